This design comes from an exercise in tuning for small area, a short achievable clock period and few clock cycles per item on the open sky130 flow, not from production work. Where RTL was checked, it was by simulation tests only, not by an equivalence proof against the original. The runs stand in the order in which they began. Some may have run side by side, so a run need not build on the results above it, and the first need not be the original design. Some runs may be left out. An edit can pass the tests and still lose a function that they never use. The RTL of runs 1 and 7 was laid out without a check of its function. No activity file was given, so power comes from the tool's default toggle rates.

File: flow/config.mk
export PLATFORM = sky130hd
export DESIGN_NAME = carcluster_crc
export DESIGN_NICKNAME = carcluster_crc
export VERILOG_FILES = /design/flow/design.v
export SDC_FILE = /design/flow/constraint.sdc
export NUM_CORES = 4
export LEC_CHECK = 0
export ABC_CLOCK_PERIOD_IN_PS = 4000
export CAP_MARGIN = 20
export CORE_MARGIN = 2
export CORE_UTILIZATION = 50
export SETUP_SLACK_MARGIN = 5
export SLEW_MARGIN = 20
export SYNTH_HIERARCHICAL = 1
File: flow/design.v
module cc_crc8_chunk (
  input  wire [7:0]  ci,
  input  wire [63:0] w,
  output wire [7:0]  co
);
  wire [63:0] x = {w[63:8], w[7:0] ^ ci};
  assign co[0] = x[0] ^ x[2] ^ x[4] ^ x[5] ^ x[8] ^ x[10] ^ x[12] ^ x[13] ^ x[15] ^ x[18] ^ x[26] ^ x[27] ^ x[29] ^ x[30] ^ x[31] ^ x[32] ^ x[33] ^ x[36] ^ x[39] ^ x[40] ^ x[41] ^ x[50] ^ x[53] ^ x[55] ^ x[56] ^ x[60] ^ x[61] ^ x[62];
  assign co[1] = x[0] ^ x[1] ^ x[3] ^ x[5] ^ x[6] ^ x[9] ^ x[11] ^ x[13] ^ x[14] ^ x[16] ^ x[19] ^ x[24] ^ x[27] ^ x[28] ^ x[30] ^ x[31] ^ x[33] ^ x[34] ^ x[37] ^ x[40] ^ x[41] ^ x[42] ^ x[51] ^ x[54] ^ x[57] ^ x[61] ^ x[62] ^ x[63];
  assign co[2] = x[0] ^ x[1] ^ x[5] ^ x[6] ^ x[7] ^ x[8] ^ x[13] ^ x[14] ^ x[16] ^ x[17] ^ x[18] ^ x[20] ^ x[25] ^ x[26] ^ x[27] ^ x[28] ^ x[30] ^ x[32] ^ x[33] ^ x[34] ^ x[35] ^ x[36] ^ x[38] ^ x[39] ^ x[40] ^ x[42] ^ x[43] ^ x[48] ^ x[50] ^ x[52] ^ x[53] ^ x[56] ^ x[58] ^ x[60] ^ x[61] ^ x[63];
  assign co[3] = x[0] ^ x[1] ^ x[4] ^ x[5] ^ x[6] ^ x[7] ^ x[8] ^ x[9] ^ x[10] ^ x[12] ^ x[13] ^ x[14] ^ x[17] ^ x[19] ^ x[21] ^ x[24] ^ x[28] ^ x[30] ^ x[32] ^ x[34] ^ x[35] ^ x[37] ^ x[40] ^ x[43] ^ x[44] ^ x[48] ^ x[49] ^ x[50] ^ x[51] ^ x[54] ^ x[55] ^ x[56] ^ x[57] ^ x[59] ^ x[60];
  assign co[4] = x[0] ^ x[1] ^ x[4] ^ x[6] ^ x[7] ^ x[8] ^ x[9] ^ x[11] ^ x[12] ^ x[14] ^ x[20] ^ x[22] ^ x[25] ^ x[26] ^ x[27] ^ x[30] ^ x[32] ^ x[35] ^ x[38] ^ x[39] ^ x[44] ^ x[45] ^ x[49] ^ x[51] ^ x[52] ^ x[53] ^ x[56] ^ x[57] ^ x[58] ^ x[62];
  assign co[5] = x[1] ^ x[2] ^ x[5] ^ x[7] ^ x[9] ^ x[10] ^ x[12] ^ x[13] ^ x[15] ^ x[21] ^ x[23] ^ x[24] ^ x[26] ^ x[27] ^ x[28] ^ x[31] ^ x[33] ^ x[36] ^ x[39] ^ x[45] ^ x[46] ^ x[50] ^ x[52] ^ x[53] ^ x[54] ^ x[57] ^ x[58] ^ x[59] ^ x[63];
  assign co[6] = x[0] ^ x[2] ^ x[3] ^ x[6] ^ x[8] ^ x[10] ^ x[11] ^ x[13] ^ x[14] ^ x[16] ^ x[22] ^ x[24] ^ x[25] ^ x[27] ^ x[28] ^ x[29] ^ x[34] ^ x[37] ^ x[46] ^ x[47] ^ x[48] ^ x[51] ^ x[53] ^ x[54] ^ x[55] ^ x[58] ^ x[59] ^ x[60];
  assign co[7] = x[1] ^ x[3] ^ x[4] ^ x[7] ^ x[9] ^ x[11] ^ x[12] ^ x[14] ^ x[15] ^ x[17] ^ x[23] ^ x[25] ^ x[26] ^ x[28] ^ x[29] ^ x[30] ^ x[32] ^ x[35] ^ x[38] ^ x[40] ^ x[47] ^ x[49] ^ x[52] ^ x[54] ^ x[55] ^ x[59] ^ x[60] ^ x[61];
endmodule
module cc_crc8_pre (
  input  wire [2:0] m,
  output reg  [7:0] v
);
  always @(*) begin
    case (m)
      3'd0: v = 8'hFF;
      3'd1: v = 8'h7E;
      3'd2: v = 8'h73;
      3'd3: v = 8'hAA;
      3'd4: v = 8'h54;
      3'd5: v = 8'hA9;
      3'd6: v = 8'hCC;
      3'd7: v = 8'h93;
    endcase
  end
endmodule
module cc_xcrc (
  input  wire [1:0]  t,
  input  wire [3:0]  seq,
  input  wire [63:0] w,
  output reg  [7:0]  r
);
  wire [7:0] l0;
  assign l0[0] = w[17] ^ w[18] ^ w[19] ^ w[21] ^ w[22] ^ w[26] ^ w[28] ^ w[29] ^ w[30] ^ w[32] ^ w[33] ^ w[35] ^ w[36] ^ w[37] ^ w[38] ^ w[40] ^ w[41] ^ w[43] ^ w[46] ^ w[47] ^ w[53] ^ w[54] ^ w[55] ^ w[56] ^ w[57] ^ w[58] ^ w[59] ^ w[60] ^ w[63];
  assign l0[1] = w[17] ^ w[20] ^ w[21] ^ w[23] ^ w[26] ^ w[27] ^ w[28] ^ w[31] ^ w[34] ^ w[35] ^ w[39] ^ w[42] ^ w[43] ^ w[44] ^ w[46] ^ w[48] ^ w[53] ^ w[61] ^ w[63];
  assign l0[2] = w[16] ^ w[17] ^ w[19] ^ w[24] ^ w[26] ^ w[27] ^ w[30] ^ w[32] ^ w[33] ^ w[37] ^ w[38] ^ w[40] ^ w[41] ^ w[44] ^ w[45] ^ w[46] ^ w[48] ^ w[49] ^ w[53] ^ w[55] ^ w[57] ^ w[58] ^ w[59] ^ w[60] ^ w[62] ^ w[63];
  assign l0[3] = w[19] ^ w[20] ^ w[21] ^ w[22] ^ w[25] ^ w[26] ^ w[27] ^ w[29] ^ w[30] ^ w[31] ^ w[32] ^ w[34] ^ w[35] ^ w[36] ^ w[37] ^ w[39] ^ w[42] ^ w[43] ^ w[45] ^ w[48] ^ w[49] ^ w[50] ^ w[53] ^ w[55] ^ w[56] ^ w[57] ^ w[61];
  assign l0[4] = w[16] ^ w[20] ^ w[21] ^ w[22] ^ w[23] ^ w[24] ^ w[26] ^ w[27] ^ w[28] ^ w[30] ^ w[31] ^ w[33] ^ w[35] ^ w[36] ^ w[37] ^ w[38] ^ w[40] ^ w[43] ^ w[44] ^ w[46] ^ w[49] ^ w[50] ^ w[51] ^ w[54] ^ w[57] ^ w[58] ^ w[62];
  assign l0[5] = w[16] ^ w[18] ^ w[19] ^ w[23] ^ w[25] ^ w[26] ^ w[27] ^ w[30] ^ w[31] ^ w[32] ^ w[33] ^ w[34] ^ w[35] ^ w[39] ^ w[40] ^ w[43] ^ w[44] ^ w[45] ^ w[46] ^ w[50] ^ w[51] ^ w[52] ^ w[53] ^ w[54] ^ w[56] ^ w[57] ^ w[60];
  assign l0[6] = w[16] ^ w[17] ^ w[19] ^ w[20] ^ w[24] ^ w[26] ^ w[27] ^ w[28] ^ w[31] ^ w[33] ^ w[34] ^ w[35] ^ w[36] ^ w[41] ^ w[44] ^ w[45] ^ w[46] ^ w[47] ^ w[51] ^ w[52] ^ w[53] ^ w[54] ^ w[55] ^ w[56] ^ w[57] ^ w[58] ^ w[61];
  assign l0[7] = w[16] ^ w[17] ^ w[18] ^ w[20] ^ w[21] ^ w[25] ^ w[27] ^ w[28] ^ w[29] ^ w[32] ^ w[34] ^ w[35] ^ w[36] ^ w[37] ^ w[40] ^ w[42] ^ w[45] ^ w[46] ^ w[47] ^ w[52] ^ w[53] ^ w[54] ^ w[55] ^ w[56] ^ w[57] ^ w[58] ^ w[59] ^ w[62];
  wire [7:0] l1;
  assign l1[0] = w[13] ^ w[14] ^ w[15] ^ w[16] ^ w[17] ^ w[18] ^ w[19] ^ w[20] ^ w[23] ^ w[24] ^ w[25] ^ w[27] ^ w[30] ^ w[31];
  assign l1[1] = w[8] ^ w[13] ^ w[21] ^ w[23] ^ w[26] ^ w[27] ^ w[28] ^ w[30];
  assign l1[2] = w[8] ^ w[9] ^ w[13] ^ w[15] ^ w[17] ^ w[18] ^ w[19] ^ w[20] ^ w[22] ^ w[23] ^ w[24] ^ w[25] ^ w[28] ^ w[29] ^ w[30];
  assign l1[3] = w[8] ^ w[9] ^ w[10] ^ w[13] ^ w[15] ^ w[16] ^ w[17] ^ w[21] ^ w[26] ^ w[27] ^ w[29];
  assign l1[4] = w[9] ^ w[10] ^ w[11] ^ w[14] ^ w[17] ^ w[18] ^ w[22] ^ w[24] ^ w[27] ^ w[28] ^ w[30];
  assign l1[5] = w[10] ^ w[11] ^ w[12] ^ w[13] ^ w[14] ^ w[16] ^ w[17] ^ w[20] ^ w[24] ^ w[27] ^ w[28] ^ w[29] ^ w[30];
  assign l1[6] = w[11] ^ w[12] ^ w[13] ^ w[14] ^ w[15] ^ w[16] ^ w[17] ^ w[18] ^ w[21] ^ w[25] ^ w[28] ^ w[29] ^ w[30] ^ w[31];
  assign l1[7] = w[12] ^ w[13] ^ w[14] ^ w[15] ^ w[16] ^ w[17] ^ w[18] ^ w[19] ^ w[22] ^ w[24] ^ w[26] ^ w[29] ^ w[30] ^ w[31];
  wire [7:0] l2;
  assign l2[0] = 1'b0;
  assign l2[1] = 1'b0;
  assign l2[2] = 1'b0;
  assign l2[3] = 1'b0;
  assign l2[4] = 1'b0;
  assign l2[5] = 1'b0;
  assign l2[6] = 1'b0;
  assign l2[7] = 1'b0;
  reg [7:0] k;
  always @(*) begin
    case ({t, seq})
      6'd0: k = 8'hD0;
      6'd1: k = 8'h9F;
      6'd2: k = 8'hF1;
      6'd3: k = 8'hF3;
      6'd4: k = 8'h8E;
      6'd5: k = 8'h3D;
      6'd6: k = 8'h31;
      6'd7: k = 8'hAD;
      6'd8: k = 8'hD7;
      6'd9: k = 8'h64;
      6'd10: k = 8'hD5;
      6'd11: k = 8'h42;
      6'd12: k = 8'hE2;
      6'd13: k = 8'hDD;
      6'd14: k = 8'hF8;
      6'd15: k = 8'hBF;
      6'd16: k = 8'h39;
      6'd17: k = 8'h94;
      6'd18: k = 8'h4C;
      6'd19: k = 8'hE1;
      6'd20: k = 8'hD3;
      6'd21: k = 8'h7E;
      6'd22: k = 8'hA6;
      6'd23: k = 8'h0B;
      6'd24: k = 8'hC2;
      6'd25: k = 8'h6F;
      6'd26: k = 8'hB7;
      6'd27: k = 8'h1A;
      6'd28: k = 8'h28;
      6'd29: k = 8'h85;
      6'd30: k = 8'h5D;
      6'd31: k = 8'hF0;
      6'd32: k = 8'h0D;
      6'd33: k = 8'h26;
      6'd34: k = 8'h19;
      6'd35: k = 8'h7F;
      6'd36: k = 8'hEC;
      6'd37: k = 8'h3B;
      6'd38: k = 8'h66;
      6'd39: k = 8'h9E;
      6'd40: k = 8'hDE;
      6'd41: k = 8'h09;
      6'd42: k = 8'hE9;
      6'd43: k = 8'h1A;
      6'd44: k = 8'h54;
      6'd45: k = 8'h0F;
      6'd46: k = 8'h7B;
      6'd47: k = 8'h58;
      default: k = 8'h00;
    endcase
    case (t)
      2'd0: r = k ^ l0;
      2'd1: r = k ^ l1;
      default: r = k ^ l2;
    endcase
  end
endmodule
module cc_andor16 (
  input  wire [1023:0] d,
  input  wire [15:0]   s,
  output wire [63:0]   y
);
  reg [63:0] t;
  integer k;
  always @(*) begin
    t = 64'd0;
    for (k = 0; k < 16; k = k + 1) t = t | ({64{s[k]}} & d[64*k +: 64]);
  end
  assign y = t;
endmodule
module carcluster_crc (
  input  wire        clk,
  input  wire        rst,         
  input  wire        cmd_valid,
  output wire        cmd_ready,
  input  wire [63:0] cmd,
  output wire [7:0]  res,
  output wire [3:0]  seq,
  output wire        tabv,
  output wire [7:0]  fault,
  output wire [63:0] fcmd
);
  localparam [7:0] OP_BUILD  = 8'h01, OP_CRC8 = 8'h02, OP_XCRC = 8'h03,
                   OP_SEQADV = 8'h04, OP_PACK = 8'h05, OP_XSUM = 8'h06,
                   OP_CNXT   = 8'h07, OP_WRB  = 8'h08, OP_RDB  = 8'h09,
                   OP_STRES  = 8'h0A;
  localparam [2:0] F_ILLEGAL = 3'd1, F_BADOP = 3'd2, F_BADFT = 3'd3,
                   F_NOTAB   = 3'd4, F_RANGE = 3'd5;
  reg [2047:0] mem;           
  reg        busy;            
  reg [63:0] cw;              
  reg [2:0]  pf;              
  reg        g_rdb, g_imm, g_seq, g_build, g_wr;   
  reg        f_pack, f_stres;
  reg [7:0]  imm_val;         
  reg [2:0]  col_q;           
  reg [7:0]  res_r;
  reg [3:0]  seq_r;
  reg        tabv_r;
  reg [2:0]  fault_r;
  reg [63:0] erow_q, orow_q;  
  reg        par_q;           
  reg        b_ok;            
  reg [15:0] es_b, os_b;      
  reg        rb0;             
  reg [4:0]  cnt;             
  reg        first;           
  reg [2:0]  mlead;           
  reg [7:0]  acc;             
  reg [1:0]  kind;            
  wire [7:0]  rdb_val;
  assign res   = g_rdb ? rdb_val : g_imm ? imm_val : res_r;
  assign seq   = seq_r + {3'd0, g_seq};
  assign tabv  = tabv_r | g_build;
  wire [2:0] fault3 = fault_r | pf;
  wire halted = (fault3 != 3'd0);
  assign fault = {5'd0, fault3};
  assign fcmd  = halted ? cw : 64'd0;
  assign cmd_ready = ~busy;
  wire [7:0]  i_op  = cmd[63:56];
  wire [7:0]  i_a   = cmd[55:48];
  wire [7:0]  i_b   = cmd[47:40];
  wire [7:0]  i_c   = cmd[39:32];
  wire [31:0] i_imm = cmd[31:0];
  wire take = cmd_valid & ~busy & ~halted;
  reg legal;
  always @(*) begin
    case (i_op)
      OP_BUILD, OP_SEQADV:       legal = (cmd[55:0] == 56'd0);
      OP_CRC8:                   legal = (i_imm == 32'd0);
      OP_XCRC, OP_XSUM, OP_CNXT: legal = (i_c == 8'd0) && (i_imm == 32'd0);
      OP_PACK:                   legal = 1'b1;
      OP_WRB:                    legal = (i_b == 8'd0) && (i_imm == 32'd0);
      OP_RDB, OP_STRES:          legal = (i_b == 8'd0) && (i_c == 8'd0) && (i_imm == 32'd0);
      default:                   legal = 1'b0;
    endcase
  end
  wire [8:0] i_pk_last = {1'b0, i_b} + {1'b0, i_c} - 9'd1;            
  wire [8:0] i_pk_hi   = {1'b0, i_a} + {3'd0, i_pk_last[8:3]};
  wire [8:0] i_sum_ab  = {1'b0, i_a} + {1'b0, i_b};
  wire       i_xrange  = (i_b[1:0] == 2'd0) ? (i_a > 8'd248) :
                         (i_b[1:0] == 2'd1) ? (i_a > 8'd252) : 1'b0;
  reg [2:0] fcode_i;
  always @(*) begin
    fcode_i = 3'd0;
    if (!legal)
      fcode_i = F_ILLEGAL;
    else if (i_op == OP_PACK && (i_c == 8'd0 || i_c > 8'd32))
      fcode_i = F_BADOP;
    else if (i_op == OP_XCRC && i_b >= 8'd3)
      fcode_i = F_BADFT;
    else if (i_op == OP_CRC8 && !tabv)
      fcode_i = F_NOTAB;
    else if ((i_op == OP_CRC8 || i_op == OP_XSUM) && i_sum_ab > 9'd256)
      fcode_i = F_RANGE;
    else if (i_op == OP_XCRC && i_xrange)
      fcode_i = F_RANGE;
    else if (i_op == OP_PACK && i_pk_hi[8])
      fcode_i = F_RANGE;
  end
  wire i_ok = (fcode_i == 3'd0);
  wire       i_bz    = (i_b == 8'd0);
  wire       i_xcrc  = (i_op == OP_XCRC);
  wire       i_multi = i_xcrc || ((i_op == OP_CRC8 || i_op == OP_XSUM) && !i_bz);
  wire [8:0] cn_next = {1'b0, i_a} + 9'd1;
  wire [8:0] cn_mod  = i_bz ? 9'd256 : {1'b0, i_b};
  wire [7:0] cn_res  = (cn_next >= cn_mod) ? 8'd0 : cn_next[7:0];
  wire [2:0] i_m     = (i_op == OP_CRC8 || i_op == OP_XSUM) ? 3'd0 - i_b[2:0] : 3'd0;
  wire [3:0] i_ws    = i_a[3:0] - {1'b0, i_m};     
  wire       i_brw   = i_ws[3] ^ i_a[3];           
  wire [7:0]  c_a = cw[55:48];
  wire [7:0]  c_b = cw[47:40];
  wire [7:0]  c_c = cw[39:32];
  wire [31:0] wval = f_pack ? cw[31:0] : {24'd0, f_stres ? res_r : c_c};
  wire [7:0]  ws   = f_pack ? c_b : 8'd0;
  wire [5:0]  ww   = f_pack ? c_c[5:0] : 6'd8;
  wire [7:0]  wlo  = c_a + {3'd0, ws[7:3]};
  wire [4:0]  wr0  = wlo[7:3];
  wire [4:0]  wr1  = wr0 + 5'd1;
  wire [5:0]  wrot = {wlo[2:0], ws[2:0]};          
  wire [6:0]  wend = {1'b0, wrot} + {1'b0, ww};
  wire [63:0] wrot32 = {2{(wval << wrot[4:0]) | (wval >> (6'd32 - {1'b0, wrot[4:0]}))}};
  reg [63:0] wmask;
  integer j;
  always @(*) begin
    for (j = 0; j < 64; j = j + 1)
      wmask[j] = wend[6] ? ((j >= wrot) || (j < wend[5:0]))
                         : ((j >= wrot) && (j < wend[5:0]));
  end
  reg [39:0] colrow;
  reg [63:0] we_even, we_odd;
  integer c;
  always @(*) begin
    for (c = 0; c < 8; c = c + 1) begin
      colrow[5*c +: 5] = (c >= wlo[2:0]) ? wr0 : wr1;
      we_even[8*c +: 8] = (g_wr & ~colrow[5*c]) ? wmask[8*c +: 8] : 8'd0;
      we_odd[8*c +: 8]  = (g_wr &  colrow[5*c]) ? wmask[8*c +: 8] : 8'd0;
    end
  end
  wire [15:0] we_es = 16'd1 << wr1[4:1];
  wire [15:0] we_os = 16'd1 << wr0[4:1];
  genvar gr, gb;
  generate
    for (gr = 0; gr < 32; gr = gr + 1) begin : g_row
      wire rh = (gr % 2 == 0) ? we_es[gr / 2] : we_os[gr / 2];
      wire [63:0] we = (gr % 2 == 0) ? we_even : we_odd;
      for (gb = 0; gb < 64; gb = gb + 1) begin : g_bit
        always @(posedge clk)
          if (rh & we[gb]) mem[64*gr + gb] <= wrot32[gb];
      end
    end
  endgenerate
  wire [4:0]  i_r  = i_a[7:3];
  wire [15:0] i_d  = 16'd1 << i_r[4:1];
  wire [15:0] i_dr = {i_d[14:0], i_d[15]};
  wire [15:0] i_es = i_r[0] ? i_dr : i_d;
  wire [15:0] es   = busy ? es_b : i_es;
  wire [15:0] os   = busy ? os_b : i_d;
  wire        par  = busy ? rb0 : i_ws[3];
  reg [1023:0] ebank, obank;
  integer k;
  always @(*) begin
    for (k = 0; k < 16; k = k + 1) begin
      ebank[64*k +: 64] = mem[128*k +: 64];
      obank[64*k +: 64] = mem[128*k + 64 +: 64];
    end
  end
  wire [63:0] erow, orow;
  cc_andor16 u_ebank (.d(ebank), .s(es), .y(erow));
  cc_andor16 u_obank (.d(obank), .s(os), .y(orow));
  wire        e_hit = |(es & we_es);
  wire        o_hit = |(os & we_os);
  wire [63:0] erow_d = (e_hit ? we_even : 64'd0) & wrot32 | ~(e_hit ? we_even : 64'd0) & erow;
  wire [63:0] orow_d = (o_hit ? we_odd  : 64'd0) & wrot32 | ~(o_hit ? we_odd  : 64'd0) & orow;
  wire [127:0] pair = par_q ? {erow_q, orow_q} : {orow_q, erow_q};
  wire [63:0]  win  = pair[{col_q, 3'b000} +: 64];
  assign rdb_val = win[7:0];
  reg  [63:0]  winm;
  always @(*) begin
    for (k = 0; k < 8; k = k + 1)
      winm[8*k +: 8] = (first && k < mlead) ? 8'd0 : win[8*k +: 8];
  end
  wire [7:0] pre;
  cc_crc8_pre u_pre (.m(mlead), .v(pre));
  wire [7:0] crc_out;
  cc_crc8_chunk u_crc (.ci(first ? pre : acc), .w(winm), .co(crc_out));
  wire [7:0] xs_out = (first ? 8'd0 : acc) ^ winm[7:0] ^ winm[15:8] ^ winm[23:16] ^
                      winm[31:24] ^ winm[39:32] ^ winm[47:40] ^ winm[55:48] ^ winm[63:56];
  wire [7:0] xc_out;
  cc_xcrc u_xcrc (.t(cw[41:40]), .seq(seq_r), .w(win), .r(xc_out));
  wire [7:0] busy_res = (kind == 2'd0) ? (crc_out ^ c_c) :
                        (kind == 2'd1) ? xs_out : xc_out;
  wire       busy_end = (cnt == 5'd0) | ~b_ok;
  always @(posedge clk) begin
    erow_q  <= erow_d;
    orow_q  <= orow_d;
    par_q   <= par;
    f_pack  <= (i_op == OP_PACK);
    f_stres <= (i_op == OP_STRES);
    imm_val <= (i_op == OP_CNXT) ? cn_res : (i_op == OP_CRC8) ? ~i_c : 8'd0;
    if (take)
      cw <= cmd;
    if (rst) begin
      busy    <= 1'b0;
      pf      <= 3'd0;
      g_rdb   <= 1'b0;
      g_imm   <= 1'b0;
      g_seq   <= 1'b0;
      g_build <= 1'b0;
      g_wr    <= 1'b0;
      res_r   <= 8'd0;
      seq_r   <= 4'd0;
      tabv_r  <= 1'b0;
      fault_r <= 3'd0;
    end else begin
      seq_r   <= seq;
      tabv_r  <= tabv;
      fault_r <= fault3;
      res_r   <= (busy & busy_end & b_ok) ? busy_res : res;
      pf      <= take ? fcode_i : 3'd0;
      g_rdb   <= take & i_ok & (i_op == OP_RDB);
      g_imm   <= take & i_ok & ((i_op == OP_CNXT) ||
                                ((i_op == OP_CRC8 || i_op == OP_XSUM) && i_bz));
      g_seq   <= take & i_ok & (i_op == OP_SEQADV);
      g_build <= take & i_ok & (i_op == OP_BUILD);
      g_wr    <= take & i_ok & ((i_op == OP_WRB) || (i_op == OP_STRES) || (i_op == OP_PACK));
      if (take & i_multi)
        busy <= 1'b1;
      else if (busy_end)
        busy <= 1'b0;
    end
    if (!busy) begin
      b_ok   <= i_ok;
      col_q  <= i_ws[2:0];
      es_b   <= i_brw ? i_es : i_dr;
      os_b   <= (i_brw | ~i_r[0]) ? i_d : i_dr;
      rb0    <= i_brw ? i_r[0] : ~i_r[0];
      cnt    <= i_xcrc ? 5'd0 : (i_b - 8'd1) >> 3;
      first  <= 1'b1;
      mlead  <= i_m;
      kind   <= (i_op == OP_CRC8) ? 2'd0 : (i_op == OP_XSUM) ? 2'd1 : 2'd2;
    end else begin
      first <= 1'b0;
      acc   <= (kind == 2'd0) ? crc_out : xs_out;
      cnt   <= cnt - 5'd1;
      rb0   <= ~rb0;
      if (rb0) os_b <= {os_b[14:0], os_b[15]};
      else     es_b <= {es_b[14:0], es_b[15]};
    end
  end
endmodule
File: flow/run.sh
#!/bin/bash
# synth_recipe.tcl (not shown) runs the flow's synth.tcl, then flattens the netlist and writes it again
# the make line also repeats each setting of config.mk as NAME=value (left out here)
make -C /OpenROAD-flow-scripts/flow DESIGN_CONFIG=/design/flow/config.mk WORK_HOME=/design/flow/orfs CLKGATE_MAP_FILE= SYNTH_SCRIPT=/design/flow/synth_recipe.tcl finish
File: flow/constraint.sdc
create_clock -name core_clock -period 12.0 [get_ports {clk}]
set_input_delay 2.4000 -clock core_clock [delete_from_list [all_inputs] [get_ports {clk}]]
set_output_delay 2.4000 -clock core_clock [all_outputs]
set_load 0.01 [all_outputs]
==> summary.txt, run 1 <==
Floorplanning
  – Die Y-Extent: 479 um
  – Core box area: 225000 sq um
  – Num rows: 174
  – Initial core utilization: 0.503
  – Die extent in x: 479 um
  – Die ar.: 230000 sq um
  – Num ports: 153

Setup path
  – CP most frequent cell: buf_8
  – CP top delay family: buffers and inverters
  – Critical path class: flip-flop to output port
  – Slowest stage delay, CP: 0.71 ns
  – Buf/Inv on CP: 3
  – Max stage delay cell, worst path: clkdlybuf4s50_1
  – Critical Path Start: col_q[0]$_DFFE_PN_
  – Critical path fanouts, max: 52
  – Kind of end point of the critical path: output port
  – Flop2flop setup slack: 5.33 ns
  – Startpoint Class: flip-flop
  – Worst path arrival time: 4.46 ns
  – Reg2Reg Launch Point: f_pack$_DFF_P_
  – Worst Path Required: 9.60 ns
  – Critical-path cell list: buf_8 > buf_8 > mux2i_1 > mux4_2 > mux2i_4 > nand2_1 > o21ai_0 > clkdlybuf4s50_1

Synthesis
  – Post-Syn Instances: 9401
  – Register bit total from synthesis: 2332
  – Post-synth top area cell: edfxtp_1
  – Main flop type after synthesis: edfxtp_1
  – Synthesized cell area: 113000 sq um
  – Post-synth top area share: 0.575
  – Async SR Flop Fraction: 0
  – Synth warnings: 10
  – Register area share after synthesis: 0.605
  – Mapped Avg Cell Area: 12.0 sq um
  – Netlist cell types: 100
  – Number of enable flip-flop cells after synthesis: 2161
  – Top cells by area, synth: edfxtp_1 57%, nor2_1 7.8%, a221oi_1 4.0%

STA
  – Worst setup margin: 5.14 ns
  – Period utilization: 0.572
  – Total negative slack: 0 ns
  – Tmin final: 6.86 ns
  – Setup violators final: 0
  – Worst Tran Pin Value: 1.25 ns
  – Worst Skew: 0.102 ns
  – Hold WS: 0.544 ns
  – RSZ-0062 raised after global routing: false
  – Count of final hold-check violations: 0
  – Max Fclk: 0.146 GHz
  – Normalized max-slew margin: 0.165
  – Max-slew violation count: 0

Routing
  – DR vias/cell: 6.59
  – Via count: 81600
  – Routed length per instance: 32.9 um
  – 1st-pass router iterations: 7
  – Drt total wl: 407000 um
  – DRT antenna net count: 0
  – DRC viols: 0
  – Number of DRC markers in iteration 0: 11200

Placed design
  – Dpl ws: 4.46 ns
  – Dpl hpwl: 258000 um
  – Port-buffer cells: 147
  – RD Place Congestion: 1.01

Layout
  – Commonest non-fill, non-tap cell in the layout: nor2_1
  – Final Util: 0.555
  – P&R area growth vs syn: 10.5%
  – Filler cell count: 19200
  – Commonest non-fill, non-tap cells in the layout: 2345 x nor2_1, 2161 x edfxtp_1, 518 x a221oi_1
  – Nets: 9319
  – Share of layout cells above drive strength 1: 0.106

Clock network
  – Clock transition at path regs: 0.07 ns
  – Clk latency of the worst-skew pair: 0.95 ns
  – Number of CTS-inserted buffers: 234
  – Root buf cell: clkbuf_16
  – H-Tree Depth: 4
  – Clock Path Buffers: 3
  – CTS Hold Buffers Added: 0
  – Clk sinks: 2332
  – CTS tree: built

Global routing
  – First-pass GRT wire length: 572000 um
  – Antenna violations before repair: 14
  – Grt total ovfl: 0
  – Largest net degree at the start of global routing: 134
  – GRT Total Usage: 0.348
  – Vias in the first global route: 78000

Min path
  – HP Start: fault_r[0]$_SDFF_PP0_
  – Hold Path Class: flip-flop to flip-flop

Pwr
  – Worst vdd ir: 0.232 mV
  – Power Total: 22.0 mW
  – Leakage power: 39.8 nW
  – Pwr Density: 176 nW/um^2

Run
  – Max-cap violations: 0

Run status
  – Status: finished clean
per-module statistics from Yosys (local to each module, per instance):
module / area [sq um] / flops+latches
cc_crc8_chunk: 1340 / 0
cc_andor16: 5720 / 0
cc_xcrc: 2450 / 0
carcluster_crc: 97600 / 2332
cc_crc8_pre: 155 / 0
worst reg2reg max path, cell delays in order, from the launching register on:
cell       delay, ns
dfxtp_2         0.68
and2_1          0.29
ha_1            0.26
a211o_1         0.33
a21oi_1         0.60
nor2_2          0.33
ha_1            0.43
inv_1           0.28
a31oi_1         0.20
and4_1          0.39
o31ai_4         0.74
o2bb2ai_1       0.35
nor3_4          0.54
buf_6           0.60
nor2_1          0.14
mux2_1          0.35
cell type report:
| cell class | instances | area (sq um) | share of cell area |
|---|---|---|---|
| Antenna cell | 6 | 15.0 | 0.000120 |
| Clock buffer | 312 | 6410 | 0.0514 |
| Clock inverter | 135 | 1600 | 0.0128 |
| Inverter | 111 | 419 | 0.00336 |
| Multi-Input combinational cell | 6143 | 41200 | 0.330 |
| Sequential cell | 2332 | 68300 | 0.548 |
| Tap cell | 2992 | 3740 | 0.0300 |
| Timing Repair Buffer | 350 | 3040 | 0.0244 |
what timing repair did:
action / in CTS / in global routing
setup endpoints to repair: 5 / 55
setup buffers: 0 / 0
pin swaps: 0 / 1
gates cloned: 0 / 1
gates resized for setup: 11 / 7
sequential cells by signal, summed over array words and instances (netlist names), 2 cells and up:
name,flops
pf,3
cnt,5
es_b,16
acc,8
os_b,16
mlead,3
seq_r,4
orow_q,64
kind,2
col_q,3
res_r,8
fault_r,3
imm_val,8
mem,2048
erow_q,64
cw,64
worst paths after layout:
path	end	depth (start not counted)
worst min-delay path	fault_r[0]$_SDFF_PP0_	2
worst min register to register	fault_r[0]$_SDFF_PP0_	2
worst max-delay path	res[1]	8
worst max register to register	erow_q[61]$_DFF_P_	15
per-stage QoR:
| step | area [sq um] | std cells |
|---|---|---|
| 3_3_place_gp | 117000 | 11900 |
| 3_5_place_dp | 117000 | 11900 |
| 6_report | 125000 | 12400 |
| 5_1_grt | 125000 | 12400 |
| 2_1_floorplan | 113000 | 9405 |
| 4_1_cts | 125000 | 12400 |
Yosys cell counts, drive strengths merged, types with 30 or more instances:
master	n
xnor3	36
mux2	200
a21oi	146
mux4	125
o21ai	194
nor2b	103
nand4	139
maj3	38
nand2b	50
dfxtp	171
ha	76
buf	251
nor2	2350
a22o	515
xnor2	287
a211oi	45
and2	112
o211ai	30
nand3	94
a221oi	519
mux2i	174
clkbuf	569
a31oi	37
nor3	48
edfxtp	2161
nand2	406
xor2	77
inv	105
per-layer routing:
metal  vias up  GRT usage  wire (um)
met2      4544      0.529     182000
met5         -          0         51
li1      34500          -          -
met3       773     0.0606      40200
met1     41800      0.496     166000
met4         8      0.142      18600
kinds of logic (layout without fill, tap and decap cells):
logic type / Yosys count / count (layout) / synth area share
AOI/OAI and AO/OA: 1716 / 1716 / 0.119
xor gates and xnor gates: 405 / 405 / 0.0368
adders and majority gates: 118 / 118 / 0.0125
buffers and inverters: 931 / 908 / 0.0398
DFF: 2332 / 2332 / 0.605
muxes: 499 / 499 / 0.0603
other: 1 / 11 / 0.0000332
and+or+nand+nor: 3399 / 3400 / 0.127
power breakdown:
part           leakage (nW)  switching, mW  internal, mW  total, mW
sequential             21.7          0.198          9.07       9.27
clock                  3.89           3.25          4.37       7.62
combinational          14.3           3.07          2.02       5.10
total                  39.8           6.52          15.5       22.0
==> inputs of run 2 (changes only) <==
--- a/flow/design.v
+++ b/flow/design.v
@@ -156,4 +156,5 @@
                    F_NOTAB   = 3'd4, F_RANGE = 3'd5;
   reg [2047:0] mem;           
+  wire [2047:0] mem_nx;       
   reg        busy;            
   reg [63:0] cw;              
@@ -161,4 +162,7 @@
   reg        g_rdb, g_imm, g_seq, g_build, g_wr;   
   reg        f_pack, f_stres;
+  reg [7:0]  w_lo;            
+  reg [5:0]  w_rot;           
+  reg [6:0]  w_end;           
   reg [7:0]  imm_val;         
   reg [2:0]  col_q;           
@@ -234,18 +238,21 @@
   wire [8:0] cn_mod  = i_bz ? 9'd256 : {1'b0, i_b};
   wire [7:0] cn_res  = (cn_next >= cn_mod) ? 8'd0 : cn_next[7:0];
+  wire       i_pack  = (i_op == OP_PACK);
+  wire [7:0] i_ws    = i_pack ? i_b : 8'd0;
+  wire [5:0] i_ww    = i_pack ? i_c[5:0] : 6'd8;
+  wire [7:0] i_wlo   = i_a + {3'd0, i_ws[7:3]};
+  wire [5:0] i_wrot  = {i_wlo[2:0], i_ws[2:0]};
   wire [2:0] i_m     = (i_op == OP_CRC8 || i_op == OP_XSUM) ? 3'd0 - i_b[2:0] : 3'd0;
-  wire [3:0] i_ws    = i_a[3:0] - {1'b0, i_m};     
-  wire       i_brw   = i_ws[3] ^ i_a[3];           
+  wire [3:0] i_wst   = i_a[3:0] - {1'b0, i_m};     
+  wire       i_brw   = i_wst[3] ^ i_a[3];          
   wire [7:0]  c_a = cw[55:48];
   wire [7:0]  c_b = cw[47:40];
   wire [7:0]  c_c = cw[39:32];
   wire [31:0] wval = f_pack ? cw[31:0] : {24'd0, f_stres ? res_r : c_c};
-  wire [7:0]  ws   = f_pack ? c_b : 8'd0;
-  wire [5:0]  ww   = f_pack ? c_c[5:0] : 6'd8;
-  wire [7:0]  wlo  = c_a + {3'd0, ws[7:3]};
+  wire [7:0]  wlo  = w_lo;
   wire [4:0]  wr0  = wlo[7:3];
   wire [4:0]  wr1  = wr0 + 5'd1;
-  wire [5:0]  wrot = {wlo[2:0], ws[2:0]};          
-  wire [6:0]  wend = {1'b0, wrot} + {1'b0, ww};
+  wire [5:0]  wrot = w_rot;
+  wire [6:0]  wend = w_end;
   wire [63:0] wrot32 = {2{(wval << wrot[4:0]) | (wval >> (6'd32 - {1'b0, wrot[4:0]}))}};
   reg [63:0] wmask;
@@ -273,7 +280,10 @@
       wire rh = (gr % 2 == 0) ? we_es[gr / 2] : we_os[gr / 2];
       wire [63:0] we = (gr % 2 == 0) ? we_even : we_odd;
+      wire [63:0] w1 = we & wrot32;      
+      wire [63:0] w0 = we & ~wrot32;     
       for (gb = 0; gb < 64; gb = gb + 1) begin : g_bit
+        assign mem_nx[64*gr + gb] = (rh & w1[gb]) | (mem[64*gr + gb] & ~(rh & w0[gb]));
         always @(posedge clk)
-          if (rh & we[gb]) mem[64*gr + gb] <= wrot32[gb];
+          mem[64*gr + gb] <= mem_nx[64*gr + gb];
       end
     end
@@ -285,11 +295,11 @@
   wire [15:0] es   = busy ? es_b : i_es;
   wire [15:0] os   = busy ? os_b : i_d;
-  wire        par  = busy ? rb0 : i_ws[3];
+  wire        par  = busy ? rb0 : i_wst[3];
   reg [1023:0] ebank, obank;
   integer k;
   always @(*) begin
     for (k = 0; k < 16; k = k + 1) begin
-      ebank[64*k +: 64] = mem[128*k +: 64];
-      obank[64*k +: 64] = mem[128*k + 64 +: 64];
+      ebank[64*k +: 64] = mem_nx[128*k +: 64];
+      obank[64*k +: 64] = mem_nx[128*k + 64 +: 64];
     end
   end
@@ -297,8 +307,4 @@
   cc_andor16 u_ebank (.d(ebank), .s(es), .y(erow));
   cc_andor16 u_obank (.d(obank), .s(os), .y(orow));
-  wire        e_hit = |(es & we_es);
-  wire        o_hit = |(os & we_os);
-  wire [63:0] erow_d = (e_hit ? we_even : 64'd0) & wrot32 | ~(e_hit ? we_even : 64'd0) & erow;
-  wire [63:0] orow_d = (o_hit ? we_odd  : 64'd0) & wrot32 | ~(o_hit ? we_odd  : 64'd0) & orow;
   wire [127:0] pair = par_q ? {erow_q, orow_q} : {orow_q, erow_q};
   wire [63:0]  win  = pair[{col_q, 3'b000} +: 64];
@@ -321,8 +327,11 @@
   wire       busy_end = (cnt == 5'd0) | ~b_ok;
   always @(posedge clk) begin
-    erow_q  <= erow_d;
-    orow_q  <= orow_d;
+    erow_q  <= erow;
+    orow_q  <= orow;
     par_q   <= par;
-    f_pack  <= (i_op == OP_PACK);
+    f_pack  <= i_pack;
+    w_lo    <= i_wlo;
+    w_rot   <= i_wrot;
+    w_end   <= {1'b0, i_wrot} + {1'b0, i_ww};
     f_stres <= (i_op == OP_STRES);
     imm_val <= (i_op == OP_CNXT) ? cn_res : (i_op == OP_CRC8) ? ~i_c : 8'd0;
@@ -360,5 +369,5 @@
     if (!busy) begin
       b_ok   <= i_ok;
-      col_q  <= i_ws[2:0];
+      col_q  <= i_wst[2:0];
       es_b   <= i_brw ? i_es : i_dr;
       os_b   <= (i_brw | ~i_r[0]) ? i_d : i_dr;
==> run 2 against run 1 <==
Via count increased by 19%. Final area fell by 4.0%. Cell count is 18% higher. Synthesized area is 3.0% lower. Sequential cell count grew 18. Maximum frequency is 1.3% higher. Still clean. Global-route usage rose by 1.8 points. Non-clock buffer count grew 70. Worst hold slack worse by 0.070 ns. Sequential share of layout area fell by 15 points. Core utilization fell by 0.41 points. Critical endpoint is now res[5]. Clock skew decreased by 0.015 ns.
==> summary.txt, run 2 <==
Synthesis
  – Synth warnings: 10 (unchanged)
  – Most numerous cell in the Yosys netlist: dfxtp_1
  – Post-synth top area share: 0.409 (-0.166)
  – Synthesized cell area: 110000 sq um (-3.0%)
  – Async SR Flop Fraction: 0 (unchanged)
  – Register area share after synthesis: 0.440 (-0.165)
  – Main flop type after synthesis: dfxtp_1
  – Synth cell count leaders: 2237 x dfxtp_1, 2080 x a21oi_1, 1423 x a31oi_1
  – Top cells by area, synth: dfxtp_1 41%, a21oi_1 9.5%, a31oi_1 8.1%
  – Number of enable flip-flop cells after synthesis: 113 (-95%)
  – Post-synth top area cell: dfxtp_1
  – Mapped Avg Cell Area: 8.98 sq um (-25%)
  – Netlist cell types: 102 (+2.0%)
  – Register bit total from synthesis: 2350 (+0.77%)
  – Post-Syn Instances: 12200 (+30%)

Clock network
  – Clock Path Buffers: 3 (unchanged)
  – Root buf cell: clkbuf_16
  – Clock transition at path regs: 0.06 ns (about the same)
  – CTS tree: built
  – CTS Hold Buffers Added: 0 (unchanged)
  – Clk sinks: 2350 (+0.77%)
  – Number of CTS-inserted buffers: 236 (+0.85%)
  – H-Tree Depth: 4 (unchanged)
  – Clk latency of the worst-skew pair: 0.91 ns (-0.04 ns)

Layout
  – Footprint of the multi-input gates: 55600 sq um (+35%)
  – Top reg by flops: mem
  – P&R area growth vs syn: 9.39%
  – Commonest non-fill, non-tap cell in the layout: dfxtp_1
  – Commonest non-fill, non-tap cells in the layout: 2232 x dfxtp_1, 2068 x a21oi_1, 1423 x a31oi_1
  – Share of layout cells above drive strength 1: 0.102 (-0.00315)
  – Register area: 48200 sq um (-29%)
  – Nets: 11600 (+25%)
  – Filler cell count: 19600 (+2.3%)
  – Max reg flops: 2048 (unchanged)
  – Cell area after layout: 120000 sq um (-4.0%)

Setup path
  – Critical path fanouts, max: 56 (+7.7%)
  – Startpoint Class: flip-flop
  – Worst Path Required: 9.60 ns (about the same)
  – Worst path arrival time: 4.37 ns (-0.09 ns)
  – Critical path class: flip-flop to output port
  – Kind of end point of the critical path: output port

Global routing
  – First-pass GRT wire length: 608000 um (+6.4%)
  – Grt total ovfl: 0 (unchanged)
  – GRT Total Usage: 0.366 (+0.0181)
  – Antenna violations before repair: 14 (unchanged)
  – Largest net degree at the start of global routing: 131 (-2.2%)
  – Vias in the first global route: 88600 (+14%)

Routing
  – DR vias/cell: 6.69 (+1.4%)
  – Top Metal Used: met5
  – WL met1: 175000 um (+5.2%)
  – Routed length per instance: 29.3 um (-11%)
  – 1st-pass router iterations: 8 (+1)
  – Number of DRC markers in iteration 0: 12500 (+11%)
  – Via count: 97400 (+19%)
  – Drt total wl: 426000 um (+4.7%)
  – DRC viols: 0 (unchanged)
  – Met2 routed WL: 188000 um (+3.3%)
  – Routed wl met3: 41600 um (+3.4%)
  – DRT antenna net count: 0 (unchanged)

Placed design
  – RD Place Congestion: 1.02 (+0.35%)
  – Dpl hpwl: 269000 um (+4.3%)
  – Area after DPL: 111000 sq um (-4.5%)
  – Port-buffer cells: 147 (unchanged)

Floorplanning
  – Core box area: 217000 sq um (-3.2%)
  – Die ar.: 223000 sq um (-3.0%)
  – Die extent in x: 472 um (-1.5%)
  – Die Y-Extent: 472 um (-1.5%)
  – Num rows: 171 (-1.7%)
  – Initial core utilization: 0.504 (+0.00111)
  – Num ports: 153 (unchanged)

Min path
  – Hold Path Class: flip-flop to flip-flop

STA
  – Setup violators final: 0 (unchanged)
  – Worst Tran Pin Value: 1.22 ns (-0.0258 ns)
  – Normalized max-slew margin: 0.182 (+0.0172)
  – Worst Skew: 0.0872 ns (-0.0152 ns)
  – Max-slew violation count: 0 (unchanged)
  – RSZ-0062 raised after global routing: false
  – Count of final hold-check violations: 0 (unchanged)
  – Total negative slack: 0 ns (unchanged)
  – Max Fclk: 0.148 GHz (+1.3%)
  – Tmin final: 6.77 ns (-0.0886 ns)
  – Period utilization: 0.564 (-0.00738)

Pwr
  – Leakage power: 43.0 nW (+8.0%)
  – Worst vdd ir: 0.168 mV (-28%)
  – Pwr Density: 144 nW/um^2 (-18%)

Run
  – Max-cap violations: 0 (unchanged)

Run status
  – Status: finished clean
run 2: cell types whose count changed in the layout (fill, tap and decap cells not counted), sizes merged, moves of 69 or more:
cell | previous run | this run
buf | 203 | 272
o21ai | 194 | 300
o31ai | 29 | 98
a21oi | 146 | 2088
nor2 | 2350 | 1385
edfxtp | 2161 | 113
nand2 | 406 | 265
a31oi | 37 | 1423
dfxtp | 171 | 2237
run 2: cell families (layout without fill, tap and decap cells):
| family | Yosys count | in the layout | synth area share |
|---|---|---|---|
| AO/OA/AOI/OAI | 5146 | 5146 | 0.296 |
| flip-flops | 2350 | 2350 | 0.440 |
| AND/OR/NAND/NOR | 2252 | 2252 | 0.0903 |
| buffers and inverters | 1478 | 978 | 0.0629 |
| multiplexers | 465 | 465 | 0.0600 |
| XOR/XNOR | 387 | 387 | 0.0379 |
| adder cells (fa/ha/maj) | 121 | 121 | 0.0131 |
| other | 1 | 14 | 0.0000342 |
run 2: metrics by stage:
| stage | total power [mW] | hold WS (ns) | setup WS [ns] | utilization | instances |
|---|---|---|---|---|---|
| final | 17.2 | 0.475 | 5.23 | 0.551 | 14600 |
| after global routing | 17.7 | 0.482 | 5.12 | 0.551 | 14600 |
| after CTS | 17.3 | 0.475 | 5.00 | 0.550 | 14600 |
| after detailed placement | 9.59 | 0.461 | 5.16 | 0.512 | 14100 |
| after global placement | 9.58 | 0.456 | 5.08 | 0.512 | 14100 |
| after floorplan | 9.05 | 0.435 | 6.52 | - | 12200 |
run 2: final timing paths:
path	from	cells past startpoint	end	slack, ns
setup reg to reg	w_rot[2]$_DFF_P_	14	orow_q[26]$_DFF_P_	6.20
hold / removal	mem[808]$_DFF_P_	1	mem[808]$_DFF_P_	0.47
hold reg to reg	mem[808]$_DFF_P_	1	mem[808]$_DFF_P_	0.47
setup / recovery	par_q$_DFF_P_	8	res[5]	5.23
run 2: cell type report:
type / instances / share of cell area
antenna: 9 / 0.000188
clock buffer: 367 / 0.0609
clock inverter: 76 / 0.00841
inverter: 115 / 0.00360
multi-input combinational: 8376 / 0.464
sequential: 2350 / 0.402
tap: 2854 / 0.0298
timing repair buffer: 420 / 0.0306
run 2: per-module statistics from Yosys, one instance, submodules excluded:
| module | flip-flops and latches | area, sq um | copies in the design |
|---|---|---|---|
| carcluster_crc | 2350 | 94100 | 1 |
| cc_andor16 | 0 | 5720 | 2 |
| cc_xcrc | 0 | 2450 | 1 |
| cc_crc8_chunk | 0 | 1340 | 1 |
| cc_crc8_pre | 0 | 155 | 1 |
run 2: critical path, cell delays in order, from the launching register on:
cell,delay (ns)
dfxtp_4,0.80
buf_16,0.39
mux4_2,0.55
mux2_4,0.31
nand2_1,0.07
o21ai_0,0.33
nand2_1,0.17
o21ai_0,0.19
clkdlybuf4s50_1,0.57
run 2: repair_timing:
action                                 CTS  global route
gates cloned                             0             1
endpoints found under the hold margin    0             0
setup endpoints to repair                2             4
gates resized for setup                  2             0
setup buffers                            0             0
pin swaps                                0             0
run 2: where the power goes:
group | total (mW) | internal (mW) | leakage, nW | switching, mW
combinational | 1.54 | 0.463 | 19.7 | 1.07
sequential | 7.92 | 7.89 | 19.2 | 0.0323
clock | 7.77 | 4.50 | 4.10 | 3.27
total | 17.2 | 12.9 | 43.0 | 4.38
run 2: routing by layer:
metal	up-vias	track usage
met2	4953	0.572
met4	10	0.165
li1	44300	-
met1	47100	0.486
met5	-	0
met3	1072	0.0750
Testbench counts for the RTL of run 2, summed over its fixed seeds: cycles 13,640, commands 12,744.
==> inputs of run 3 (changes only) <==
==> flow/flow/run.sh (new file) <==
#!/bin/bash
set -euo pipefail
MARGIN=7.5
bash standard.sh SETUP_SLACK_MARGIN=$MARGIN finish > standard.log 2>&1
==> flow/standard.sh (new file) <==
#!/bin/bash
# synth_recipe.tcl (not shown) runs the flow's synth.tcl, then flattens the netlist and writes it again
# the make line also repeats each setting of config.mk as NAME=value (left out here)
make -C /OpenROAD-flow-scripts/flow DESIGN_CONFIG=/design/flow/config.mk WORK_HOME=/design/flow/orfs CLKGATE_MAP_FILE= SYNTH_SCRIPT=/design/flow/synth_recipe.tcl "${@:-finish}"
removed: flow/run.sh
==> run 3 against run 2 <==
Critical path depth up 1. Synthesized cell count unchanged. Die area unchanged. First-iteration DRC count up 2.2%. Clock-buffer cell count down 7. Wire length up 4.3%. Sequential cell count unchanged. Via count up 3.0%. Global-route usage up 0.79 points. Largest power group is now the clock network. Highest routed layer unchanged.
==> summary.txt, run 3 <==
Floorplanning
  – Die extent in x: 472 um (unchanged)
  – Die Y-Extent: 472 um (unchanged)
  – Num rows: 171 (unchanged)
  – Num ports: 153 (unchanged)
  – Core box area: 217000 sq um (unchanged)
  – Initial core utilization: 0.504 (unchanged)
  – Die ar.: 223000 sq um (unchanged)

Global routing
  – Largest net degree at the start of global routing: 111 (-15%)
  – GRT Total Usage: 0.374 (+0.00793)
  – Antenna violations before repair: 17 (+3)
  – Vias in the first global route: 91300 (+3.1%)
  – Grt total ovfl: 0 (unchanged)
  – First-pass GRT wire length: 623000 um (+2.4%)

Setup path
  – Kind of end point of the critical path: output port
  – Startpoint Class: flip-flop
  – Worst path arrival time: 3.01 ns (-1.36 ns)
  – Critical path fanouts, max: 8 (-86%)
  – Critical path class: flip-flop to output port
  – Worst Path Required: 9.60 ns (about the same)
  – R2R depth: 17 (+3)

STA
  – Worst Tran Pin Value: 1.08 ns (-0.145 ns)
  – Tmin final: 5.41 ns (-1.37 ns)
  – Worst setup margin: 6.59 ns (+1.37 ns)
  – Max-slew violation count: 0 (unchanged)
  – Setup violators final: 0 (unchanged)
  – Max Fclk: 0.185 GHz (+25%)
  – RSZ-0062 raised after global routing: true
  – Period utilization: 0.450 (-0.114)
  – Hold WS: 0.475 ns (-0.0000750 ns)
  – Total negative slack: 0 ns (unchanged)
  – Worst Skew: 0.0503 ns (-0.0370 ns)
  – Normalized max-slew margin: 0.282 (+0.0997)
  – Count of final hold-check violations: 0 (unchanged)

Pwr
  – Leakage power: 45.7 nW (+6.2%)
  – Worst vdd ir: 0.148 mV (-12%)
  – Power Total: 17.7 mW (+3.0%)
  – Pwr Density: 142 nW/um^2 (-1.5%)

Placed design
  – Area after DPL: 111000 sq um (+0.15%)
  – RD Place Congestion: 1.04 (+2.1%)
  – Dpl hpwl: 265000 um (-1.5%)
  – Port-buffer cells: 147 (unchanged)
  – Dpl ws: 5.43 ns (+0.277 ns)
  – Dpl cells: 14100 (+0.085%)

Clock network
  – H-Tree Depth: 4 (unchanged)
  – CTS Hold Buffers Added: 0 (unchanged)
  – CTS tree: built
  – Root buf cell: clkbuf_16
  – Clk sinks: 2350 (unchanged)
  – Clk latency of the worst-skew pair: 0.91 ns (about the same)
  – Clock transition at path regs: 0.06 ns (about the same)
  – Clock Path Buffers: 3 (unchanged)
  – Number of CTS-inserted buffers: 238 (+0.85%)

Synthesis
  – Post-synth top area share: 0.409 (unchanged)
  – Async SR Flop Fraction: 0 (unchanged)
  – Register area share after synthesis: 0.440 (unchanged)
  – Top cells by area, synth: dfxtp_1 41%, a21oi_1 9.5%, a31oi_1 8.1%
  – Main flop type after synthesis: dfxtp_1
  – Most numerous cell in the Yosys netlist: dfxtp_1
  – Register bit total from synthesis: 2350 (unchanged)
  – Post-Syn Instances: 12200 (unchanged)
  – Netlist cell types: 102 (unchanged)
  – Synth warnings: 10 (unchanged)
  – Post-synth top area cell: dfxtp_1
  – Synthesized cell area: 110000 sq um (unchanged)
  – Number of enable flip-flop cells after synthesis: 113 (unchanged)
  – Mapped Avg Cell Area: 8.98 sq um (unchanged)
  – Synth cell count leaders: 2237 x dfxtp_1, 2080 x a21oi_1, 1423 x a31oi_1

Layout
  – P&R area growth vs syn: 14.4%
  – Cell area after layout: 125000 sq um (+4.5%)
  – Max reg flops: 2048 (unchanged)
  – Commonest non-fill, non-tap cell in the layout: dfxtp_1
  – Filler cell count: 19200 (-2.2%)
  – Nets: 11900 (+2.1%)
  – Top reg by flops: mem
  – Final Util: 0.576 (+0.0250)
  – Commonest non-fill, non-tap cells in the layout: 2201 x dfxtp_1, 2052 x a21oi_1, 1422 x a31oi_1
  – Non-Filler Instances: 14800 (+1.7%)
  – Share of layout cells above drive strength 1: 0.155 (+0.0522)

Routing
  – Via count: 100000 (+3.0%)
  – Drt total wl: 445000 um (+4.3%)
  – WL met1: 174000 um (-0.69%)
  – Number of DRC markers in iteration 0: 12700 (+2.2%)
  – Routed length per instance: 30.0 um (+2.6%)
  – Routed wl met3: 49200 um (+18%)
  – Top Metal Used: met5
  – Met2 routed WL: 195000 um (+3.5%)
  – DRC viols: 0 (unchanged)
  – DRT antenna net count: 0 (unchanged)
  – DR vias/cell: 6.77 (+1.3%)
  – 1st-pass router iterations: 7 (-1)

Min path
  – WHS Path Cells: 1 (unchanged)
  – Hold Path Class: flip-flop to flip-flop

Run status
  – Status: finished clean

Run
  – Max-cap violations: 0 (unchanged)
[run 3: worst paths after layout]
| check | end | startpoint | slack [ns] |
|---|---|---|---|
| max reg2reg | res_r[7]$_SDFF_PP0_ | col_q[0]$_DFFE_PN_ | 7.34 |
| max | res[4] | par_q$_DFF_P_ | 6.59 |
| min | mem[936]$_DFF_P_ | mem[936]$_DFF_P_ | 0.47 |
| min reg2reg | mem[936]$_DFF_P_ | mem[936]$_DFF_P_ | 0.47 |
[run 3: area by class of cell]
class / count / area (sq um) / area share
Multi-Input combinational cell: 8389 / 57200 / 0.457
Sequential cell: 2350 / 48200 / 0.385
Clock buffer: 360 / 7200 / 0.0575
Timing Repair Buffer: 654 / 7180 / 0.0574
Tap cell: 2854 / 3570 / 0.0285
Clock inverter: 89 / 1310 / 0.0104
Inverter: 115 / 497 / 0.00397
Timing Repair inverter: 1 / 7.51 / 0.0000600
Antenna cell: 3 / 7.51 / 0.0000600
[run 3: metal layers]
layer / GRT usage / up-vias
met3: 0.0896 / 1318
met1: 0.483 / 48500
met2: 0.584 / 5590
met5: 0 / -
met4: 0.187 / 12
li1: - / 44800
[run 3: repair_timing]
action | 4_1_cts | 5_1_grt
pin swaps | 88 | 43
setup buffers | 139 | 61
cloned | 27 | 11
resized for setup | 788 | 351
endpoints found under the setup margin | 2263 | 248
[run 3: kinds of logic after synthesis]
logic type,synth area share
XOR/XNOR,0.0379
flip-flops,0.440
multiplexers,0.0600
adder cells (fa/ha/maj),0.0131
buffers and inverters,0.0629
AO/OA/AOI/OAI,0.296
AND/OR/NAND/NOR,0.0903
other,0.0000342
[run 3: modules after synthesis, one instance, submodules excluded]
module / flip-flops and latches / copies in the design
carcluster_crc: 2350 / 1
cc_andor16: 0 / 2
cc_xcrc: 0 / 1
cc_crc8_chunk: 0 / 1
cc_crc8_pre: 0 / 1
[run 3: power by group]
part           total, mW  switching, mW  internal, mW
clock network       7.98           3.34          4.65
registers           7.92         0.0246          7.89
logic               1.85           1.22         0.628
[run 3: worst max-delay path: stages (launching register included)]
cell     delay (ns)
dfxtp_4        0.40
buf_12         0.14
buf_16         0.13
buf_6          0.14
mux4_2         0.59
mux2i_4        0.23
o21ai_4        0.13
nand2_1        0.11
o21ai_2        0.08
buf_2          0.17
==> inputs of run 4 (changes only) <==
--- a/flow/design.v
+++ b/flow/design.v
@@ -159,11 +159,12 @@
   reg        busy;            
   reg [63:0] cw;              
-  reg [2:0]  pf;              
-  reg        g_rdb, g_imm, g_seq, g_build, g_wr;   
+  reg        halt_r;          
+  reg        g_wr;            
+  reg        g_rdb;           
+  reg [7:0]  rdq;
   reg        f_pack, f_stres;
   reg [7:0]  w_lo;            
   reg [5:0]  w_rot;           
   reg [6:0]  w_end;           
-  reg [7:0]  imm_val;         
   reg [2:0]  col_q;           
   reg [7:0]  res_r;
@@ -181,12 +182,10 @@
   reg [7:0]  acc;             
   reg [1:0]  kind;            
-  wire [7:0]  rdb_val;
-  assign res   = g_rdb ? rdb_val : g_imm ? imm_val : res_r;
-  assign seq   = seq_r + {3'd0, g_seq};
-  assign tabv  = tabv_r | g_build;
-  wire [2:0] fault3 = fault_r | pf;
-  wire halted = (fault3 != 3'd0);
-  assign fault = {5'd0, fault3};
-  assign fcmd  = halted ? cw : 64'd0;
+  wire       wen  = g_wr;
+  assign res   = g_rdb ? rdq : res_r;
+  assign seq   = seq_r;
+  assign tabv  = tabv_r;
+  assign fault = {5'd0, fault_r};
+  assign fcmd  = halt_r ? cw : 64'd0;
   assign cmd_ready = ~busy;
   wire [7:0]  i_op  = cmd[63:56];
@@ -195,5 +194,5 @@
   wire [7:0]  i_c   = cmd[39:32];
   wire [31:0] i_imm = cmd[31:0];
-  wire take = cmd_valid & ~busy & ~halted;
+  wire take = cmd_valid & ~busy & ~halt_r;
   reg legal;
   always @(*) begin
@@ -208,42 +207,52 @@
     endcase
   end
-  wire [8:0] i_pk_last = {1'b0, i_b} + {1'b0, i_c} - 9'd1;            
-  wire [8:0] i_pk_hi   = {1'b0, i_a} + {3'd0, i_pk_last[8:3]};
-  wire [8:0] i_sum_ab  = {1'b0, i_a} + {1'b0, i_b};
-  wire       i_xrange  = (i_b[1:0] == 2'd0) ? (i_a > 8'd248) :
-                         (i_b[1:0] == 2'd1) ? (i_a > 8'd252) : 1'b0;
-  reg [2:0] fcode_i;
-  always @(*) begin
-    fcode_i = 3'd0;
-    if (!legal)
-      fcode_i = F_ILLEGAL;
-    else if (i_op == OP_PACK && (i_c == 8'd0 || i_c > 8'd32))
-      fcode_i = F_BADOP;
-    else if (i_op == OP_XCRC && i_b >= 8'd3)
-      fcode_i = F_BADFT;
-    else if (i_op == OP_CRC8 && !tabv)
-      fcode_i = F_NOTAB;
-    else if ((i_op == OP_CRC8 || i_op == OP_XSUM) && i_sum_ab > 9'd256)
-      fcode_i = F_RANGE;
-    else if (i_op == OP_XCRC && i_xrange)
-      fcode_i = F_RANGE;
-    else if (i_op == OP_PACK && i_pk_hi[8])
-      fcode_i = F_RANGE;
-  end
-  wire i_ok = (fcode_i == 3'd0);
-  wire       i_bz    = (i_b == 8'd0);
+  wire       i_pack  = (i_op == OP_PACK);
   wire       i_xcrc  = (i_op == OP_XCRC);
+  wire       i_crc   = (i_op == OP_CRC8);
+  wire       i_cx    = i_crc || (i_op == OP_XSUM);
+  wire [8:0] i_wlo9  = {1'b0, i_a} + {4'd0, i_b[7:3]};            
+  wire [5:0] i_pkt   = {3'd0, i_b[2:0]} + i_c[5:0];               
+  wire       i_pk1   = (i_pkt >= 6'd9);                           
+  wire       i_pk2   = (i_pkt >= 6'd17);
+  wire       i_pk3   = (i_pkt >= 6'd25);
+  wire       i_pk4   = (i_pkt >= 6'd33);
+  wire       i_pkr   = i_wlo9[8] ||
+                       (i_wlo9[7:0] == 8'd255 && i_pk1) || (i_wlo9[7:0] == 8'd254 && i_pk2) ||
+                       (i_wlo9[7:0] == 8'd253 && i_pk3) || (i_wlo9[7:0] == 8'd252 && i_pk4);
+  wire       c_ill   = ~legal;
+  wire       c_bad   = i_pack && (i_c == 8'd0 || i_c > 8'd32);
+  wire       c_ft    = i_xcrc && (i_b >= 8'd3);
+  wire       c_nt    = i_crc && !tabv_r;
+  wire       c_rng   = (i_cx && ({1'b0, i_a} + {1'b0, i_b}) > 9'd256) ||
+                       (i_xcrc && ((i_b[1:0] == 2'd0) ? (i_a > 8'd248) :
+                                   (i_b[1:0] == 2'd1) ? (i_a > 8'd252) : 1'b0)) ||
+                       (i_pack && i_pkr);
+  wire       i_ok    = ~(c_ill | c_bad | c_ft | c_nt | c_rng);
+  wire [2:0] i_fc    = c_ill ? F_ILLEGAL : c_bad ? F_BADOP : c_ft ? F_BADFT :
+                       c_nt  ? F_NOTAB   : c_rng ? F_RANGE : 3'd0;
+  wire       t_ok    = take & i_ok;
+  wire       z_b     = (i_b == 8'd0);
+  wire       z_c     = (i_c == 8'd0);
+  wire       z_imm   = (i_imm == 32'd0);
+  wire       z_a     = (i_a == 8'd0);
+  wire       t_seq   = take & (i_op == OP_SEQADV) & z_a & z_b & z_c & z_imm;
+  wire       t_build = take & (i_op == OP_BUILD)  & z_a & z_b & z_c & z_imm;
+  wire       t_rdb   = take & (i_op == OP_RDB)    & z_b & z_c & z_imm;
+  wire       t_cnxt  = take & (i_op == OP_CNXT)   & z_c & z_imm;
+  wire       t_crc0  = take & (i_op == OP_CRC8)   & z_b & z_imm & tabv_r;
+  wire       t_xsum0 = take & (i_op == OP_XSUM)   & z_b & z_c & z_imm;
+  wire       i_bz    = (i_b == 8'd0);
   wire       i_multi = i_xcrc || ((i_op == OP_CRC8 || i_op == OP_XSUM) && !i_bz);
   wire [8:0] cn_next = {1'b0, i_a} + 9'd1;
   wire [8:0] cn_mod  = i_bz ? 9'd256 : {1'b0, i_b};
   wire [7:0] cn_res  = (cn_next >= cn_mod) ? 8'd0 : cn_next[7:0];
-  wire       i_pack  = (i_op == OP_PACK);
   wire [7:0] i_ws    = i_pack ? i_b : 8'd0;
   wire [5:0] i_ww    = i_pack ? i_c[5:0] : 6'd8;
-  wire [7:0] i_wlo   = i_a + {3'd0, i_ws[7:3]};
-  wire [5:0] i_wrot  = {i_wlo[2:0], i_ws[2:0]};
-  wire [2:0] i_m     = (i_op == OP_CRC8 || i_op == OP_XSUM) ? 3'd0 - i_b[2:0] : 3'd0;
-  wire [3:0] i_wst   = i_a[3:0] - {1'b0, i_m};     
-  wire       i_brw   = i_wst[3] ^ i_a[3];          
+  wire [7:0] i_wlo   = i_pack ? i_wlo9[7:0] : i_a;
+  wire [5:0] i_wrot  = {i_a[2:0] + i_ws[5:3], i_ws[2:0]};
+  wire [2:0] i_m     = i_cx ? 3'd0 - i_b[2:0] : 3'd0;
+  wire [3:0] i_ab3   = {1'b0, i_a[2:0]} + {1'b0, i_b[2:0]};
+  wire       i_brw   = i_cx & (i_b[2:0] != 3'd0) & ~i_ab3[3];
+  wire [3:0] i_wst   = {i_a[3] ^ i_brw, i_cx ? i_ab3[2:0] : i_a[2:0]};
   wire [7:0]  c_a = cw[55:48];
   wire [7:0]  c_b = cw[47:40];
@@ -269,6 +278,6 @@
     for (c = 0; c < 8; c = c + 1) begin
       colrow[5*c +: 5] = (c >= wlo[2:0]) ? wr0 : wr1;
-      we_even[8*c +: 8] = (g_wr & ~colrow[5*c]) ? wmask[8*c +: 8] : 8'd0;
-      we_odd[8*c +: 8]  = (g_wr &  colrow[5*c]) ? wmask[8*c +: 8] : 8'd0;
+      we_even[8*c +: 8] = (wen & ~colrow[5*c]) ? wmask[8*c +: 8] : 8'd0;
+      we_odd[8*c +: 8]  = (wen &  colrow[5*c]) ? wmask[8*c +: 8] : 8'd0;
     end
   end
@@ -307,7 +316,8 @@
   cc_andor16 u_ebank (.d(ebank), .s(es), .y(erow));
   cc_andor16 u_obank (.d(obank), .s(os), .y(orow));
+  wire [127:0] i_rows  = {orow, erow};
+  wire [7:0]   rdb_val = i_rows[{i_r[0], i_a[2:0], 3'b000} +: 8];    
   wire [127:0] pair = par_q ? {erow_q, orow_q} : {orow_q, erow_q};
   wire [63:0]  win  = pair[{col_q, 3'b000} +: 64];
-  assign rdb_val = win[7:0];
   reg  [63:0]  winm;
   always @(*) begin
@@ -326,5 +336,10 @@
                         (kind == 2'd1) ? xs_out : xc_out;
   wire       busy_end = (cnt == 5'd0) | ~b_ok;
+  wire [7:0] res_oth = (busy & busy_end & b_ok) ? busy_res :
+                       t_cnxt                   ? cn_res :
+                       t_crc0                   ? ~i_c :
+                       t_xsum0                  ? 8'd0 : res;
   always @(posedge clk) begin
+    rdq     <= rdb_val;
     erow_q  <= erow;
     orow_q  <= orow;
@@ -335,14 +350,10 @@
     w_end   <= {1'b0, i_wrot} + {1'b0, i_ww};
     f_stres <= (i_op == OP_STRES);
-    imm_val <= (i_op == OP_CNXT) ? cn_res : (i_op == OP_CRC8) ? ~i_c : 8'd0;
     if (take)
       cw <= cmd;
     if (rst) begin
       busy    <= 1'b0;
-      pf      <= 3'd0;
+      halt_r  <= 1'b0;
       g_rdb   <= 1'b0;
-      g_imm   <= 1'b0;
-      g_seq   <= 1'b0;
-      g_build <= 1'b0;
       g_wr    <= 1'b0;
       res_r   <= 8'd0;
@@ -351,15 +362,15 @@
       fault_r <= 3'd0;
     end else begin
-      seq_r   <= seq;
-      tabv_r  <= tabv;
-      fault_r <= fault3;
-      res_r   <= (busy & busy_end & b_ok) ? busy_res : res;
-      pf      <= take ? fcode_i : 3'd0;
-      g_rdb   <= take & i_ok & (i_op == OP_RDB);
-      g_imm   <= take & i_ok & ((i_op == OP_CNXT) ||
-                                ((i_op == OP_CRC8 || i_op == OP_XSUM) && i_bz));
-      g_seq   <= take & i_ok & (i_op == OP_SEQADV);
-      g_build <= take & i_ok & (i_op == OP_BUILD);
-      g_wr    <= take & i_ok & ((i_op == OP_WRB) || (i_op == OP_STRES) || (i_op == OP_PACK));
+      if (t_seq)
+        seq_r <= seq_r + 4'd1;
+      if (t_build)
+        tabv_r <= 1'b1;
+      if (take & ~i_ok) begin
+        fault_r <= i_fc;
+        halt_r  <= 1'b1;
+      end
+      res_r   <= res_oth;
+      g_rdb   <= t_rdb;
+      g_wr    <= t_ok & ((i_op == OP_WRB) || (i_op == OP_STRES) || i_pack);
       if (take & i_multi)
         busy <= 1'b1;
--- a/flow/config.mk
+++ b/flow/config.mk
@@ -10,4 +10,6 @@
 export CORE_MARGIN = 2
 export CORE_UTILIZATION = 50
+export CTS_CLUSTER_DIAMETER = 80
+export CTS_CLUSTER_SIZE = 24
 export SETUP_SLACK_MARGIN = 5
 export SLEW_MARGIN = 20
==> run 4 against run 3 <==
Highest routed layer unchanged. Largest power group is now registers. Global-route usage increased by 5.8 points. Synthesized area increased by 1.8%. Clock skew increased by 0.022 ns. Critical path type is now primary input to flip-flop.
==> summary.txt, run 4 <==
Setup path
  – Startpoint Class: primary input
  – Critical-path cell list: buf_8 > buf_16 > xor2_1 > nand2_4 > o21ai_4 > buf_12 > a22o_1 > a221oi_2 > nand4_1 > mux4_2 > mux4_2
  – Worst Path Required: 12.73 ns (+3.13 ns)
  – CP top delay family: multiplexers
  – Kind of end point of the critical path: flip-flop
  – Max stage delay cell, worst path: mux4_2
  – Buf/Inv on CP: 3 (-1)
  – Worst path arrival time: 5.87 ns (+2.86 ns)
  – Critical path fanouts, max: 45 (+37)
  – Critical path class: primary input to flip-flop
  – Slowest stage delay, CP: 0.79 ns (+0.20 ns)
  – CP most frequent cell: mux4_2

STA
  – Max Fclk: 0.195 GHz (+5.2%)
  – Count of final hold-check violations: 0 (unchanged)
  – Total negative slack: 0 ns (unchanged)
  – Max-slew violation count: 0 (unchanged)
  – Worst Tran Pin Value: 1.23 ns (+0.150 ns)
  – Tmin final: 5.14 ns (-0.266 ns)
  – Period utilization: 0.428 (-0.0222)
  – Worst Skew: 0.0719 ns (+0.0216 ns)
  – Normalized max-slew margin: 0.182 (-0.0997)
  – Setup violators final: 0 (unchanged)
  – RSZ-0062 raised after global routing: true

Clock network
  – CTS tree: built
  – Clock transition at path regs: 0.10 ns (+0.04 ns)
  – Root buf cell: clkbuf_16
  – H-Tree Depth: 4 (unchanged)
  – Clk sinks: 2348 (-0.085%)
  – Clock Path Buffers: 3 (unchanged)
  – Number of CTS-inserted buffers: 133 (-44%)
  – Clk latency of the worst-skew pair: 0.87 ns (-0.04 ns)

Routing
  – 1st-pass router iterations: 10 (+3)
  – Drt total wl: 523000 um (+17%)
  – DR vias/cell: 7.06 (+4.3%)
  – DRC viols: 0 (unchanged)
  – Number of DRC markers in iteration 0: 16200 (+27%)
  – DRT antenna net count: 0 (unchanged)
  – Via count: 105000 (+5.1%)
  – Routed length per instance: 35.0 um (+17%)

Layout
  – Share of layout cells above drive strength 1: 0.192 (+0.0371)
  – Commonest non-fill, non-tap cell in the layout: dfxtp_1
  – P&R area growth vs syn: 16.8%
  – Commonest non-fill, non-tap cells in the layout: 2209 x dfxtp_1, 1734 x a21oi_1, 1193 x nor2_1
  – Top reg by flops: mem
  – Final Util: 0.587 (+0.0107)
  – Register area: 48200 sq um (about the same)
  – Footprint of the multi-input gates: 61200 sq um (+6.9%)
  – Max reg flops: 2048 (unchanged)
  – Nets: 12000 (+0.92%)
  – Filler cell count: 19000 (-1.2%)

Global routing
  – GRT Total Usage: 0.431 (+0.0578)
  – Grt total ovfl: 0 (unchanged)
  – First-pass GRT wire length: 710000 um (+14%)
  – Largest net degree at the start of global routing: 97 (-13%)
  – Vias in the first global route: 93500 (+2.4%)
  – Antenna violations before repair: 40 (+23)

Synthesis
  – Synth warnings: 10 (unchanged)
  – Post-Syn Instances: 12100 (-0.67%)
  – Mapped Avg Cell Area: 9.20 sq um (+2.5%)
  – Synthesized cell area: 111000 sq um (+1.8%)

Pwr
  – Pwr Density: 116 nW/um^2 (-18%)
  – Worst vdd ir: 0.145 mV (-1.5%)
  – Leakage power: 46.9 nW (+2.7%)

Floorplanning
  – Die ar.: 227000 sq um (+1.8%)
  – Die extent in x: 476 um (+0.87%)
  – Num rows: 173 (+1.2%)
  – Core box area: 222000 sq um (+2.1%)
  – Num ports: 153 (unchanged)
  – Die Y-Extent: 476 um (+0.87%)
  – Initial core utilization: 0.502 (-0.00148)

Run status
  – Status: finished clean

Placed design
  – Dpl hpwl: 291000 um (+10%)
  – Port-buffer cells: 147 (unchanged)
  – RD Place Congestion: 1.08 (+3.9%)

Run
  – Max-cap violations: 0 (unchanged)

Min path
  – Hold Path Class: flip-flop to flip-flop
==> run 4: metrics by stage <==
stage	hold slack (ns)	power [mW]	std cells	cell area [sq um]	worst slack, ns
3_5_place_dp	0.451	9.43	14200	114000	4.54
2_1_floorplan	0.434	8.89	12100	112000	7.12
6_report	0.470	15.1	14900	130000	6.86
3_3_place_gp	0.444	9.42	14200	114000	4.55
5_1_grt	0.493	15.3	14900	130000	6.96
4_1_cts	0.474	14.9	14800	127000	7.09
==> run 4: final cells by class <==
| cell class | instances | area share |
|---|---|---|
| repair inverters | 1 | 0.0000865 |
| diodes | 18 | 0.000346 |
| repair buffers | 949 | 0.0949 |
| multi-input cells | 8358 | 0.470 |
| inverters | 83 | 0.00300 |
| well taps | 2975 | 0.0286 |
| clock buffers | 155 | 0.0279 |
| flip-flops and latches | 2348 | 0.370 |
| clock inverters | 46 | 0.00495 |
==> run 4: repair_timing <==
action	4_1_cts	5_1_grt
resized for setup	889	324
pin swaps	152	101
setup buffers	286	104
cloned	102	24
endpoints found under the setup margin	1204	78
hold buffers	0	0
==> run 4: power by group <==
group	internal (mW)	total [mW]	switching [mW]	leakage, nW
registers	7.87	7.89	0.0249	19.2
clock network	2.31	5.22	2.91	2.08
logic	0.631	1.94	1.31	25.7
==> run 4: routing by layer <==
metal	vias up	track usage	share of wire
li1	45000	-	-
met1	51000	0.568	0.38
met2	7619	0.611	0.40
met3	1762	0.149	0.14
met4	30	0.251	0.073
met5	-	0	0.00050
==> run 4: path summary, 6_finish.rpt <==
kind / slack [ns] / cells after the start / startpoint / endpoint
worst max-delay path: 6.86 / 11 / cmd[51] / rdq[7]$_DFF_P_
worst min-delay path: 0.47 / 1 / mem[1852]$_DFF_P_ / mem[1852]$_DFF_P_
worst max register to register: 6.95 / 13 / f_stres$_DFF_P_ / rdq[7]$_DFF_P_
worst min register to register: 0.47 / 1 / mem[1852]$_DFF_P_ / mem[1852]$_DFF_P_
Testbench counts for the RTL of run 4, summed over its fixed seeds: cycles 13,640, commands 12,744.
==> inputs of run 5 (changes only) <==
--- a/flow/config.mk
+++ b/flow/config.mk
@@ -10,6 +10,4 @@
 export CORE_MARGIN = 2
 export CORE_UTILIZATION = 50
-export CTS_CLUSTER_DIAMETER = 80
-export CTS_CLUSTER_SIZE = 24
 export SETUP_SLACK_MARGIN = 5
 export SLEW_MARGIN = 20
==> run 5 against run 4 <==
Maximum frequency increased by 1.3%. Clock power increased by 52%. Core utilization increased by 1.9 points. Register-to-register slack got worse by 0.02 ns. Critical path depth increased by 4. Synthesized area unchanged. Via count increased by 0.92%. Die area unchanged. Clock-buffer cell count increased by 208. Non-clock buffer count increased by 4. First-iteration DRC count increased by 0.35%.
==> summary.txt, run 5 <==
Synthesis
  – Synthesized cell area: 111000 sq um (unchanged)
  – Synth warnings: 10 (unchanged)
  – Post-Syn Instances: 12100 (unchanged)
  – Mapped Avg Cell Area: 9.20 sq um (unchanged)

Setup path
  – Kind of end point of the critical path: flip-flop
  – Worst R2R End: rdq[1]$_DFF_P_
  – Setup crit end: rdq[1]$_DFF_P_
  – Critical path class: flip-flop to flip-flop
  – R2R depth: 15 (+2)
  – Critical path fanouts, max: 11 (-76%)
  – Reg2Reg Launch Point: f_stres$_DFF_P_
  – Worst path arrival time: 5.83 ns (-0.04 ns)
  – Worst Path Required: 12.76 ns (+0.03 ns)
  – Startpoint Class: flip-flop
  – Flop2flop setup slack: 6.93 ns (-0.02 ns)
  – Critical Path Start: f_stres$_DFF_P_

Clock network
  – CTS Hold Buffers Added: 0 (unchanged)
  – CTS tree: built
  – Clock transition at path regs: 0.07 ns (-0.03 ns)
  – H-Tree Depth: 4 (unchanged)
  – Clk sinks: 2348 (unchanged)
  – Number of CTS-inserted buffers: 240 (+80%)
  – Clock Path Buffers: 3 (unchanged)
  – Root buf cell: clkbuf_16
  – Clk latency of the worst-skew pair: 0.94 ns (+0.07 ns)

Layout
  – Cell area after layout: 134000 sq um (+3.2%)
  – Top reg by flops: mem
  – Final Util: 0.605 (+0.0186)
  – Max reg flops: 2048 (unchanged)
  – Nets: 12100 (+0.93%)
  – Commonest non-fill, non-tap cell in the layout: dfxtp_1
  – Commonest non-fill, non-tap cells in the layout: 2209 x dfxtp_1, 1730 x a21oi_1, 1194 x nor2_1
  – Share of layout cells above drive strength 1: 0.207 (+0.0159)
  – P&R area growth vs syn: 20.5%

Routing
  – WL met1: 198000 um (-0.24%)
  – DR vias/cell: 7.00 (-0.83%)
  – DRC viols: 0 (unchanged)
  – Drt total wl: 524000 um (+0.24%)
  – Top Metal Used: met5
  – 1st-pass router iterations: 9 (-1)
  – Met2 routed WL: 213000 um (+0.59%)
  – Via count: 106000 (+0.92%)
  – Routed wl met3: 74100 um (-0.74%)
  – Routed length per instance: 34.5 um (-1.5%)
  – DRT antenna net count: 0 (unchanged)
  – Number of DRC markers in iteration 0: 16300 (+0.35%)

STA
  – RSZ-0062 raised after global routing: true
  – Normalized max-slew margin: 0.235 (+0.0532)
  – Tmin final: 5.07 ns (-0.0678 ns)
  – Worst Tran Pin Value: 1.14 ns (-0.0826 ns)
  – Max Fclk: 0.197 GHz (+1.3%)
  – Setup violators final: 0 (unchanged)
  – Total negative slack: 0 ns (unchanged)
  – Worst Skew: 0.0958 ns (+0.0240 ns)
  – Hold WS: 0.469 ns (-0.00132 ns)
  – Max-slew violation count: 0 (unchanged)
  – Count of final hold-check violations: 0 (unchanged)
  – Period utilization: 0.423 (-0.00565)

Global routing
  – Vias in the first global route: 95100 (+1.7%)
  – Largest net degree at the start of global routing: 97 (unchanged)
  – Antenna violations before repair: 36 (-10%)
  – First-pass GRT wire length: 718000 um (+1.0%)
  – GRT Total Usage: 0.435 (+0.00387)
  – Grt total ovfl: 0 (unchanged)

Placed design
  – Area after DPL: 114000 sq um (unchanged)
  – Dpl hpwl: 291000 um (unchanged)
  – RD Place Congestion: 1.08 (unchanged)
  – Port-buffer cells: 147 (unchanged)

Pwr
  – Leakage power: 49.0 nW (+4.4%)
  – Power Total: 17.8 mW (+18%)
  – Pwr Density: 132 nW/um^2 (+14%)
  – Worst vdd ir: 0.142 mV (-2.6%)

Run status
  – Status: finished clean

Min path
  – Hold Path Class: flip-flop to flip-flop

Floorplanning
  – Die ar.: 227000 sq um (unchanged)
  – Die extent in x: 476 um (unchanged)
  – Core box area: 222000 sq um (unchanged)
  – Num ports: 153 (unchanged)
  – Initial core utilization: 0.502 (unchanged)
  – Num rows: 173 (unchanged)
  – Die Y-Extent: 476 um (unchanged)

Run
  – Max-cap violations: 0 (unchanged)
-- run 5: timing repair --
item,4_1_cts,5_1_grt
resized for setup,897,384
pin swaps,147,97
setup buffers,286,110
gates cloned,107,18
setup endpoints to repair,1209,95
-- run 5: critical path, cell delays in order, from the launching register on --
cell and delay [ns]:
dfxtp_4 0.44, mux2_4 0.36, mux4_2 0.53, a21oi_4 0.23, mux2_4 0.21, a21oi_2 0.06, a311oi_2 0.34, a31oi_4 0.06
buf_12 0.18, buf_16 0.19, mux2_4 0.30, a22o_4 0.25, a221oi_4 0.24, nand4_1 0.28, mux4_2 0.70, mux4_2 0.50
-- run 5: how the worst min path moves through the flow --
stage                         to  cells past startpoint              start
2_1_floorplan  mem[1117]$_DFF_P_                      2  mem[1117]$_DFF_P_
4_1_cts        mem[1852]$_DFF_P_                      1  mem[1852]$_DFF_P_
6_report       mem[1852]$_DFF_P_                      1  mem[1852]$_DFF_P_
5_1_grt        mem[1500]$_DFF_P_                      1  mem[1500]$_DFF_P_
3_3_place_gp    mem[349]$_DFF_P_                      2   mem[349]$_DFF_P_
3_5_place_dp   mem[1852]$_DFF_P_                      1  mem[1852]$_DFF_P_
-- run 5: final cells by class --
cell class	instances	area, sq um
Inverter	83	402
Multi-Input combinational cell	8359	61300
Sequential cell	2348	48200
Fill cell	18500	87600
Antenna cell	23	57.6
Clock inverter	91	1240
Clock buffer	363	7130
Timing Repair Buffer	953	12200
Tap cell	2975	3720
Timing Repair inverter	1	16.3
-- run 5: per-layer routing --
metal,vias up,track usage
met4,26,0.260
met2,7729,0.616
met3,1706,0.148
li1,45400,-
met5,-,0
met1,51600,0.572
-- run 5: stage by stage --
stage	cells	setup slack [ns]
final	15200	6.93
after global routing	15200	6.90
after CTS	15000	7.11
after detailed placement	14200	4.54
after global placement	14200	4.55
after floorplan	12100	7.12
-- run 5: power by group --
| group | leakage [nW] | internal [mW] | total (mW) | switching (mW) |
|---|---|---|---|---|
| clock | 4.10 | 4.52 | 7.91 | 3.39 |
| sequential | 19.2 | 7.88 | 7.90 | 0.0248 |
| combinational | 25.7 | 0.639 | 1.95 | 1.31 |
| total | 49.0 | 13.0 | 17.8 | 4.73 |
==> inputs of run 6 (changes only) <==
==> flow/flow/run.sh (replaced) <==
#!/bin/bash
set -euo pipefail
MARGIN=6.5
bash standard.sh SETUP_SLACK_MARGIN=$MARGIN finish > standard.log 2>&1
--- a/flow/config.mk
+++ b/flow/config.mk
@@ -10,5 +10,8 @@
 export CORE_MARGIN = 2
 export CORE_UTILIZATION = 50
+export CTS_CLUSTER_DIAMETER = 80
+export CTS_CLUSTER_SIZE = 24
 export SETUP_SLACK_MARGIN = 5
 export SLEW_MARGIN = 20
 export SYNTH_HIERARCHICAL = 1
+export TNS_END_PERCENT = 10
==> run 6 against run 5 <==
Die area did not move. Synthesized area did not move. Still clean. Synthesized cell count did not move. Sequential power barely moved. Final area fell by 11%. Clock power fell by 38%. First-iteration DRC count fell by 16%. Highest routed layer unchanged. Critical path type is now primary input to flip-flop.
==> summary.txt, run 6 <==
Pwr
  – Leakage power: 41.8 nW (-15%)
  – Worst vdd ir: 0.147 mV (+4.1%)
  – Pwr Density: 119 nW/um^2 (-9.8%)

STA
  – Normalized max-slew margin: 0.194 (-0.0416)
  – Max-slew violation count: 0 (unchanged)
  – Max Fclk: 0.176 GHz (-11%)
  – Total negative slack: 0 ns (unchanged)
  – RSZ-0062 raised after global routing: true
  – Worst Skew: 0.0532 ns (-0.0426 ns)
  – Count of final hold-check violations: 0 (unchanged)
  – Setup violators final: 0 (unchanged)
  – Hold WS: 0.472 ns (+0.00338 ns)
  – Tmin final: 5.70 ns (+0.625 ns)
  – Worst Tran Pin Value: 1.21 ns (+0.0638 ns)
  – Period utilization: 0.475 (+0.0521)

Routing
  – DRC viols: 0 (unchanged)
  – DR vias/cell: 6.88 (-1.8%)
  – Drt total wl: 467000 um (-11%)
  – Via count: 99500 (-6.5%)
  – Routed length per instance: 32.3 um (-6.3%)
  – 1st-pass router iterations: 9 (unchanged)
  – DRT antenna net count: 0 (unchanged)
  – Number of DRC markers in iteration 0: 13700 (-16%)

Clock network
  – Number of CTS-inserted buffers: 120 (-50%)
  – CTS Hold Buffers Added: 0 (unchanged)
  – H-Tree Depth: 3 (-1)
  – Root buf cell: clkbuf_16
  – Clk latency of the worst-skew pair: 0.90 ns (-0.04 ns)
  – Clk sinks: 2348 (unchanged)
  – Clock Path Buffers: 3 (unchanged)
  – Clock transition at path regs: 0.10 ns (+0.03 ns)
  – CTS tree: built

Placed design
  – Port-buffer cells: 147 (unchanged)
  – Area after DPL: 114000 sq um (-0.75%)
  – RD Place Congestion: 1.01 (-6.0%)
  – Dpl hpwl: 296000 um (+1.4%)

Run status
  – Status: finished clean

Synthesis
  – Synthesized cell area: 111000 sq um (unchanged)
  – Post-Syn Instances: 12100 (unchanged)
  – Mapped Avg Cell Area: 9.20 sq um (unchanged)
  – Synth warnings: 10 (unchanged)

Floorplanning
  – Initial core utilization: 0.502 (unchanged)
  – Num rows: 173 (unchanged)
  – Die ar.: 227000 sq um (unchanged)
  – Die Y-Extent: 476 um (unchanged)
  – Core box area: 222000 sq um (unchanged)
  – Die extent in x: 476 um (unchanged)
  – Num ports: 153 (unchanged)

Setup path
  – Worst path arrival time: 6.52 ns (+0.69 ns)
  – Worst Path Required: 12.82 ns (+0.06 ns)
  – Critical path fanouts, max: 30 (+19)
  – Critical path class: primary input to flip-flop
  – Kind of end point of the critical path: flip-flop
  – Startpoint Class: primary input

Layout
  – Register area: 48200 sq um (about the same)
  – Commonest non-fill, non-tap cells in the layout: 2224 x dfxtp_1, 1753 x a21oi_1, 1206 x nor2_1
  – Footprint of the multi-input gates: 58300 sq um (-5.0%)
  – Share of layout cells above drive strength 1: 0.119 (-0.0889)
  – Top reg by flops: mem
  – P&R area growth vs syn: 7.27%
  – Cell area after layout: 120000 sq um (-11%)
  – Max reg flops: 2048 (unchanged)
  – Nets: 11500 (-4.7%)
  – Filler cell count: 20200 (+8.9%)
  – Commonest non-fill, non-tap cell in the layout: dfxtp_1

Global routing
  – Largest net degree at the start of global routing: 126 (+30%)
  – GRT Total Usage: 0.389 (-0.0459)
  – First-pass GRT wire length: 651000 um (-9.3%)
  – Vias in the first global route: 89100 (-6.3%)
  – Antenna violations before repair: 24 (-33%)
  – Grt total ovfl: 0 (unchanged)

Min path
  – Hold Path Class: flip-flop to flip-flop

Run
  – Max-cap violations: 0 (unchanged)
-- run 6: changes by cell type in the layout (fill, tap and decap cells not counted), sizes merged, moves of 4 or more --
cell / before / now
buf: 758 / 352
bufbuf: 39 / 7
bufinv: 19 / 6
clkbuf: 418 / 138
clkdlybuf4s15: 6 / 2
clkdlybuf4s50: 52 / 142
clkinv: 64 / 23
clkinvlp: 12 / 4
diode: 23 / 14
dlygate4sd2: 41 / 0
inv: 80 / 93
nor2: 1289 / 1296
-- run 6: metrics by stage --
stage                     utilization  setup WS [ns]  total power [mW]  cells
after floorplan                     -           6.62              8.88  12100
after global placement          0.512           4.26              9.41  14200
after detailed placement        0.512           4.22              9.42  14200
after CTS                       0.536           6.37              14.2  14400
after global routing            0.539           6.32              14.6  14500
final                           0.539           6.30              14.3  14500
-- run 6: layout make-up --
type,instances,share of cell area
Tap cell,2975,0.0311
Antenna cell,14,0.000293
Timing Repair Buffer,507,0.0436
Sequential cell,2348,0.403
Multi-Input combinational cell,8359,0.487
Clock buffer,134,0.0264
Inverter,83,0.00268
Clock inverter,43,0.00560
-- run 6: layer usage --
metal	vias up	global-route usage	share of wire
met2	5971	0.566	0.42
li1	44000	-	-
met1	48400	0.523	0.40
met4	14	0.238	0.073
met3	1055	0.0904	0.11
met5	-	0	0.00027
-- run 6: final timing paths --
path | from | endpoint | slack, ns | cells after the start
max | cmd[53] | rdq[5]$_DFF_P_ | 6.30 | 10
min | mem[922]$_DFF_P_ | mem[922]$_DFF_P_ | 0.47 | 2
max reg2reg | w_rot[1]$_DFF_P_ | rdq[5]$_DFF_P_ | 6.37 | 17
min reg2reg | mem[922]$_DFF_P_ | mem[922]$_DFF_P_ | 0.47 | 2
-- run 6: critical path, stage by stage --
cell             delay, ns
clkdlybuf4s50_1       0.50
buf_8                 0.23
nand4_1               0.26
o21ai_4               0.92
buf_4                 0.69
a22o_1                0.24
a221oi_1              0.06
nand4_1               0.31
mux4_2                0.53
mux4_2                0.31
-- run 6: report_power, final --
group	internal, mW	total [mW]	switching [mW]
clock network	2.07	4.88	2.80
registers	7.87	7.91	0.0368
logic	0.405	1.48	1.08
-- run 6: repair_timing --
action,in CTS,in global routing
resized for setup,200,73
setup buffers,43,14
cloned,21,6
pin swaps,44,21
setup endpoints to repair,141,27
==> inputs of run 7 (changes only) <==
--- a/flow/design.v
+++ b/flow/design.v
@@ -163,8 +163,9 @@
   reg        g_rdb;           
   reg [7:0]  rdq;
-  reg        f_pack, f_stres;
   reg [7:0]  w_lo;            
-  reg [5:0]  w_rot;           
-  reg [6:0]  w_end;           
+  reg [63:0] w_mask;          
+  reg [31:0] w_data;          
+  reg [7:0]  w_par;           
+  reg        rdy_r;           
   reg [2:0]  col_q;           
   reg [7:0]  res_r;
@@ -188,5 +189,5 @@
   assign fault = {5'd0, fault_r};
   assign fcmd  = halt_r ? cw : 64'd0;
-  assign cmd_ready = ~busy;
+  assign cmd_ready = rdy_r;
   wire [7:0]  i_op  = cmd[63:56];
   wire [7:0]  i_a   = cmd[55:48];
@@ -250,5 +251,18 @@
   wire [5:0] i_ww    = i_pack ? i_c[5:0] : 6'd8;
   wire [7:0] i_wlo   = i_pack ? i_wlo9[7:0] : i_a;
-  wire [5:0] i_wrot  = {i_a[2:0] + i_ws[5:3], i_ws[2:0]};
+  wire [5:0] i_wrot  = {i_a[2:0] + i_ws[5:3], i_ws[2:0]};    
+  wire [6:0] i_wend  = {1'b0, i_wrot} + {1'b0, i_ww};
+  reg  [63:0] i_wmask;
+  reg  [7:0]  i_wpar;
+  integer j;
+  always @(*) begin
+    for (j = 0; j < 64; j = j + 1)
+      i_wmask[j] = i_wend[6] ? ((j >= i_wrot) || (j < i_wend[5:0]))
+                             : ((j >= i_wrot) && (j < i_wend[5:0]));
+    for (j = 0; j < 8; j = j + 1)
+      i_wpar[j] = (j >= i_wlo[2:0]) ? i_wlo[3] : ~i_wlo[3];
+  end
+  wire [31:0] i_wval  = i_pack ? i_imm : {24'd0, (i_op == OP_STRES) ? res : i_c};
+  wire [31:0] i_wdata = (i_wval << i_wrot[4:0]) | (i_wval >> (6'd32 - {1'b0, i_wrot[4:0]}));
   wire [2:0] i_m     = i_cx ? 3'd0 - i_b[2:0] : 3'd0;
   wire [3:0] i_ab3   = {1'b0, i_a[2:0]} + {1'b0, i_b[2:0]};
@@ -258,18 +272,9 @@
   wire [7:0]  c_b = cw[47:40];
   wire [7:0]  c_c = cw[39:32];
-  wire [31:0] wval = f_pack ? cw[31:0] : {24'd0, f_stres ? res_r : c_c};
   wire [7:0]  wlo  = w_lo;
   wire [4:0]  wr0  = wlo[7:3];
   wire [4:0]  wr1  = wr0 + 5'd1;
-  wire [5:0]  wrot = w_rot;
-  wire [6:0]  wend = w_end;
-  wire [63:0] wrot32 = {2{(wval << wrot[4:0]) | (wval >> (6'd32 - {1'b0, wrot[4:0]}))}};
-  reg [63:0] wmask;
-  integer j;
-  always @(*) begin
-    for (j = 0; j < 64; j = j + 1)
-      wmask[j] = wend[6] ? ((j >= wrot) || (j < wend[5:0]))
-                         : ((j >= wrot) && (j < wend[5:0]));
-  end
+  wire [63:0] wrot32 = {2{w_data}};
+  wire [63:0] wmask  = w_mask;
   reg [39:0] colrow;
   reg [63:0] we_even, we_odd;
@@ -278,6 +283,6 @@
     for (c = 0; c < 8; c = c + 1) begin
       colrow[5*c +: 5] = (c >= wlo[2:0]) ? wr0 : wr1;
-      we_even[8*c +: 8] = (wen & ~colrow[5*c]) ? wmask[8*c +: 8] : 8'd0;
-      we_odd[8*c +: 8]  = (wen &  colrow[5*c]) ? wmask[8*c +: 8] : 8'd0;
+      we_even[8*c +: 8] = (wen & ~w_par[c]) ? wmask[8*c +: 8] : 8'd0;
+      we_odd[8*c +: 8]  = (wen &  w_par[c]) ? wmask[8*c +: 8] : 8'd0;
     end
   end
@@ -345,9 +350,8 @@
     orow_q  <= orow;
     par_q   <= par;
-    f_pack  <= i_pack;
     w_lo    <= i_wlo;
-    w_rot   <= i_wrot;
-    w_end   <= {1'b0, i_wrot} + {1'b0, i_ww};
-    f_stres <= (i_op == OP_STRES);
+    w_mask  <= i_wmask;
+    w_data  <= i_wdata;
+    w_par   <= i_wpar;
     if (take)
       cw <= cmd;
@@ -356,4 +360,5 @@
       halt_r  <= 1'b0;
       g_rdb   <= 1'b0;
+      rdy_r   <= 1'b1;
       g_wr    <= 1'b0;
       res_r   <= 8'd0;
@@ -373,8 +378,11 @@
       g_rdb   <= t_rdb;
       g_wr    <= t_ok & ((i_op == OP_WRB) || (i_op == OP_STRES) || i_pack);
-      if (take & i_multi)
-        busy <= 1'b1;
-      else if (busy_end)
-        busy <= 1'b0;
+      if (take & i_multi) begin
+        busy  <= 1'b1;
+        rdy_r <= 1'b0;
+      end else if (busy_end) begin
+        busy  <= 1'b0;
+        rdy_r <= 1'b1;
+      end
     end
     if (!busy) begin
==> flow/flow/run.sh (replaced) <==
#!/bin/bash
set -euo pipefail
MARGIN=7.5
bash standard.sh SETUP_SLACK_MARGIN=$MARGIN finish > standard.log 2>&1
==> run 7 against run 6 <==
Maximum frequency rose by 13%. Cell count rose by 18%. Largest power group unchanged. Final area grew 13%. Sequential power is 5.9% higher. Largest cell class unchanged. Via count rose by 23%. Worst hold slack barely moved. Register-to-register slack gained 0.68 ns. Sequential share of layout area shrank 3.3 points. Sequential cell count is 86 higher. First-iteration DRC count is 45% higher. Clock-buffer cell count is 26 higher. Synthesized area is 5.2% higher.
==> summary.txt, run 7 <==
STA
  – Tmin final: 5.06 ns (-0.640 ns)
  – Normalized max-slew margin: 0.194 (+0.000535)
  – Setup violators final: 0 (unchanged)
  – Max Fclk: 0.198 GHz (+13%)
  – RSZ-0062 raised after global routing: true
  – Period utilization: 0.421 (-0.0534)
  – Worst setup margin: 6.94 ns (+0.640 ns)
  – Worst Skew: 0.0627 ns (+0.00947 ns)
  – Count of final hold-check violations: 0 (unchanged)
  – Total negative slack: 0 ns (unchanged)
  – Max-slew violation count: 0 (unchanged)
  – Worst Tran Pin Value: 1.21 ns (-0.00115 ns)

Clock network
  – Number of CTS-inserted buffers: 139 (+16%)
  – Clk latency of the worst-skew pair: 0.89 ns (about the same)
  – Clock Path Buffers: 3 (unchanged)
  – CTS tree: built
  – H-Tree Depth: 4 (+1)
  – Clock transition at path regs: 0.09 ns (about the same)
  – Root buf cell: clkbuf_16
  – Clk sinks: 2434 (+3.7%)

Run
  – Max-cap violations: 0 (unchanged)

Layout
  – Non-Filler Instances: 17100 (+18%)
  – Commonest non-fill, non-tap cell in the layout: nand2_1
  – Nets: 13900 (+20%)
  – Footprint of the multi-input gates: 64600 sq um (+11%)
  – Max reg flops: 2048 (unchanged)
  – P&R area growth vs syn: 15.0%
  – Register area: 49900 sq um (+3.7%)
  – Share of layout cells above drive strength 1: 0.142 (+0.0230)
  – Filler cell count: 20500 (+1.4%)
  – Commonest non-fill, non-tap cells in the layout: 2415 x nand2_1, 2276 x dfxtp_1, 2186 x o21ai_0
  – Top reg by flops: mem

Placed design
  – Dpl ws: 3.85 ns (-0.375 ns)
  – Port-buffer cells: 147 (unchanged)
  – Dpl cells: 16200 (+14%)
  – Dpl hpwl: 338000 um (+14%)
  – RD Place Congestion: 1.07 (+5.3%)

Routing
  – DRT antenna net count: 0 (unchanged)
  – DR vias/cell: 7.16 (+4.1%)
  – Via count: 122000 (+23%)
  – Drt total wl: 607000 um (+30%)
  – Number of DRC markers in iteration 0: 19800 (+45%)
  – 1st-pass router iterations: 7 (-2)
  – Routed length per instance: 35.6 um (+10%)
  – DRC viols: 0 (unchanged)

Global routing
  – Largest net degree at the start of global routing: 67 (-47%)
  – Grt total ovfl: 0 (unchanged)
  – Antenna violations before repair: 90 (+280%)
  – Vias in the first global route: 111000 (+25%)
  – GRT Total Usage: 0.477 (+0.0873)
  – First-pass GRT wire length: 822000 um (+26%)

Floorplanning
  – Die ar.: 238000 sq um (+5.2%)
  – Die extent in x: 488 um (+2.5%)
  – Num rows: 177 (+2.3%)
  – Core box area: 233000 sq um (+4.9%)
  – Num ports: 153 (unchanged)
  – Die Y-Extent: 488 um (+2.5%)
  – Initial core utilization: 0.504 (+0.00138)

Synthesis
  – Post-Syn Instances: 14200 (+17%)
  – Synth warnings: 10 (unchanged)
  – Mapped Avg Cell Area: 8.28 sq um (-9.9%)
  – Synthesized cell area: 117000 sq um (+5.2%)

Setup path
  – Startpoint Class: primary input
  – Worst Path Required: 12.69 ns (-0.13 ns)
  – Critical path fanouts, max: 64 (+110%)
  – Critical path class: primary input to flip-flop
  – Kind of end point of the critical path: flip-flop
  – Worst path arrival time: 5.75 ns (-0.77 ns)

Pwr
  – Worst vdd ir: 0.124 mV (-16%)
  – Leakage power: 57.7 nW (+38%)
  – Pwr Density: 118 nW/um^2 (-1.0%)

Min path
  – Hold Path Class: flip-flop to flip-flop

Run status
  – Status: finished clean
-- run 7: changes by cell type in the layout (fill, tap and decap cells not counted), sizes merged, moves of 177 or more --
cell | previous run | this run
mux2 | 266 | 69
nand3 | 86 | 2130
nor2 | 1296 | 254
buf | 352 | 737
nand2 | 476 | 2465
a31oi | 1164 | 17
a21oi | 1779 | 224
o31ai | 188 | 11
o21ai | 406 | 2229
-- run 7: per-layer routing --
| metal | track usage | vias up | wire length [um] |
|---|---|---|---|
| li1 | - | 50100 | - |
| met1 | 0.572 | 58700 | 210000 |
| met2 | 0.687 | 10300 | 249000 |
| met3 | 0.170 | 3056 | 88000 |
| met4 | 0.382 | 44 | 60400 |
| met5 | 0 | - | 350 |
-- run 7: layout make-up --
| type | count | share of cell area |
|---|---|---|
| multi-input cells | 10100 | 0.479 |
| flip-flops and latches | 2434 | 0.370 |
| repair buffers | 921 | 0.0837 |
| well taps | 3132 | 0.0291 |
| clock buffers | 160 | 0.0274 |
| clock inverters | 59 | 0.00604 |
| diodes | 132 | 0.00245 |
| inverters | 75 | 0.00240 |
| repair inverters | 1 | 0.0000371 |
-- run 7: final timing paths --
path               startpoint  cells after the start          endpoint  slack (ns)
max reg2reg   g_wr$_SDFF_PP0_                     12    rdq[0]$_DFF_P_        7.05
min reg2reg  mem[979]$_DFF_P_                      2  mem[979]$_DFF_P_        0.47
min          mem[979]$_DFF_P_                      2  mem[979]$_DFF_P_        0.47
max                   cmd[55]                     11    rdq[4]$_DFF_P_        6.94
-- run 7: report_power, final --
group	internal (mW)	switching [mW]	total, mW
clock	2.44	3.14	5.58
combinational	0.598	1.38	1.98
sequential	8.19	0.193	8.38
-- run 7: metrics by stage --
stage	cell area, sq um	hold slack (ns)	total power, mW	util
2_1_floorplan	118000	0.435	9.24	-
3_3_place_gp	119000	0.451	10.0	0.512
3_5_place_dp	119000	0.456	10.0	0.512
4_1_cts	130000	0.471	15.6	0.561
5_1_grt	135000	0.485	16.1	0.578
6_report	135000	0.472	15.9	0.579
-- run 7: what timing repair did --
| item | CTS | global route |
|---|---|---|
| pin swaps | 149 | 159 |
| gates resized for setup | 630 | 433 |
| endpoints found under the setup margin | 372 | 234 |
| hold buffers | 0 | 0 |
| setup buffers | 249 | 143 |
| cloned | 75 | 30 |
-- run 7: worst max-delay path, cell delays in order --
cell and delay (ns):
buf_12 0.12, buf_12 0.15, nor2b_1 0.16, nand2_2 0.11, buf_4 0.14, o21ai_4 0.06, buf_12 0.20, a221oi_2 0.52
nand4_1 0.44, mux4_2 0.59, mux4_2 0.48
==> inputs of run 8 (changes only) <==
==> flow/design.v: back to that of run 4 <==
==> run 8 against run 7 <==
Still clean on timing, DRC and antenna. Global-route usage fell by 4.2 points. Register-to-register slack lost 0.18 ns. Combinational power down 4%. Via count shrank 14%. Critical path depth up 2. Sequential cell count is 86 lower. Synthesized area is 4.9% lower. Largest power group unchanged.
==> summary.txt, run 8 <==
Run status
  – Status: finished clean

Global routing
  – Largest net degree at the start of global routing: 67 (unchanged)
  – Vias in the first global route: 92800 (-17%)
  – Antenna violations before repair: 56 (-38%)
  – GRT Total Usage: 0.435 (-0.0415)
  – Grt total ovfl: 0 (unchanged)
  – First-pass GRT wire length: 713000 um (-13%)

Setup path
  – Critical path depth: 13 (+2)
  – R2R depth: 17 (+5)
  – Kind of end point of the critical path: flip-flop
  – Max stage delay cell, worst path: mux4_2
  – CP top delay family: multiplexers
  – Buf/Inv on CP: 4 (unchanged)
  – Critical path class: primary input to flip-flop
  – Critical-path cell list: buf_6 > buf_12 > nor2b_1 > nand3_2 > nand2_1 > o21ai_2 > a21oi_4 > buf_12 > bufbuf_16 > a221oi_2 > nand4_1 > mux4_2 > mux4_2
  – Worst Path Required: 12.71 ns (+0.02 ns)
  – Slowest stage delay, CP: 0.65 ns (+0.06 ns)
  – Startpoint Class: primary input
  – Critical path fanouts, max: 34 (-47%)
  – Worst path arrival time: 5.85 ns (+0.10 ns)

STA
  – Max-slew violation count: 0 (unchanged)
  – Worst Skew: 0.0631 ns (+0.000468 ns)
  – Worst setup margin: 6.86 ns (-0.0856 ns)
  – Setup violators final: 0 (unchanged)
  – Hold WS: 0.468 ns (-0.00408 ns)
  – Max Fclk: 0.194 GHz (-1.7%)
  – Total negative slack: 0 ns (unchanged)
  – Period utilization: 0.428 (+0.00713)
  – Tmin final: 5.14 ns (+0.0856 ns)
  – Normalized max-slew margin: 0.222 (+0.0280)
  – Worst Tran Pin Value: 1.15 ns (-0.0525 ns)
  – Count of final hold-check violations: 0 (unchanged)
  – RSZ-0062 raised after global routing: true

Routing
  – Via count: 105000 (-14%)
  – DR vias/cell: 7.03 (-1.9%)
  – DRT antenna net count: 0 (unchanged)
  – Drt total wl: 527000 um (-13%)
  – Number of DRC markers in iteration 0: 15800 (-20%)
  – 1st-pass router iterations: 8 (+1)
  – Routed length per instance: 35.3 um (-0.71%)
  – DRC viols: 0 (unchanged)

Floorplanning
  – Die extent in x: 476 um (-2.5%)
  – Num rows: 173 (-2.3%)
  – Core box area: 222000 sq um (-4.7%)
  – Initial core utilization: 0.502 (-0.00138)
  – Die Y-Extent: 476 um (-2.5%)
  – Die ar.: 227000 sq um (-4.9%)
  – Num ports: 153 (unchanged)

Layout
  – Top reg by flops: mem
  – Non-Filler Instances: 14900 (-13%)
  – Nets: 12000 (-14%)
  – Commonest non-fill, non-tap cell in the layout: dfxtp_1
  – Commonest non-fill, non-tap cells in the layout: 2223 x dfxtp_1, 1739 x a21oi_1, 1190 x nor2_1
  – Share of layout cells above drive strength 1: 0.182 (+0.0405)
  – Max reg flops: 2048 (unchanged)
  – P&R area growth vs syn: 15.6%

Pwr
  – Leakage power: 46.2 nW (-20%)
  – Pwr Density: 116 nW/um^2 (-1.8%)
  – Power Total: 14.9 mW (-6.2%)
  – Worst vdd ir: 0.135 mV (+9.4%)

Placed design
  – Dpl hpwl: 304000 um (-10%)
  – Port-buffer cells: 147 (unchanged)
  – RD Place Congestion: 1.04 (-2.6%)
  – Dpl ws: 4.40 ns (+0.553 ns)
  – Dpl cells: 14200 (-12%)

Min path
  – Hold Path Class: flip-flop to flip-flop
  – WHS Path Cells: 1 (-1)

Synthesis
  – Post-Syn Instances: 12100 (-14%)
  – Synth warnings: 10 (unchanged)
  – Mapped Avg Cell Area: 9.20 sq um (+11%)
  – Synthesized cell area: 111000 sq um (-4.9%)

Clock network
  – Clock Path Buffers: 3 (unchanged)
  – Clock transition at path regs: 0.08 ns (about the same)
  – CTS Hold Buffers Added: 0 (unchanged)
  – H-Tree Depth: 4 (unchanged)
  – CTS tree: built
  – Number of CTS-inserted buffers: 132 (-5.0%)
  – Clk sinks: 2348 (-3.5%)
  – Clk latency of the worst-skew pair: 0.86 ns (-0.03 ns)
  – Root buf cell: clkbuf_16

Run
  – Max-cap violations: 0 (unchanged)
-- run 8: metal layers --
| layer | GRT usage | vias up | wire (um) |
|---|---|---|---|
| met5 | 0 | - | 215 |
| met4 | 0.247 | 32 | 37000 |
| met3 | 0.148 | 1488 | 73700 |
| met2 | 0.615 | 7354 | 213000 |
| met1 | 0.577 | 50900 | 203000 |
| li1 | - | 44900 | - |
-- run 8: through the flow --
| stage | instance area (sq um) | utilization |
|---|---|---|
| 2_1_floorplan | 112000 | - |
| 3_3_place_gp | 114000 | 0.516 |
| 3_5_place_dp | 115000 | 0.516 |
| 4_1_cts | 128000 | 0.575 |
| 5_1_grt | 129000 | 0.580 |
| 6_report | 129000 | 0.581 |
-- run 8: final cells by class --
type	count	area [sq um]
fill	19300	93000
multi-input combinational	8365	60800
sequential	2348	48200
timing repair buffer	907	11600
tap	2975	3720
clock buffer	147	3490
clock inverter	46	619
inverter	83	392
antenna	29	72.6
timing repair inverter	1	7.51
-- run 8: final timing paths --
check / startpoint / slack (ns) / endpoint
worst max-delay path: cmd[53] / 6.86 / rdq[3]$_DFF_P_
worst min-delay path: cnt[0]$_DFF_P_ / 0.47 / cnt[0]$_DFF_P_
worst min register to register: cnt[0]$_DFF_P_ / 0.47 / cnt[0]$_DFF_P_
worst max register to register: w_rot[4]$_DFF_P_ / 6.87 / rdq[1]$_DFF_P_
-- run 8: worst reg2reg max path, delay by kind of cell (launching register included) --
kind | cells | cell delay [ns]
buf+inv | 5 | 1.22
flops | 1 | 0.34
fa+ha+maj | 1 | 0.37
compound gates | 3 | 0.76
mux | 3 | 1.49
simple gates | 5 | 0.89
-- run 8: timing repair --
| action | in CTS | in global routing |
|---|---|---|
| endpoints found under the setup margin | 1893 | 134 |
| pin swaps | 171 | 37 |
| cloned | 102 | 17 |
| setup buffers | 282 | 40 |
| hold endpoints to repair | 0 | 0 |
| gates resized for setup | 886 | 144 |
-- run 8: power breakdown --
| part | leakage, nW | switching, mW | internal (mW) |
|---|---|---|---|
| logic | 25.0 | 1.30 | 0.604 |
| registers | 19.2 | 0.0290 | 7.87 |
| clock network | 2.00 | 2.89 | 2.25 |
Testbench counts for the RTL of run 8, summed over its fixed seeds: cycles 13,640, commands 12,744.
==> inputs of run 9 (changes only) <==
--- a/flow/config.mk
+++ b/flow/config.mk
@@ -7,5 +7,5 @@
 export LEC_CHECK = 0
 export ABC_CLOCK_PERIOD_IN_PS = 4000
-export CAP_MARGIN = 20
+export CAP_MARGIN = 5
 export CORE_MARGIN = 2
 export CORE_UTILIZATION = 50
@@ -13,5 +13,5 @@
 export CTS_CLUSTER_SIZE = 24
 export SETUP_SLACK_MARGIN = 5
-export SLEW_MARGIN = 20
+export SLEW_MARGIN = 5
 export SYNTH_HIERARCHICAL = 1
 export TNS_END_PERCENT = 10
==> run 9 against run 8 <==
Cell count grew 0.30%. Final area grew 1.3%. Wire length grew 1.1%. Non-clock buffer count grew 57. Worst hold slack gained 0.0036 ns. Sequential share of layout area shrank 0.48 points. Die area is the same. Clock-buffer cell count shrank 3. Maximum frequency is essentially flat. Core utilization grew 0.75 points. Global-route usage grew 0.71 points. Sequential power is essentially flat.
==> summary.txt, run 9 <==
Synthesis
  – Post-Syn Instances: 12100 (unchanged)
  – Mapped Avg Cell Area: 9.20 sq um (unchanged)
  – Synthesized cell area: 111000 sq um (unchanged)
  – Synth warnings: 10 (unchanged)

Routing
  – DR vias/cell: 7.01 (-0.18%)
  – Number of DRC markers in iteration 0: 15800 (-0.082%)
  – DRC viols: 0 (unchanged)
  – Drt total wl: 533000 um (+1.1%)
  – Via count: 105000 (+0.12%)
  – DRT antenna net count: 0 (unchanged)
  – Routed length per instance: 35.6 um (+0.83%)
  – 1st-pass router iterations: 9 (+1)

Clock network
  – Number of CTS-inserted buffers: 132 (unchanged)
  – CTS tree: built
  – CTS Hold Buffers Added: 0 (unchanged)
  – H-Tree Depth: 4 (unchanged)
  – Clk sinks: 2348 (unchanged)
  – Clock Path Buffers: 3 (unchanged)
  – Root buf cell: clkbuf_16
  – Clk latency of the worst-skew pair: 0.89 ns (+0.03 ns)
  – Clock transition at path regs: 0.09 ns (about the same)

Setup path
  – CP top delay family: multiplexers
  – R2R depth: 14 (-3)
  – Kind of end point of the critical path: flip-flop
  – Critical path fanouts, max: 32 (-5.9%)
  – Flop2flop setup slack: 6.90 ns (+0.03 ns)
  – Worst path arrival time: 5.86 ns (about the same)
  – Worst Path Required: 12.72 ns (about the same)
  – Critical-path cell list: buf_12 > buf_12 > clkinvlp_4 > buf_4 > nand3_1 > o21ai_4 > buf_8 > buf_16 > a221oi_2 > nand4_1 > mux4_2 > mux4_2
  – Buf/Inv on CP: 6 (+2)
  – Startpoint Class: primary input
  – Max stage delay cell, worst path: mux4_2
  – Critical path class: primary input to flip-flop
  – Reg2Reg Launch Point: f_stres$_DFF_P_
  – Worst R2R End: rdq[7]$_DFF_P_
  – Slowest stage delay, CP: 0.70 ns (+0.05 ns)

Layout
  – Top reg by flops: mem
  – Nets: 12000 (+0.50%)
  – Cell area after layout: 130000 sq um (+1.3%)
  – Max reg flops: 2048 (unchanged)
  – Final Util: 0.588 (+0.00752)
  – Non-Filler Instances: 14900 (+0.30%)
  – P&R area growth vs syn: 17.1%
  – Commonest non-fill, non-tap cells in the layout: 2223 x dfxtp_1, 1735 x a21oi_1, 1191 x nor2_1
  – Share of layout cells above drive strength 1: 0.191 (+0.00907)
  – Commonest non-fill, non-tap cell in the layout: dfxtp_1

Global routing
  – Grt total ovfl: 0 (unchanged)
  – Antenna violations before repair: 38 (-32%)
  – GRT Total Usage: 0.442 (+0.00709)
  – Met1 Use GR: 0.582 (+0.00521)
  – GR Util met2: 0.620 (+0.00466)
  – First-pass GRT wire length: 723000 um (+1.3%)
  – Vias in the first global route: 93500 (+0.75%)
  – Largest net degree at the start of global routing: 67 (unchanged)
  – Met3 GRT Util: 0.150 (+0.00293)
  – Grt peak-use layer: met2

Floorplanning
  – Core box area: 222000 sq um (unchanged)
  – Die extent in x: 476 um (unchanged)
  – Num ports: 153 (unchanged)
  – Die ar.: 227000 sq um (unchanged)
  – Die Y-Extent: 476 um (unchanged)
  – Num rows: 173 (unchanged)
  – Initial core utilization: 0.502 (unchanged)

STA
  – Worst Skew: 0.0621 ns (-0.00106 ns)
  – Period utilization: 0.429 (about the same)
  – Hold WS: 0.472 ns (+0.00363 ns)
  – Total negative slack: 0 ns (unchanged)
  – Count of final hold-check violations: 0 (unchanged)
  – Worst setup margin: 6.86 ns (-0.00152 ns)
  – Worst Tran Pin Value: 1.06 ns (-0.0985 ns)
  – Normalized max-slew margin: 0.276 (+0.0537)
  – Max Fclk: 0.194 GHz (about the same)
  – RSZ-0062 raised after global routing: true
  – Max-slew violation count: 0 (unchanged)
  – Setup violators final: 0 (unchanged)
  – Tmin final: 5.14 ns (+0.00152 ns)

Pwr
  – Pwr Density: 115 nW/um^2 (-0.45%)
  – Power Total: 15.1 mW (+0.84%)
  – Leakage power: 46.9 nW (+1.6%)
  – Worst vdd ir: 0.132 mV (-2.3%)

Run status
  – Status: finished clean

Placed design
  – Area after DPL: 114000 sq um (about the same)
  – RD Place Congestion: 1.04 (unchanged)
  – Dpl hpwl: 304000 um (about the same)
  – Dpl cells: 14200 (-0.014%)
  – Port-buffer cells: 147 (unchanged)
  – Dpl ws: 4.40 ns (+0.00182 ns)

Min path
  – Hold EP: cnt[0]$_DFF_P_
  – HP Start: cnt[0]$_DFF_P_
  – WHS Path Cells: 1 (unchanged)
  – Hold Path Class: flip-flop to flip-flop

Run
  – Max-cap violations: 0 (unchanged)
[run 9: final cells by class]
class	count	area [sq um]
diodes	16	40.0
clock buffers	144	3470
clock inverters	47	692
fillers	19100	91400
inverters	83	395
multi-input cells	8367	61300
flip-flops and latches	2348	48200
well taps	2975	3720
repair buffers	964	12700
repair inverters	2	18.8
[run 9: how the worst max path moves through the flow]
stage	startpoint	end	cells after the start
2_1_floorplan	cmd[40]	fault_r[2]$_SDFFE_PP0P_	10
3_3_place_gp	cmd[52]	rdq[6]$_DFF_P_	12
3_5_place_dp	cmd[52]	rdq[6]$_DFF_P_	12
4_1_cts	f_stres$_DFF_P_	rdq[1]$_DFF_P_	16
5_1_grt	w_rot[0]$_DFF_P_	rdq[7]$_DFF_P_	17
6_report	cmd[55]	rdq[4]$_DFF_P_	12
[run 9: routing by layer]
metal / routed length, um / part of all wire
met1: 202000 / 0.38
met2: 214000 / 0.40
met3: 75200 / 0.14
met4: 40800 / 0.077
met5: 116 / 0.00022
[run 9: timing repair]
item / 4_1_cts / 5_1_grt
gates resized for setup: 953 / 208
setup buffers: 307 / 59
hold endpoints to repair: 0 / 0
pin swaps: 171 / 74
gates cloned: 117 / 20
setup endpoints to repair: 2070 / 131
[run 9: power breakdown]
| part | total [mW] | leakage, nW | internal [mW] | switching, mW |
|---|---|---|---|---|
| logic | 1.98 | 25.7 | 0.642 | 1.34 |
| clock network | 5.19 | 2.02 | 2.28 | 2.91 |
| registers | 7.90 | 19.2 | 7.87 | 0.0280 |
==> inputs of run 10 (changes only) <==
==> flow/design.v: back to that of run 2 <==
--- a/flow/config.mk
+++ b/flow/config.mk
@@ -7,5 +7,5 @@
 export LEC_CHECK = 0
 export ABC_CLOCK_PERIOD_IN_PS = 4000
-export CAP_MARGIN = 5
+export CAP_MARGIN = 20
 export CORE_MARGIN = 2
 export CORE_UTILIZATION = 50
@@ -13,5 +13,5 @@
 export CTS_CLUSTER_SIZE = 24
 export SETUP_SLACK_MARGIN = 5
-export SLEW_MARGIN = 5
+export SLEW_MARGIN = 20
 export SYNTH_HIERARCHICAL = 1
 export TNS_END_PERCENT = 10
==> run 10 against run 9 <==
Clock power decreased by 2%. Wire length is 17% lower. Clock skew shrank 0.0065 ns. Clock-buffer cell count grew 2. Maximum frequency fell by 4.0%. Sequential cell count rose by 2. Register-to-register slack improved by 0.26 ns.
==> summary.txt, run 10 <==
Run status
  – Status: finished clean

STA
  – Worst Tran Pin Value: 1.11 ns (+0.0574 ns)
  – Worst setup margin: 6.64 ns (-0.214 ns)
  – Max-slew violation count: 0 (unchanged)
  – RSZ-0062 raised after global routing: true
  – Period utilization: 0.446 (+0.0179)
  – Total negative slack: 0 ns (unchanged)
  – Setup violators final: 0 (unchanged)
  – Tmin final: 5.36 ns (+0.214 ns)
  – Max Fclk: 0.187 GHz (-4.0%)
  – Count of final hold-check violations: 0 (unchanged)
  – Worst Skew: 0.0555 ns (-0.00654 ns)
  – Normalized max-slew margin: 0.258 (-0.0181)

Setup path
  – Critical path fanouts, max: 4 (-88%)
  – Critical-path cell list: clkbuf_16 > buf_6 > mux4_2 > mux2_4 > mux2_4 > nand2_2 > o21ai_2 > buf_2
  – Max stage delay cell, worst path: mux4_2
  – Startpoint Class: flip-flop
  – Kind of end point of the critical path: output port
  – Slowest stage delay, CP: 0.48 ns (-0.22 ns)
  – Critical path class: flip-flop to output port
  – Worst Path Required: 9.60 ns (-3.12 ns)
  – Worst path arrival time: 2.96 ns (-2.90 ns)
  – CP most frequent cell: mux2_4

Clock network
  – CTS tree: built
  – Clk sinks: 2350 (+0.085%)
  – Root buf cell: clkbuf_16
  – Clock Path Buffers: 3 (unchanged)
  – Clk latency of the worst-skew pair: 0.86 ns (-0.03 ns)
  – Clock transition at path regs: 0.07 ns (-0.02 ns)
  – H-Tree Depth: 4 (unchanged)
  – Number of CTS-inserted buffers: 133 (+0.76%)

Routing
  – DRC viols: 0 (unchanged)
  – DRT antenna net count: 0 (unchanged)
  – 1st-pass router iterations: 8 (-1)
  – DR vias/cell: 6.80 (-3.0%)
  – Drt total wl: 441000 um (-17%)
  – Via count: 98700 (-5.8%)
  – Number of DRC markers in iteration 0: 12900 (-19%)
  – Routed length per instance: 30.4 um (-15%)

Pwr
  – Worst vdd ir: 0.177 mV (+34%)
  – Leakage power: 43.0 nW (-8.3%)
  – Pwr Density: 124 nW/um^2 (+7.1%)

Layout
  – Commonest non-fill, non-tap cells in the layout: 2203 x dfxtp_1, 2055 x a21oi_1, 1422 x a31oi_1
  – Final Util: 0.550 (-0.0381)
  – Commonest non-fill, non-tap cell in the layout: dfxtp_1
  – Nets: 11700 (-2.5%)
  – Max reg flops: 2048 (unchanged)
  – Share of layout cells above drive strength 1: 0.129 (-0.0621)
  – Top reg by flops: mem
  – Footprint of the multi-input gates: 56800 sq um (-7.3%)
  – Register area: 48200 sq um (+0.15%)
  – P&R area growth vs syn: 9.19%
  – Filler cell count: 19700 (+3.1%)

Placed design
  – Dpl hpwl: 266000 um (-12%)
  – RD Place Congestion: 1.01 (-2.8%)
  – Dpl ws: 5.38 ns (+0.978 ns)
  – Port-buffer cells: 147 (unchanged)

Floorplanning
  – Initial core utilization: 0.504 (+0.00148)
  – Core box area: 217000 sq um (-2.0%)
  – Num rows: 171 (-1.2%)
  – Die extent in x: 472 um (-0.86%)
  – Die Y-Extent: 472 um (-0.86%)
  – Num ports: 153 (unchanged)
  – Die ar.: 223000 sq um (-1.7%)

Synthesis
  – Mapped Avg Cell Area: 8.98 sq um (-2.4%)
  – Synth cell count leaders: 2237 x dfxtp_1, 2080 x a21oi_1, 1423 x a31oi_1
  – Synth warnings: 10 (unchanged)
  – Post-Syn Instances: 12200 (+0.68%)
  – Most numerous cell in the Yosys netlist: dfxtp_1
  – Register bit total from synthesis: 2350
  – Synthesized cell area: 110000 sq um (-1.7%)
  – Main flop type after synthesis: dfxtp_1
  – Async SR Flop Fraction: 0
  – Number of enable flip-flop cells after synthesis: 113
  – Register area share after synthesis: 0.440
  – Post-synth top area cell: dfxtp_1
  – Top cells by area, synth: dfxtp_1 41%, a21oi_1 9.5%, a31oi_1 8.1%
  – Post-synth top area share: 0.409
  – Netlist cell types: 102

Global routing
  – Largest net degree at the start of global routing: 77 (+15%)
  – GRT Total Usage: 0.379 (-0.0636)
  – Vias in the first global route: 89900 (-3.9%)
  – Antenna violations before repair: 16 (-58%)
  – Grt total ovfl: 0 (unchanged)
  – First-pass GRT wire length: 626000 um (-13%)

Run
  – Max-cap violations: 0 (unchanged)

Min path
  – Hold Path Class: flip-flop to flip-flop
==> run 10: layout make-up <==
class | instances | share of cell area
sequential | 2350 | 0.403
timing repair buffer | 594 | 0.0527
timing repair inverter | 1 | 0.0000628
multi-input combinational | 8386 | 0.475
antenna | 10 | 0.000209
inverter | 115 | 0.00392
tap | 2854 | 0.0299
clock inverter | 55 | 0.00605
clock buffer | 146 | 0.0287
==> run 10: cells by family after synthesis <==
kind of cell | Yosys count | share of synthesized area
adders and majority gates | 121 | 0.0131
other | 1 | 0.0000342
xor gates and xnor gates | 387 | 0.0379
buffers and inverters | 1478 | 0.0629
DFF | 2350 | 0.440
AOI/OAI and AO/OA | 5146 | 0.296
and+or+nand+nor | 2252 | 0.0903
muxes | 465 | 0.0600
==> run 10: layer usage <==
layer,track usage,vias up,share of wire
met5,0,-,0.00025
met4,0.192,16,0.058
met3,0.0827,1174,0.10
met2,0.583,5478,0.44
met1,0.501,47700,0.40
li1,-,44400,-
==> run 10: per-module statistics from Yosys (local to each module, per instance) <==
| module | cell area [sq um] | flip-flops and latches | times used | cells inside |
|---|---|---|---|---|
| cc_andor16 | 5720 | 0 | 2 | 688 |
| cc_xcrc | 2450 | 0 | 1 | 267 |
| cc_crc8_chunk | 1340 | 0 | 1 | 126 |
| carcluster_crc | 94100 | 2350 | 1 | 10400 |
| cc_crc8_pre | 155 | 0 | 1 | 18 |
==> run 10: path summary, 6_finish.rpt <==
path,from,to,slack [ns],cells past startpoint
max reg2reg,f_stres$_DFF_P_,orow_q[62]$_DFF_P_,7.16,13
max,col_q[1]$_DFFE_PN_,res[7],6.64,8
min,cnt[0]$_DFF_P_,cnt[0]$_DFF_P_,0.47,1
min reg2reg,cnt[0]$_DFF_P_,cnt[0]$_DFF_P_,0.47,1
==> run 10: per-stage QoR <==
stage	hold WS, ns	total power, mW	std cells	area [sq um]
after floorplan	0.435	9.06	12200	110000
final	0.473	14.8	14500	120000
after detailed placement	0.461	9.60	14100	111000
after CTS	0.474	14.8	14500	119000
after global placement	0.455	9.59	14100	111000
after global routing	0.481	15.2	14500	120000
==> run 10: power breakdown <==
part           internal, mW  total, mW  leakage, nW  switching (mW)
Combinational         0.604       1.79         21.8            1.19
Clock                  2.20       5.09         2.01            2.89
Sequential             7.88       7.91         19.2          0.0277
==> run 10: repair_timing <==
action / CTS / global route
endpoints found under the setup margin: 2321 / 255
setup buffers: 142 / 9
resized for setup: 850 / 83
gates cloned: 31 / 2
hold buffers: 0 / 0
pin swaps: 73 / 16
==> run 10: critical path: cells and delay by family, from the launching register on <==
kind,cells,cell delay (ns)
DFF,1,0.40
buffers and inverters,3,0.47
muxes,3,1.11
AOI/OAI and AO/OA,1,0.08
and+or+nand+nor,1,0.09
Testbench counts for the RTL of run 10, summed over its fixed seeds: cycles 13,640, commands 12,744.

==> what the ideal ports hide <==
The results above use ideal ports. As a check the final layouts listed here were re-extracted and re-timed, cells and wires unchanged.
Step 1 (the two cells are an assumption about what drives the block):
set clk [get_ports {clk}]
set_driving_cell -lib_cell sky130_fd_sc_hd__clkbuf_16 $clk
set_driving_cell -lib_cell sky130_fd_sc_hd__buf_2 [delete_from_list [all_inputs] $clk]
Step 2 moves the port delays by t, midway between the first and last clock arrival at a register: inputs arrive t later, outputs are due t later. That takes back most of the time a late clock gives input paths.
Three values: ideal ports, drivers, drivers and shift; two values: the first two.
run	t (ns)	slack for setup (ns)	slew at the worst register clock pin (ns)
run 1	0.991	5.139 / 5.045 / 4.436	0.07 / 0.07
run 2	0.958	5.228 / 5.137 / 5.077	0.07 / 0.07
run 3	0.986	6.595 / 6.495 / 6.350	0.08 / 0.08
run 4	0.934	6.861 / 6.904 / 5.970	0.10 / 0.10
run 5	0.986	6.929 / 6.929 / 5.972	0.07 / 0.07
run 6	0.957	6.304 / 6.355 / 5.398	0.10 / 0.10
run 7	0.961	6.944 / 7.001 / 6.040	0.10 / 0.10
run 8	0.922	6.858 / 6.872 / 5.976	0.10 / 0.10
run 9	0.950	6.857 / 6.883 / 5.933	0.11 / 0.11
run 10	0.931	6.642 / 6.547 / 6.313	0.10 / 0.10
After both steps every run listed still meets setup and hold. The setup slack of run 5, which loses most, moves by 0.000 ns with the drivers and by -0.957 ns with both steps.
